This design comes from an exercise in tuning for small area on the open sky130 flow, not from production work.
RTL that was checked went through simulation tests only; none was proved equivalent to the original.
The runs stand in the order in which they began. Some may have run side by side, so a run need not build on the results above it, and the first need not be the original design.
Not every run is shown, and edits may drop behaviour that the tests do not exercise.
For runs 4, 5 and 8, only the layout was checked, not whether the RTL still works.
Power and IR drop assume default switching activity.

**flow/config.mk**
```make
export PLATFORM = sky130hd
export DESIGN_NAME = eeprom93c86_ctrl
export DESIGN_NICKNAME = eeprom93c86_ctrl
export VERILOG_FILES = /design/flow/design.v
export SDC_FILE = /design/flow/constraint.sdc
export NUM_CORES = 4
export LEC_CHECK = 0
export CAP_MARGIN = 20
export CORE_MARGIN = 2
export CORE_UTILIZATION = 40
export SLEW_MARGIN = 20
```
**flow/constraint.sdc**
```tcl
create_clock -name core_clock -period 20.0 [get_ports {clk}]
set_input_delay 4.0000 -clock core_clock [delete_from_list [all_inputs] [get_ports {clk}]]
set_output_delay 4.0000 -clock core_clock [all_outputs]
set_load 0.01 [all_outputs]
```
**flow/design.v**
```verilog
module eeprom93c86_ctrl (
    input  wire        clk,
    input  wire        rst,           
    input  wire        host_we,
    input  wire [2:0]  host_addr,
    input  wire [31:0] host_wdata,
    output reg  [31:0] host_rdata,
    output reg         ee_cs,
    output reg         ee_clk,
    output reg         ee_di,
    output reg         ee_cs_oe,
    output reg         ee_clk_oe,
    output reg         ee_di_oe,
    input  wire        ee_do,
    output wire [31:0] pinmap
);
    localparam integer HOLD_CYCLES = 50;     
    localparam integer POLL_LIMIT  = 5000;
    localparam [2:0] R_CMD = 3'd0, R_ADDR = 3'd1, R_DATA = 3'd2,
                     R_RESULT = 3'd3, R_STATUS = 3'd4, R_PINMAP = 3'd5;
    localparam [3:0] P_IDLE      = 4'd0,
                     P_CONFIG    = 4'd1,
                     P_SELECT    = 4'd2,
                     P_SEND_CODE = 4'd3,
                     P_SEND_ADDR = 4'd4,
                     P_SEND_DATA = 4'd5,
                     P_RECV      = 4'd6,
                     P_POLL_DIR  = 4'd7,
                     P_POLL      = 4'd8,
                     P_DESELECT  = 4'd9;
    reg [15:0] addr_reg;
    reg [15:0] data_reg;
    reg [15:0] result_reg;
    reg [31:0] pinmap_reg;
    reg        st_busy, st_to, st_init, st_ovr, st_noinit, st_illop;
    reg [2:0]  tx_op;
    reg [15:0] tx_addr;
    reg [15:0] tx_data;
    reg [3:0]  phase;
    reg [2:0]  sub;
    reg [3:0]  bitn;
    reg [15:0] acc;
    reg [12:0] poll_cnt;
    reg        timed_out;
    reg [5:0]  hold_cnt;
    assign pinmap = pinmap_reg;
    reg [3:0] d_code;
    reg [2:0] d_code_len;
    reg [3:0] d_addr_len;
    reg [3:0] d_din_len;
    reg [3:0] d_dout_len;
    reg       d_poll;
    always @(*) begin
        case (tx_op)
            3'd0: begin d_code = 4'b0010; d_code_len = 3'd2; d_addr_len = 4'd11; d_din_len = 4'd0; d_dout_len = 4'd8; d_poll = 1'b0; end  
            3'd1: begin d_code = 4'b0011; d_code_len = 3'd4; d_addr_len = 4'd9;  d_din_len = 4'd0; d_dout_len = 4'd0; d_poll = 1'b0; end  
            3'd2: begin d_code = 4'b0011; d_code_len = 3'd2; d_addr_len = 4'd11; d_din_len = 4'd0; d_dout_len = 4'd0; d_poll = 1'b1; end  
            3'd3: begin d_code = 4'b0010; d_code_len = 3'd4; d_addr_len = 4'd9;  d_din_len = 4'd0; d_dout_len = 4'd0; d_poll = 1'b1; end  
            3'd4: begin d_code = 4'b0001; d_code_len = 3'd2; d_addr_len = 4'd11; d_din_len = 4'd8; d_dout_len = 4'd0; d_poll = 1'b1; end  
            3'd5: begin d_code = 4'b0001; d_code_len = 3'd4; d_addr_len = 4'd9;  d_din_len = 4'd8; d_dout_len = 4'd0; d_poll = 1'b1; end  
            default: begin d_code = 4'b0000; d_code_len = 3'd4; d_addr_len = 4'd9; d_din_len = 4'd0; d_dout_len = 4'd0; d_poll = 1'b0; end  
        endcase
    end
    reg [3:0] after_addr_phase, after_data_phase, after_recv_phase;
    reg [3:0] after_addr_bit, after_data_bit;
    always @(*) begin
        after_recv_phase = d_poll ? P_POLL_DIR : P_DESELECT;
        if (d_dout_len != 4'd0) begin
            after_data_phase = P_RECV;
            after_data_bit   = d_dout_len - 4'd1;
        end else begin
            after_data_phase = after_recv_phase;
            after_data_bit   = 4'd0;
        end
        if (d_din_len != 4'd0) begin
            after_addr_phase = P_SEND_DATA;
            after_addr_bit   = d_din_len - 4'd1;
        end else begin
            after_addr_phase = after_data_phase;
            after_addr_bit   = after_data_bit;
        end
    end
    reg send_bit;
    always @(*) begin
        case (phase)
            P_SEND_CODE: send_bit = d_code[bitn[1:0]];
            P_SEND_ADDR: send_bit = tx_addr[bitn];
            default:     send_bit = tx_data[bitn];
        endcase
    end
    reg is_hold;
    always @(*) begin
        case (phase)
            P_SELECT:    is_hold = (sub == 3'd3) || (sub == 3'd5);
            P_SEND_CODE,
            P_SEND_ADDR,
            P_SEND_DATA: is_hold = (sub == 3'd2) || (sub == 3'd4);
            P_RECV:      is_hold = (sub == 3'd1) || (sub == 3'd4);
            P_POLL:      is_hold = (sub == 3'd1);
            default:     is_hold = 1'b0;
        endcase
    end
    wire hold_done = (hold_cnt == HOLD_CYCLES - 1);
    wire step      = !is_hold || hold_done;    
    always @(*) begin
        case (host_addr)
            R_ADDR:   host_rdata = {16'd0, addr_reg};
            R_DATA:   host_rdata = {16'd0, data_reg};
            R_RESULT: host_rdata = {16'd0, result_reg};
            R_STATUS: host_rdata = {26'd0, st_illop, st_noinit, st_ovr, st_init, st_to, st_busy};
            R_PINMAP: host_rdata = pinmap_reg;
            default:  host_rdata = 32'd0;
        endcase
    end
    always @(posedge clk) begin
        if (rst) begin
            addr_reg   <= 16'd0;
            data_reg   <= 16'd0;
            result_reg <= 16'd0;
            pinmap_reg <= 32'd0;
            st_busy    <= 1'b0;
            st_to      <= 1'b0;
            st_init    <= 1'b0;
            st_ovr     <= 1'b0;
            st_noinit  <= 1'b0;
            st_illop   <= 1'b0;
            tx_op      <= 3'd0;
            tx_addr    <= 16'd0;
            tx_data    <= 16'd0;
            phase      <= P_IDLE;
            sub        <= 3'd0;
            bitn       <= 4'd0;
            acc        <= 16'd0;
            poll_cnt   <= 13'd0;
            timed_out  <= 1'b0;
            hold_cnt   <= 6'd0;
            ee_cs      <= 1'b0;
            ee_clk     <= 1'b0;
            ee_di      <= 1'b0;
            ee_cs_oe   <= 1'b0;
            ee_clk_oe  <= 1'b0;
            ee_di_oe   <= 1'b0;
        end else begin
            if (st_busy) begin
                if (is_hold) begin
                    if (hold_done) hold_cnt <= 6'd0;
                    else           hold_cnt <= hold_cnt + 6'd1;
                end
                if (step) begin
                    case (phase)
                        P_CONFIG: begin
                            case (sub)
                                3'd0: ee_cs_oe  <= 1'b1;
                                3'd1: ee_clk_oe <= 1'b1;
                                3'd2: ee_di_oe  <= 1'b1;
                                default: ;         
                            endcase
                            if (sub == 3'd3) begin
                                phase <= P_SELECT;
                                sub   <= 3'd0;
                            end else begin
                                sub <= sub + 3'd1;
                            end
                        end
                        P_SELECT: begin
                            case (sub)
                                3'd0: ee_cs  <= 1'b1;
                                3'd1: ee_di  <= 1'b1;
                                3'd2: ee_clk <= 1'b1;
                                3'd4: ee_clk <= 1'b0;
                                default: ;
                            endcase
                            if (sub == 3'd5) begin
                                phase <= P_SEND_CODE;
                                sub   <= 3'd0;
                                bitn  <= {1'b0, d_code_len} - 4'd1;
                            end else begin
                                sub <= sub + 3'd1;
                            end
                        end
                        P_SEND_CODE, P_SEND_ADDR, P_SEND_DATA: begin
                            case (sub)
                                3'd0: ee_di  <= send_bit;
                                3'd1: ee_clk <= 1'b1;
                                3'd3: ee_clk <= 1'b0;
                                default: ;
                            endcase
                            if (sub == 3'd4) begin
                                sub <= 3'd0;
                                if (bitn != 4'd0) begin
                                    bitn <= bitn - 4'd1;
                                end else if (phase == P_SEND_CODE) begin
                                    phase <= P_SEND_ADDR;
                                    bitn  <= d_addr_len - 4'd1;
                                end else if (phase == P_SEND_ADDR) begin
                                    phase <= after_addr_phase;
                                    bitn  <= after_addr_bit;
                                end else begin
                                    phase <= after_data_phase;
                                    bitn  <= after_data_bit;
                                end
                            end else begin
                                sub <= sub + 3'd1;
                            end
                        end
                        P_RECV: begin
                            case (sub)
                                3'd0: ee_clk <= 1'b1;
                                3'd2: acc    <= {acc[14:0], ee_do};
                                3'd3: ee_clk <= 1'b0;
                                default: ;
                            endcase
                            if (sub == 3'd4) begin
                                sub <= 3'd0;
                                if (bitn != 4'd0) begin
                                    bitn <= bitn - 4'd1;
                                end else begin
                                    phase <= after_recv_phase;
                                end
                            end else begin
                                sub <= sub + 3'd1;
                            end
                        end
                        P_POLL_DIR: begin
                            poll_cnt  <= 13'd0;
                            timed_out <= 1'b0;
                            phase     <= P_POLL;
                            sub       <= 3'd0;
                        end
                        P_POLL: begin
                            if (sub == 3'd0) begin
                                if (ee_do) phase <= P_DESELECT;
                                else       sub   <= 3'd1;
                            end else begin
                                poll_cnt <= poll_cnt + 13'd1;
                                sub      <= 3'd0;
                                if (poll_cnt + 13'd1 == POLL_LIMIT) begin
                                    timed_out <= 1'b1;
                                    phase     <= P_DESELECT;
                                end
                            end
                        end
                        P_DESELECT: begin
                            ee_cs      <= 1'b0;
                            result_reg <= acc;
                            st_to      <= timed_out;
                            st_busy    <= 1'b0;
                            phase      <= P_IDLE;
                            sub        <= 3'd0;
                        end
                        default: begin
                            phase <= P_IDLE;
                            sub   <= 3'd0;
                        end
                    endcase
                end
            end
            if (host_we) begin
                case (host_addr)
                    R_CMD: begin
                        if (st_busy) begin
                            st_ovr <= 1'b1;
                        end else if (host_wdata[2:0] == 3'd7) begin
                            st_illop <= 1'b1;
                        end else begin
                            if (!st_init) st_noinit <= 1'b1;
                            tx_op     <= host_wdata[2:0];
                            tx_addr   <= addr_reg;
                            tx_data   <= data_reg;
                            acc       <= 16'd0;
                            poll_cnt  <= 13'd0;
                            timed_out <= 1'b0;
                            hold_cnt  <= 6'd0;
                            st_to     <= 1'b0;
                            st_busy   <= 1'b1;
                            phase     <= P_CONFIG;
                            sub       <= 3'd0;
                        end
                    end
                    R_ADDR: addr_reg <= host_wdata[15:0];
                    R_DATA: data_reg <= host_wdata[15:0];
                    R_STATUS: begin
                        if (host_wdata[3]) st_ovr    <= 1'b0;
                        if (host_wdata[4]) st_noinit <= 1'b0;
                        if (host_wdata[5]) st_illop  <= 1'b0;
                    end
                    R_PINMAP: begin
                        if (st_busy) begin
                            st_ovr <= 1'b1;
                        end else begin
                            pinmap_reg <= host_wdata;
                            st_init    <= 1'b1;
                        end
                    end
                    default: ;
                endcase
            end
        end
    end
endmodule
```
**flow/run.sh**
```bash
#!/bin/bash
# synth_recipe.tcl (not shown) runs the flow's synth.tcl, then flattens the netlist and writes it again
# the make line also repeats each setting of config.mk as NAME=value (left out here)
make -C /OpenROAD-flow-scripts/flow DESIGN_CONFIG=/design/flow/config.mk WORK_HOME=/design/flow/orfs CLKGATE_MAP_FILE= SYNTH_SCRIPT=/design/flow/synth_recipe.tcl finish
```
==> summary.txt, run 1 <==
Run status
  – Status: timing/DRC/antenna clean

Synthesis
  – Synth Warn #: 1
  – Sequential share of the synthesized area: 0.408
  – Ys async rst share: 0
  – Syn_nets: around 1.1k
  – Post-synth cell types: 71
  – Cells after synthesis: between 1k and 1.5k
  – Post-synth EDFFs: 0
  – Synth Register Bits: about 170
  – Area of the mapped netlist: around 8500 sq um
  – Syn Area/Cell: 7.85 sq um
  – Top FF cell, synth: dfxtp_1

Clock tree
  – CTS Sinks: 174
  – Worst skew pair latency: about 0.43 ns
  – Longest Clk Path Bufs: 2
  – CTS tree: done
  – # H-tree levels: 4
  – Num CTS Buffers: 17
  – Clock-pin slew on the worst setup and hold paths: 0.07 ns
  – CTS root buf: clkbuf_16
  – PostCTS Resize Cnt: 0
  – CTS Hold Buffers Added: 0
  – Post-CTS setup buffer count: 0

Power
  – Leak: between 3 and 4 nW
  – VDD IR max: between 50 and 60 uV
  – PD cells: between 70 and 80 nW/um^2
  – Pwr Total: 0.000725 W

Setup path
  – Critical path's top delay family: buffers and inverters
  – Critical path's slowest cell: clkdlybuf4s50_1
  – Worst path required time: around 16 ns
  – Nature of the critical path endpoint: output pin
  – Startpoint types: input port
  – Most used cell, CP: clkdlybuf4s50_1
  – CP cell instances: clkdlybuf4s50_1 > inv_1 > nor2_1 > a22oi_1 > o21ai_0 > clkdlybuf4s50_1
  – Critical path peak fanout: 17
  – CP arrival: approximately 7 ns
  – Slowest Stage Delay on Critical Path: around 1 ns
  – Kind of critical path: input port to output pin
  – Worst Path Buf+Inv: 3

Timing
  – Fin crit period: between 10 and 15 ns
  – Hold_ws: ~0.45 ns
  – Hold Vio Cnt, Final: 0
  – Slew HR: 0.348
  – Max-slew violations: 0
  – Slew at the pin closest to its max-slew limit: 0.978 ns
  – Setup TNS: 0 ns
  – Max Freq: 90.2 MHz
  – Unrepaired setup endpoints after global routing: false
  – Final setup violation count: 0
  – Post-route setup slack: about 8.9 ns
  – Skew final: about 0.010 ns
  – Final period utilization: 0.555

Drt
  – Via Count: between 7k and 8k
  – WL final: between 20000 and 25000 um
  – Antenna Nets Post-Route: 0
  – Per-cell routed wire length: approximately 17 um
  – Initial DRC count: approximately 580
  – Pre-antenna DRT Iters: 5
  – DRC: 0
  – Vias per inst: 5.48

Worst hold path
  – Hold Crit Class: register to register

Final layout
  – Max reg flops: 32
  – Most frequent cells in the layout: nand2_1, dfxtp_1, a21oi_1, clkdlybuf4s50_1, nor2_1
  – Fill cell count: between 2k and 2.5k
  – Antenna Cells: 0
  – Share of cells above drive strength 1: 0.0683
  – Area growth syn-to-layout: 20.3%
  – Commonest non-fill, non-tap cell in the layout: nand2_1
  – Post-layout util: 0.490
  – Post-layout net count: 1192

Floorplanning
  – Core Box Area: between 20000 and 25000 sq um
  – Die Y-Extent: between 150 and 200 um
  – Starting Density: 0.407
  – Die ar.: roughly 23000 sq um
  – Chip Width: 150 um
  – # rows: between 50 and 60
  – Io pins: roughly 110

Run
  – Total of max-cap violations: 0

GRT
  – Total gr overflow: 0
  – First-pass GRT wire length: around 40000 um
  – Initial antenna violation count: 0
  – Number of global-route vias before repair: roughly 7.2k
  – Gr usage total: 0.226
  – Pin count of the biggest net entering global routing: 74

Place
  – GP Congestion: around 0.86
  – PortBufs: roughly 110
  – DP Wirelength: between 15000 and 20000 um
  – DP Worst Slack: roughly 9.0 ns
-- worst reg2reg max path, delay by kind of cell, from the launching register on --
family,cells,cell delay (ns)
and+or+nand+nor,2,1.34
DFF,1,0.76
AOI/OAI and AO/OA,3,0.62
buffers and inverters,1,0.30
muxes,1,0.28
-- through the flow --
stage / cells / instance area, sq um
final: 1431 / 10300
after detailed placement: 1399 / 9690
after CTS: 1431 / 10300
after floorplan: 1087 / 8530
after global placement: 1398 / 9670
after global routing: 1431 / 10300
-- routing by layer --
metal,vias to the layer above,GRT usage,part of all wire
li1,3897,-,-
met5,-,0,0
met1,3673,0.339,0.49
met4,0,0.0594,0.015
met2,254,0.325,0.43
met3,22,0.0488,0.069
-- final timing paths --
check                                   from        endpoint  slack [ns]  cells past startpoint
worst max-delay path            host_addr[1]  host_rdata[14]        8.91                      6
worst max register to register      phase[2]          acc[3]       16.65                      7
worst min register to register    tx_data[2]      tx_data[2]        0.45                      2
worst min-delay path              tx_data[2]      tx_data[2]        0.45                      2
-- area by class of cell --
cell class                      count  area [sq um]  area share
Timing Repair Buffer              118          1160       0.113
Tap cell                          275           344      0.0335
Clock inverter                     15           150      0.0146
Clock buffer                       17           425      0.0414
Multi-Input combinational cell    817          4640       0.452
Sequential cell                   174          3480       0.339
Inverter                           15          56.3     0.00549
-- power breakdown --
group	leakage (nW)	internal, W	switching, W
Clock	0.275	0.000166	0.000160
Combinational	1.64	0.0000182	0.0000261
Sequential	1.40	0.000350	0.00000545
-- cells by family after synthesis --
family / after synthesis / share of synthesized area
adders and majority gates: 11 / 0.0158
buffers and inverters: 96 / 0.0474
AOI/OAI and AO/OA: 279 / 0.199
muxes: 48 / 0.0689
xor gates and xnor gates: 7 / 0.00719
and+or+nand+nor: 472 / 0.254
DFF: 174 / 0.408
-- Yosys cell counts (3+ instances only) --
cell type  instances  share of area
nand3_1           13         0.0076
inv_1             15         0.0066
o211ai_1          13          0.011
nor3b_1            4         0.0035
nor2_1            45          0.020
nor2b_1           11         0.0081
nand2_1          297           0.13
a211oi_1          10         0.0088
o2bb2ai_1          3         0.0031
xnor2_1            4         0.0041
dfxtp_1          174           0.41
o22ai_1            9         0.0066
or3_1              7         0.0051
o32ai_1            4         0.0041
buf_1             13         0.0057
nand4_1            3         0.0022
mux4_2             7          0.018
a311oi_1           3         0.0031
nand3b_1           4         0.0035
nand4b_1           3         0.0031
o21ai_1            3         0.0018
xor2_1             3         0.0031
buf_2              8         0.0047
mux2_2            16          0.021
nor4b_1            4         0.0041
o31ai_1            8         0.0070
clkbuf_1          55          0.024
nand2b_1           8         0.0059
a31oi_1            9         0.0066
a211o_1            3         0.0031
mux2i_1           25          0.029
a22oi_1           16          0.014
and2_1            23          0.017
and3_1            11         0.0081
nor4_1             4         0.0029
and4_1             3         0.0031
o21ai_0           34          0.020
ha_1              10          0.015
nor3_1            16         0.0094
a21oi_1          144          0.084
==> run 2, diff against run 1 <==
==> flow/design.v (replaced) <==
module eeprom93c86_ctrl (
    input  wire        clk,
    input  wire        rst,           
    input  wire        host_we,
    input  wire [2:0]  host_addr,
    input  wire [31:0] host_wdata,
    output reg  [31:0] host_rdata,
    output reg         ee_cs,
    output reg         ee_clk,
    output reg         ee_di,
    output reg         ee_cs_oe,
    output reg         ee_clk_oe,
    output reg         ee_di_oe,
    input  wire        ee_do,
    output wire [31:0] pinmap
);
    reg [15:0] addr_reg;
    reg [15:0] data_reg;
    reg [7:0]  result_reg;
    reg [31:0] pinmap_reg;
    reg        st_busy, st_to, st_init, st_ovr, st_noinit, st_illop;
    reg [6:0]  c;       
    reg [4:0]  b;       
    reg [21:0] S;       
    reg        rd;      
    reg        pl;      
    assign pinmap = pinmap_reg;
    wire [2:0] op = host_wdata[2:0];
    wire accept = host_we && host_addr == 3'd0 && !st_busy && op != 3'd7;
    wire c0   = (c == 7'd0);
    wire c1   = (c == 7'd1);
    wire c50  = (c == 7'd50);
    wire c51  = (c == 7'd51);
    wire c52  = (c == 7'd52);
    wire c102 = (c == 7'd102);
    wire send     = !(b[4] && (b[3] || rd));             
    wire recv     = rd && b[4] && !b[3];                 
    wire b24      = b[4] && b[3] && !b[1] && !b[0];
    wire poll     = b[4] && b[3] && b[0];                
    wire b26      = b[4] && b[3] && b[1];                
    wire tmo      = (S[20:8] == 13'b0110110000010);      
    wire lfsr_fb  = ~(S[20] ^ S[11] ^ S[10] ^ S[8]);
    wire di_step  = st_busy && c0 && send;
    wire sh_send  = di_step;
    wire sh_recv  = st_busy && c51 && recv;
    wire sh_poll  = st_busy && c50 && poll;
    wire deselect = st_busy && ((c0 && b24 && !pl) || (c0 && poll && tmo) || b26);
    always @(*) begin
        case (host_addr)
            3'd1:    host_rdata = {16'd0, addr_reg};
            3'd2:    host_rdata = {16'd0, data_reg};
            3'd3:    host_rdata = {24'd0, result_reg};
            3'd4:    host_rdata = {26'd0, st_illop, st_noinit, st_ovr, st_init, st_to, st_busy};
            3'd5:    host_rdata = pinmap_reg;
            default: host_rdata = 32'd0;
        endcase
    end
    wire        shortc = !op[0] && op != 3'd6;           
    wire [21:0] S_load = {
        1'b1,                                            
        !op[2] && !op[0],                                
        op == 3'd2 || op == 3'd4,                        
        shortc ? addr_reg[10] : (op == 3'd1 || op == 3'd3),
        shortc ? addr_reg[9]  : (op == 3'd1 || op == 3'd5),
        addr_reg[8:0],
        (op == 3'd4 || op == 3'd5) ? data_reg[7:0] : 8'd0
    };
    always @(posedge clk) begin
        if (accept) begin
            c  <= 7'd98;
            b  <= (op == 3'd0 || op == 3'd4 || op == 3'd5) ? 5'd1 : 5'd9;
            S  <= S_load;
            rd <= op == 3'd0;
            pl <= op[2] ^ op[1];                             
        end else begin
            if (c102 || (poll && c50) || (c0 && b24))
                c <= 7'd0;
            else
                c <= c + 7'd1;
            if (c102 || (c0 && (b24 || (poll && ee_do))))
                b <= b + 5'd1;
            if (sh_send || sh_recv || sh_poll)
                S[21:9] <= S[20:8];
            if (sh_send || sh_recv)
                S[8] <= S[7];
            else if (sh_poll)
                S[8] <= lfsr_fb;
            if (sh_send || sh_recv)
                S[7:0] <= {S[6:0], rd && ee_do};
        end
    end
    always @(posedge clk) begin
        if (rst) begin
            addr_reg   <= 16'd0;
            data_reg   <= 16'd0;
            result_reg <= 8'd0;
            pinmap_reg <= 32'd0;
            st_busy    <= 1'b0;
            st_to      <= 1'b0;
            st_init    <= 1'b0;
            st_ovr     <= 1'b0;
            st_noinit  <= 1'b0;
            st_illop   <= 1'b0;
            ee_clk     <= 1'b0;
            ee_cs      <= 1'b0;
            ee_di      <= 1'b0;
            ee_cs_oe   <= 1'b0;
            ee_clk_oe  <= 1'b0;
            ee_di_oe   <= 1'b0;
        end else begin
            ee_cs_oe  <= ee_cs_oe | st_busy;
            ee_clk_oe <= ee_cs_oe;
            ee_di_oe  <= ee_clk_oe;
            if (di_step)
                ee_di <= S[21];
            if (st_busy && ((c1 && send) || (c0 && recv)))
                ee_clk <= 1'b1;
            else if (c52)
                ee_clk <= 1'b0;
            if (deselect)
                ee_cs <= 1'b0;
            else if (st_busy && c102)
                ee_cs <= 1'b1;
            if (deselect) begin
                result_reg <= S[7:0];
                st_to      <= poll;
                st_busy    <= 1'b0;
            end
            if (host_we) begin
                case (host_addr)
                    3'd0: begin
                        if (st_busy) begin
                            st_ovr <= 1'b1;
                        end else if (op == 3'd7) begin
                            st_illop <= 1'b1;
                        end else begin
                            if (!st_init) st_noinit <= 1'b1;
                            st_to   <= 1'b0;
                            st_busy <= 1'b1;
                        end
                    end
                    3'd1: addr_reg <= host_wdata[15:0];
                    3'd2: data_reg <= host_wdata[15:0];
                    3'd4: begin
                        if (host_wdata[3]) st_ovr    <= 1'b0;
                        if (host_wdata[4]) st_noinit <= 1'b0;
                        if (host_wdata[5]) st_illop  <= 1'b0;
                    end
                    3'd5: begin
                        if (st_busy) begin
                            st_ovr <= 1'b1;
                        end else begin
                            pinmap_reg <= host_wdata;
                            st_init    <= 1'b1;
                        end
                    end
                    default: ;
                endcase
            end
        end
    end
endmodule
==> run 2 against run 1 <==
- sequential share of layout area is 3.3 points higher
- flip-flop and latch count decreased by 54
- area after synthesis down 36%
- highest routed layer unchanged
- sequential power down 22%
- cell count decreased by 34%
==> summary.txt, run 2 <==
Synthesis
  – Dominant cells by area after synthesis: dfxtp_1, edfxtp_1, nand2_1
  – Post-synth top area cell: dfxtp_1
  – Sequential share of the synthesized area: 0.489
  – Commonest cells post-synth: nand2_1, dfxtp_1, a21oi_1
  – Synth top area share: 0.336
  – Synth Register Bits: 120
  – Post-synth EDFFs: 28
  – Syn Area/Cell: 8.22 sq um
  – Top-count cell post-synth: nand2_1
  – Cells after synthesis: 667
  – Area of the mapped netlist: between 5000 and 6000 sq um
  – Post-synth cell types: 47
  – Ys async rst share: 0
  – Synth Warn #: 1
  – Syn_nets: between 700 and 800
  – Top FF cell, synth: dfxtp_1

Drt
  – Vias per inst: between 5 and 6
  – DRC: 0
  – Pre-antenna DRT Iters: 5
  – Via Count: between 5k and 6k
  – Per-cell routed wire length: 17.0 um
  – Antenna Nets Post-Route: 0
  – Initial DRC count: about 360
  – WL final: approximately 16000 um

Setup path
  – Worst r2r src: st_busy
  – Kind of critical path: input port to output pin
  – Worst path required time: around 16 ns
  – Startpoint types: input port
  – Critical path peak fanout: 17
  – CP arrival: 7.35 ns
  – Nature of the critical path endpoint: output pin
  – CP startpoint: host_addr[1]

Timing
  – Setup TNS: 0 ns
  – Slew at the pin closest to its max-slew limit: 1.03 ns
  – Slew HR: 0.314
  – Hold_ws: between 0.4 and 0.5 ns
  – Final period utilization: 0.567
  – Final setup violation count: 0
  – Fin crit period: about 11 ns
  – Skew final: roughly 0.0072 ns
  – Unrepaired setup endpoints after global routing: false
  – Hold Vio Cnt, Final: 0
  – Max Freq: ~88 MHz
  – Max-slew violations: 0

Power
  – PD cells: 88.9 nW/um^2
  – Leak: 2.67 nW
  – Pwr Total: 0.000640 W
  – VDD IR max: 62.3 uV

Floorplanning
  – Die ar.: around 15000 sq um
  – Io pins: 109
  – Starting Density: 0.413
  – Die Y-Extent: about 120 um
  – Core Box Area: ~13000 sq um
  – # rows: 42
  – Chip Width: about 120 um

Run
  – Total of max-cap violations: 0

Clock tree
  – Post-CTS setup buffer count: 0
  – Num CTS Buffers: 17
  – PostCTS Resize Cnt: 0
  – CTS Hold Buffers Added: 0
  – CTS tree: done
  – # H-tree levels: 4
  – Worst skew pair latency: about 0.42 ns
  – CTS root buf: clkbuf_16
  – CTS Sinks: 120
  – Clock-pin slew on the worst setup and hold paths: roughly 0.050 ns
  – Longest Clk Path Bufs: 2

Worst hold path
  – Hold_sp: addr_reg[12]
  – Hold Crit Class: register to register

Final layout
  – Cell area after layout: 7200 sq um
  – Max reg flops: 32
  – Commonest non-fill, non-tap cell in the layout: nand2_1
  – Share of cells above drive strength 1: 0.0600
  – Area growth syn-to-layout: 31.2%
  – Post-layout net count: 798
  – Antenna Cells: 0
  – Most frequent cells in the layout: nand2_1, clkdlybuf4s50_1, dfxtp_1, a21oi_1, o21ai_0
  – Non-Filler Instances: 943
  – Fill cell count: 1247

GRT
  – Gr usage total: 0.222
  – Number of global-route vias before repair: 4717
  – Initial antenna violation count: 0
  – Pin count of the biggest net entering global routing: 85
  – First-pass GRT wire length: roughly 25000 um
  – Total gr overflow: 0

Place
  – Dpl cell area: ~6600 sq um
  – GP Congestion: roughly 0.82
  – DP Wirelength: ~11000 um
  – PortBufs: roughly 110
  – Cells after DPL: approximately 910

Run status
  – Status: timing/DRC/antenna clean
==> run 2: changes by cell type in the layout (fill, tap and decap cells not counted), moves of 15 or more <==
cell,before,now
a22oi_1,16,0
mux2_2,16,0
nand2_1,297,199
dfxtp_1,174,92
a21oi_1,144,89
nor2_1,44,26
edfxtp_1,0,28
nand3_1,13,28
and2_1,23,4
==> run 2: through the flow <==
step / utilization / setup WS, ns
after floorplan: - / 11.10
after global placement: 0.498 / 8.86
after detailed placement: 0.498 / 8.72
after CTS: 0.541 / 8.71
after global routing: 0.541 / 8.47
final: 0.541 / 8.65
==> run 2: layer usage <==
metal  wire length (um)  GRT usage
met1               7250      0.286
met2               7570      0.353
met3                932     0.0616
met4                286     0.0879
met5                  0          0
==> run 2: area by class of cell <==
type	instances	area, sq um	area share
clock buffers	24	503	0.0699
repair buffers	114	1120	0.156
clock inverters	8	67.6	0.00939
well taps	176	220	0.0306
multi-input cells	492	2570	0.357
flip-flops and latches	120	2680	0.373
inverters	9	33.8	0.00469
==> run 2: logic make-up (layout without fill, tap and decap cells) <==
kind of cell,after synthesis,in the layout,share of synthesized area
AOI/OAI and AO/OA,140,140,0.141
xor gates and xnor gates,12,12,0.0192
adders and majority gates,5,5,0.0114
buffers and inverters,55,155,0.0433
DFF,120,120,0.489
muxes,20,20,0.0365
and+or+nand+nor,315,315,0.259
==> run 2: final timing paths <==
path              slack [ns]  depth (start not counted)       endpoint
setup / recovery        8.65                          5  host_rdata[6]
hold / removal          0.46                          2   addr_reg[12]
setup reg to reg       17.56                          8           c[6]
hold reg to reg         0.46                          2   addr_reg[12]
==> run 2: critical path, stage by stage <==
cell,delay [ns]
clkdlybuf4s50_1,0.88
nor2b_1,0.76
nor2b_1,0.89
a22o_1,0.27
clkdlybuf4s50_1,0.54
==> run 2: power breakdown <==
part	total, W	internal, W	switching [W]
registers	0.000276	0.000261	0.0000151
clock network	0.000293	0.000187	0.000107
logic	0.0000704	0.0000307	0.0000396
==> run 3, diff against run 2 <==
--- a/flow/config.mk
+++ b/flow/config.mk
@@ -9,3 +9,6 @@
 export CORE_MARGIN = 2
-export CORE_UTILIZATION = 40
+export CORE_UTILIZATION = 70
+export CTS_BUF_LIST = sky130_fd_sc_hd__clkbuf_4
+export CTS_CLUSTER_DIAMETER = 60
+export CTS_CLUSTER_SIZE = 30
 export SLEW_MARGIN = 20
==> run 3 against run 2 <==
- die area shrank 42%
- via count grew 9.1%
- combinational power grew 7.4%
- register-to-register slack lost 0.09 ns
- synthesized cell count is the same
==> summary.txt, run 3 <==
Timing
  – Max Freq: a little under 90 MHz
  – Final setup violation count: 0
  – Max-slew violations: 0
  – Slew at the pin closest to its max-slew limit: ~0.89 ns
  – Setup TNS: 0 ns
  – Unrepaired setup endpoints after global routing: false
  – Fin crit period: 11.25 ns
  – Hold Vio Cnt, Final: 0
  – Skew final: between 0.015 and 0.02 ns
  – Hold_ws: between 0.4 and 0.5 ns
  – Final period utilization: 0.562
  – Slew HR: 0.405

Synthesis
  – Post-synth cell types: 47
  – Post-synth EDFFs: 28
  – Synth top area share: 0.336
  – Synth Register Bits: 120
  – Syn_nets: slightly above 700
  – Top FF cell, synth: dfxtp_1
  – Synth Warn #: 1
  – Commonest cells post-synth: nand2_1, dfxtp_1, a21oi_1
  – Dominant cells by area after synthesis: dfxtp_1, edfxtp_1, nand2_1
  – Sequential share of the synthesized area: 0.489
  – Area of the mapped netlist: about 5500 sq um
  – Post-synth top area cell: dfxtp_1
  – Syn Area/Cell: slightly above 8 sq um
  – Ys async rst share: 0
  – Top-count cell post-synth: nand2_1
  – Cells after synthesis: 667

Drt
  – Initial DRC count: approximately 650
  – Vias per inst: 6.30
  – Antenna Nets Post-Route: 0
  – WL final: around 16000 um
  – Pre-antenna DRT Iters: 7
  – DRC: 0
  – Via Count: approximately 5.5k
  – Per-cell routed wire length: about 19 um

Floorplanning
  – Die Y-Extent: 92.5 um
  – Core Box Area: between 7000 and 8000 sq um
  – Chip Width: 92.5 um
  – # rows: 32
  – Die ar.: ~8600 sq um
  – Starting Density: 0.717
  – Io pins: around 110

Power
  – Sequential share of power: 0.492
  – VDD IR max: about 55 uV
  – Leak: 2.58 nW
  – Logic pwr share: 0.134
  – P_int: 0.000404 W
  – Clock power frac: 0.374
  – PD cells: 82.0 nW/um^2
  – Net Sw Power: about 0.00016 W
  – Switch share: 0.285

Place
  – GP Congestion: around 0.9
  – PortBufs: around 110
  – DP Wirelength: 10100 um

Clock tree
  – Clock-pin slew on the worst setup and hold paths: 0.11 ns
  – PostCTS Resize Cnt: 0
  – Num CTS Buffers: 17
  – Longest Clk Path Bufs: 2
  – # H-tree levels: 4
  – CTS Hold Buffers Added: 0
  – Worst skew pair latency: approximately 0.54 ns
  – CTS tree: done
  – CTS root buf: clkbuf_4
  – CTS Sinks: 120
  – Post-CTS setup buffer count: 0

Setup path
  – R2R Setup Slk: 17.47 ns
  – Worst reg-to-reg path cell count: 3
  – Startpoint types: input port
  – Worst path required time: 16.00 ns
  – Kind of critical path: input port to output pin
  – Critical path peak fanout: 17
  – Nature of the critical path endpoint: output pin
  – CP arrival: slightly above 7 ns

GRT
  – Number of global-route vias before repair: 5264
  – Initial antenna violation count: 0
  – Gr usage total: 0.383
  – First-pass GRT wire length: ~25000 um
  – Total gr overflow: 0
  – Pin count of the biggest net entering global routing: between 80 and 90

Worst hold path
  – Hold depth: 2
  – Hold Crit Class: register to register

Run status
  – Status: timing/DRC/antenna clean

Final layout
  – Most frequent cells in the layout: nand2_1, clkdlybuf4s50_1, dfxtp_1, a21oi_1, o21ai_0
  – Max reg flops: 32
  – Area taken by multi-input logic gates: 2570 sq um
  – Post-layout util: 0.900
  – Post-layout net count: 798
  – Antenna Cells: 0
  – Area growth syn-to-layout: 25.5%
  – Sequential cell area: 2680 sq um
  – Commonest non-fill, non-tap cell in the layout: nand2_1
  – Share of cells above drive strength 1: 0.0639
  – Fill cell count: roughly 370

Run
  – Total of max-cap violations: 0
## run 3: changes by cell type in the layout (fill, tap and decap cells not counted)
cell,delta
inv_4,+2
bufinv_16,+4
clkbuf_1,-3
clkbuf_16,-18
clkbuf_4,+17
clkinv_2,-5
clkbuf_8,-3
clkinv_4,+4
inv_6,+1
inv_2,+1
## run 3: final cells by class
type / instances / share of cell area
Tap cell: 102 / 0.0185
Sequential cell: 120 / 0.390
Clock inverter: 15 / 0.0324
Timing Repair Buffer: 114 / 0.163
Multi-Input combinational cell: 492 / 0.373
Clock buffer: 17 / 0.0185
Inverter: 9 / 0.00491
## run 3: final timing paths
| kind | startpoint | endpoint |
|---|---|---|
| hold reg to reg | data_reg[12] | data_reg[12] |
| setup / recovery | host_addr[1] | host_rdata[14] |
| hold / removal | data_reg[12] | data_reg[12] |
| setup reg to reg | c[4] | S[11] |
## run 3: cell families (layout without fill, tap and decap cells)
logic type,count (synthesis),in the layout,share of synthesized area
flops,120,120,0.489
mux,20,20,0.0365
compound gates,140,140,0.141
buf+inv,55,155,0.0433
fa+ha+maj,5,5,0.0114
xor+xnor,12,12,0.0192
simple gates,315,315,0.259
## run 3: power groups by stage
stage | sequential, W | clock (W) | combinational (W)
floorplan | 0.000275 | 0 | 0.0000484
global placement | 0.000280 | 0 | 0.0000652
detailed placement | 0.000281 | 0 | 0.0000699
CTS | 0.000277 | 0.000209 | 0.0000736
global route | 0.000279 | 0.000220 | 0.0000816
finish | 0.000278 | 0.000211 | 0.0000756
## run 3: stage by stage
step / setup WS (ns) / power, W / area (sq um) / instances
2_1_floorplan: 11.10 / 0.000323 / 5490 / 667
3_3_place_gp: 9.01 / 0.000345 / 6530 / 837
3_5_place_dp: 8.83 / 0.000351 / 6530 / 837
4_1_cts: 8.82 / 0.000559 / 6880 / 869
5_1_grt: 8.55 / 0.000580 / 6880 / 869
6_report: 8.75 / 0.000565 / 6880 / 869
## run 3: critical path, cell delays in order
cell	delay, ns
clkdlybuf4s50_1	0.84
nor2b_1	0.76
nor2b_1	0.80
nand2_1	0.13
o21ai_0	0.13
clkdlybuf4s50_1	0.58
## run 3: routing by layer
layer	track usage	vias up	wire length (um)
met5	0	-	0
met4	0.172	0	648
met3	0.104	73	1560
met2	0.641	393	7990
met1	0.463	2544	6050
li1	-	2467	-
==> run 4, diff against run 3 <==
--- a/flow/design.v
+++ b/flow/design.v
@@ -29,8 +29,8 @@
     wire accept = host_we && host_addr == 3'd0 && !st_busy && op != 3'd7;
-    wire c0   = (c == 7'd0);
-    wire c1   = (c == 7'd1);
-    wire c50  = (c == 7'd50);
-    wire c51  = (c == 7'd51);
-    wire c52  = (c == 7'd52);
-    wire c102 = (c == 7'd102);
+    wire c0   = (c == 7'b0000000);
+    wire c1   = (c == 7'b0000001);
+    wire c50  = (c == 7'b1010110);
+    wire c51  = (c == 7'b0101100);
+    wire c52  = (c == 7'b1011000);
+    wire c102 = (c == 7'b1011010);
     wire send     = !(b[4] && (b[3] || rd));             
@@ -69,3 +69,3 @@
         if (accept) begin
-            c  <= 7'd98;
+            c  <= 7'b1100101;                              
             b  <= (op == 3'd0 || op == 3'd4 || op == 3'd5) ? 5'd1 : 5'd9;
@@ -78,3 +78,3 @@
             else
-                c <= c + 7'd1;
+                c <= {c[5:0], ~(c[6] ^ c[5])};
             if (c102 || (c0 && (b24 || (poll && ee_do))))
==> flow/flow/run.sh (new file) <==
#!/bin/bash
# The standard layout, with two changes:
#  - ABC maps for area only (no buffering / upsizing for the 0.01 pF output load,
#    which the port buffers isolate anyway);
#  - the port buffers are buf_1 instead of the default clkdlybuf4s50_1.
set -e
rm -rf scripts_local
cp -r "$FLOW_HOME/scripts" scripts_local
cp flow/abc_area.script scripts_local/abc_area.script
export SCRIPTS_DIR="$PWD/scripts_local"
export ABC_AREA=1
export BUFFER_PORTS_ARGS="-buffer_cell sky130_fd_sc_hd__buf_1"
bash standard.sh > standard.log 2>&1
==> flow/flow/abc_area.script (new file) <==
strash
dch -f
amap
strash
dch -f
amap
topo
dnsize -c
==> flow/standard.sh (new file) <==
#!/bin/bash
# synth_recipe.tcl (not shown) runs the flow's synth.tcl, then flattens the netlist and writes it again
# the make line also repeats each setting of config.mk as NAME=value (left out here)
make -C /OpenROAD-flow-scripts/flow DESIGN_CONFIG=/design/flow/config.mk WORK_HOME=/design/flow/orfs CLKGATE_MAP_FILE= SYNTH_SCRIPT=/design/flow/synth_recipe.tcl "${@:-finish}"
--- a/flow/config.mk
+++ b/flow/config.mk
@@ -9,6 +9,3 @@
 export CORE_MARGIN = 2
-export CORE_UTILIZATION = 70
-export CTS_BUF_LIST = sky130_fd_sc_hd__clkbuf_4
-export CTS_CLUSTER_DIAMETER = 60
-export CTS_CLUSTER_SIZE = 30
+export CORE_UTILIZATION = 60
 export SLEW_MARGIN = 20
removed: flow/run.sh
==> run 4 against run 3 <==
- still clean on timing, DRC and antenna
- combinational power is 33% lower
- worst hold slack worse by 0.017 ns
- clock skew is 0.0083 ns lower
- largest cell class unchanged
==> summary.txt, run 4 <==
Run status
  – Status: timing/DRC/antenna clean

Clock tree
  – Num CTS Buffers: 17
  – CTS tree: done
  – Post-CTS setup buffer count: 0
  – PostCTS Resize Cnt: 0
  – CTS Sinks: 120
  – Clock-pin slew on the worst setup and hold paths: roughly 0.060 ns
  – # H-tree levels: 4
  – CTS root buf: clkbuf_8
  – CTS Hold Buffers Added: 0
  – Worst skew pair latency: slightly above 0.5 ns
  – Longest Clk Path Bufs: 2

Power
  – Logic pwr share: 0.081
  – Net Sw Power: 0.000154 W
  – VDD IR max: 67.5 uV
  – PD cells: a little over 100 nW/um^2
  – Clock power frac: 0.480
  – Sequential share of power: 0.439
  – Leak: 2.12 nW
  – Switch share: 0.246
  – P_int: approximately 0.00047 W

Synthesis
  – Syn_nets: between 500 and 600
  – Post-synth cell types: 34
  – Sequential share of the synthesized area: 0.557
  – Dominant cells by area after synthesis: dfxtp_1, edfxtp_1, nor2_1
  – Top FF cell, synth: dfxtp_1
  – Synth Register Bits: between 100 and 150
  – Ys async rst share: 0
  – Post-synth EDFFs: 28
  – Synth Warn #: 1
  – Cells after synthesis: a little over 500
  – Area of the mapped netlist: approximately 4800 sq um
  – Commonest cells post-synth: nor2_1, dfxtp_1, clkinv_1
  – Post-synth top area cell: dfxtp_1
  – Synth top area share: 0.383
  – Top-count cell post-synth: nor2_1
  – Syn Area/Cell: 9.38 sq um

Drt
  – Initial DRC count: roughly 440
  – Pre-antenna DRT Iters: 7
  – Top sig layer: met4
  – Vias per inst: between 6 and 7
  – Detail Route met3 WL: roughly 1300 um
  – DRC: 0
  – Per-cell routed wire length: ~18 um
  – WL final: approximately 14000 um
  – Antenna Nets Post-Route: 0
  – WL met2: around 6700 um
  – DRT met1 WL: ~5800 um
  – Via Count: 4725

GRT
  – Initial antenna violation count: 0
  – Pin count of the biggest net entering global routing: between 70 and 80
  – Number of global-route vias before repair: between 4k and 5k
  – First-pass GRT wire length: 22000 um
  – Total gr overflow: 0
  – Gr usage total: 0.320

Final layout
  – Max reg flops: 32
  – Most frequent cells in the layout: buf_1, nor2_1, dfxtp_1, clkinv_1, o22ai_1
  – Sequential cell area: 2680 sq um
  – Post-layout net count: about 690
  – Fill cell count: 561
  – Antenna Cells: 0
  – Area taken by multi-input logic gates: approximately 2000 sq um
  – Area growth syn-to-layout: 25.1%
  – Non-Filler Instances: 763
  – Share of cells above drive strength 1: 0.0666
  – Post-layout util: 0.775
  – Commonest non-fill, non-tap cell in the layout: buf_1

Setup path
  – R2R Path End: result_reg[7]
  – CP arrival: 5.70 ns
  – Worst reg-to-reg path cell count: 10
  – Kind of critical path: input port to output pin
  – Worst path required time: approximately 16 ns
  – CP endpoint: host_rdata[31]
  – Startpoint types: input port
  – Critical path peak fanout: 18
  – CP startpoint: host_addr[2]
  – R2R Setup Slk: 16.35 ns
  – Worst r2r src: c[4]
  – Nature of the critical path endpoint: output pin

Timing
  – Final period utilization: 0.485
  – Slew at the pin closest to its max-slew limit: around 0.99 ns
  – Fin crit period: 9.70 ns
  – Setup TNS: 0 ns
  – Slew HR: 0.338
  – Max Freq: between 100 and 150 MHz
  – Skew final: ~0.0074 ns
  – Post-route setup slack: 10.30 ns
  – Final setup violation count: 0
  – Max-slew violations: 0
  – Hold Vio Cnt, Final: 0
  – Unrepaired setup endpoints after global routing: false

Run
  – Total of max-cap violations: 0

Place
  – GP Congestion: between 0.8 and 0.9
  – Cells after DPL: 731
  – DP Wirelength: between 8000 and 9000 um
  – DP Worst Slack: around 10 ns
  – PortBufs: approximately 110

Floorplanning
  – # rows: 32
  – Starting Density: 0.620
  – Io pins: about 110
  – Core Box Area: approximately 7800 sq um
  – Chip Width: 93.6 um
  – Die Y-Extent: about 94 um
  – Die ar.: about 8800 sq um

Worst hold path
  – Hold Crit Class: register to register
-- run 4: changes by cell type in the layout (fill, tap and decap cells not counted), sizes merged, moves of 17 or more --
cell | previous run | this run
mux2i | 20 | 0
nor2b | 9 | 26
clkinv | 5 | 55
a22oi | 0 | 30
and3 | 21 | 1
buf | 7 | 116
nand2 | 199 | 21
a21oi | 89 | 24
clkdlybuf4s50 | 107 | 0
o22ai | 0 | 44
nor2 | 26 | 102
nand3 | 29 | 4
-- run 4: cells by family after synthesis --
group,synth area share
flip-flops,0.557
AO/OA/AOI/OAI,0.238
adder cells (fa/ha/maj),0.00260
AND/OR/NAND/NOR,0.162
buffers and inverters,0.0405
-- run 4: through the flow --
stage / area, sq um / hold WS (ns) / power, W
6_report: 6020 / 0.455 / 0.000623
3_3_place_gp: 5430 / 0.439 / 0.000323
4_1_cts: 6020 / 0.454 / 0.000623
5_1_grt: 6020 / 0.479 / 0.000642
2_1_floorplan: 4810 / 0.419 / 0.000305
3_5_place_dp: 5430 / 0.442 / 0.000326
-- run 4: worst max-delay path, cell delays in order --
cell	delay, ns
buf_1	0.22
clkinv_1	0.17
nor3_2	0.13
buf_4	0.29
clkinv_1	0.46
nor2b_1	0.24
buf_1	0.18
-- run 4: final cells by class --
cell class              instances  share of cell area
multi-input cells             341               0.325
inverters                      51              0.0318
flip-flops and latches        120               0.446
clock buffers                  22              0.0788
repair buffers                117              0.0788
clock inverters                10              0.0191
well taps                     102              0.0212
-- run 4: worst min-delay path by stage --
stage,startpoint,to,slack (ns),cells past startpoint
floorplan,result_reg[6],result_reg[6],0.42,2
global placement,result_reg[6],result_reg[6],0.44,2
detailed placement,result_reg[6],result_reg[6],0.44,2
CTS,result_reg[6],result_reg[6],0.45,2
global route,result_reg[6],result_reg[6],0.48,2
finish,c[5],c[6],0.45,2
-- run 4: power groups by stage --
stage / sequential, W / combinational [W] / clock (W)
after floorplan: 0.000276 / 0.0000290 / 0
after global placement: 0.000277 / 0.0000466 / 0
after detailed placement: 0.000278 / 0.0000487 / 0
after CTS: 0.000273 / 0.0000494 / 0.000300
after global routing: 0.000275 / 0.0000559 / 0.000311
final: 0.000274 / 0.0000505 / 0.000299
-- run 4: metal layers --
| metal | GRT usage | up-vias |
|---|---|---|
| met2 | 0.517 | 302 |
| met1 | 0.437 | 2198 |
| li1 | - | 2198 |
| met5 | 0 | - |
| met3 | 0.0741 | 27 |
| met4 | 0.0809 | 0 |
==> run 5, diff against run 4 <==
--- a/flow/flow/run.sh
+++ b/flow/flow/run.sh
@@ -4,2 +4,3 @@
 #    which the port buffers isolate anyway);
+#  - a smaller clock tree (clkbuf_8, large sink clusters, no dummy loads);
 #  - the port buffers are buf_1 instead of the default clkdlybuf4s50_1.
@@ -11,2 +12,3 @@
 export ABC_AREA=1
+export CTS_ARGS="-sink_clustering_enable -sink_clustering_size 60 -sink_clustering_max_diameter 150 -buf_list sky130_fd_sc_hd__clkbuf_8 -root_buf sky130_fd_sc_hd__clkbuf_8 -dont_use_dummy_load -repair_clock_nets"
 export BUFFER_PORTS_ARGS="-buffer_cell sky130_fd_sc_hd__buf_1"
==> run 5 against run 4 <==
- combinational power shrank 2%
- setup slack improved by 0.020 ns
- clock-buffer cell count shrank 5
- core utilization fell by 4.6 points
- worst hold slack about the same
- clock skew increased by 0.015 ns
- flip-flop and latch count unchanged
- total power fell by 24%
- global-route usage fell by 1.1 points
- wire length fell by 4.9%
- non-clock buffer count unchanged
- clock power fell by 49%
- critical path type unchanged
- highest routed layer unchanged
==> summary.txt, run 5 <==
GRT
  – GR Util met1: 0.426
  – Met3 Usage GRT: 0.0725
  – Number of global-route vias before repair: 4320
  – Total gr overflow: 0
  – Pin count of the biggest net entering global routing: 77
  – Initial antenna violation count: 0
  – First-pass GRT wire length: 21200 um
  – Gr usage total: 0.308
  – Busiest grt layer: met2
  – GRT met2 Usage: 0.498

Synthesis
  – Dominant cells by area after synthesis: dfxtp_1, edfxtp_1, nor2_1
  – Synth top area share: 0.383
  – Post-synth EDFFs: 28
  – Syn_nets: 553
  – Ys async rst share: 0
  – Syn Area/Cell: ~9.4 sq um
  – Post-synth cell types: 34
  – Post-synth top area cell: dfxtp_1
  – Sequential share of the synthesized area: 0.557
  – Area of the mapped netlist: around 4800 sq um
  – Synth Warn #: 1
  – Synth Register Bits: 120
  – Top FF cell, synth: dfxtp_1
  – Cells after synthesis: 513
  – Commonest cells post-synth: nor2_1, dfxtp_1, clkinv_1
  – Top-count cell post-synth: nor2_1

Final layout
  – Most frequent cells in the layout: buf_1, nor2_1, dfxtp_1, clkinv_1, o22ai_1
  – Area growth syn-to-layout: 17.7%
  – Antenna Cells: 0
  – Share of cells above drive strength 1: 0.0480
  – Cell area after layout: ~5700 sq um
  – Commonest non-fill, non-tap cell in the layout: buf_1
  – Max reg flops: 32
  – Non-Filler Instances: between 700 and 800
  – Post-layout net count: approximately 690

Timing
  – Hold_ws: 0.454 ns
  – Final setup violation count: 0
  – Max Freq: approximately 100 MHz
  – Final period utilization: 0.484
  – Slew HR: 0.365
  – Fin crit period: roughly 9.7 ns
  – Slew at the pin closest to its max-slew limit: approximately 0.95 ns
  – Skew final: around 0.022 ns
  – Hold Vio Cnt, Final: 0
  – Max-slew violations: 0
  – Setup TNS: 0 ns
  – Unrepaired setup endpoints after global routing: false

Clock tree
  – Clock-pin slew on the worst setup and hold paths: 0.06 ns
  – Num CTS Buffers: 17
  – # H-tree levels: 4
  – Longest Clk Path Bufs: 2
  – CTS tree: done
  – PostCTS Resize Cnt: 0
  – CTS Sinks: 120
  – Post-CTS setup buffer count: 0
  – CTS root buf: clkbuf_8
  – Worst skew pair latency: approximately 0.43 ns
  – CTS Hold Buffers Added: 0

Setup path
  – R2R Setup Slk: between 15 and 20 ns
  – Critical path's slowest cell: clkinv_1
  – Worst r2r src: c[4]
  – Worst path required time: approximately 16 ns
  – Worst reg-to-reg path cell count: 10
  – CP arrival: 5.68 ns
  – Nature of the critical path endpoint: output pin
  – Slowest Stage Delay on Critical Path: ~0.46 ns
  – Critical path peak fanout: 18
  – CP cell instances: buf_1 > clkinv_1 > nor3_2 > buf_4 > clkinv_1 > nor2b_1 > buf_1
  – Kind of critical path: input port to output pin
  – Startpoint types: input port
  – R2R Path End: result_reg[4]

Run status
  – Status: timing/DRC/antenna clean

Floorplanning
  – Die ar.: 8750 sq um
  – Chip Width: 93.6 um
  – Die Y-Extent: 93.6 um
  – Core Box Area: between 7000 and 8000 sq um
  – # rows: 32
  – Io pins: around 110
  – Starting Density: 0.620

Power
  – PD cells: 84.0 nW/um^2
  – VDD IR max: roughly 48 uV
  – Leak: about 2 nW

Drt
  – Vias per inst: 6.07
  – Via Count: around 4.5k
  – WL final: between 10000 and 15000 um
  – Per-cell routed wire length: around 18 um
  – Antenna Nets Post-Route: 0
  – DRC: 0
  – Initial DRC count: between 400 and 500
  – Pre-antenna DRT Iters: 5

Worst hold path
  – Hold depth: 2
  – Hold_sp: result_reg[6]
  – Worst Hold Path EP: result_reg[6]
  – Hold Crit Class: register to register

Place
  – GP Congestion: around 0.89
  – Cells after DPL: approximately 730
  – PortBufs: between 100 and 150
  – DP Wirelength: ~8700 um
  – Dpl cell area: 5430 sq um

Run
  – Total of max-cap violations: 0
run 5: layer usage:
metal	part of all wire	routed length, um
met5	0	0
met4	0.011	144
met3	0.092	1220
met2	0.48	6350
met1	0.42	5550
run 5: kinds of logic after synthesis:
family                   Yosys count  synth area share
AO/OA/AOI/OAI                    164             0.238
AND/OR/NAND/NOR                  176             0.162
adder cells (fa/ha/maj)            1           0.00260
flip-flops                       120             0.557
buffers and inverters             52            0.0405
run 5: worst max-delay path by stage:
stage	end	slack, ns	startpoint
5_1_grt	host_rdata[18]	10.19	host_addr[2]
3_5_place_dp	host_rdata[31]	10.35	host_addr[2]
3_3_place_gp	host_rdata[30]	10.50	host_addr[2]
4_1_cts	host_rdata[31]	10.35	host_addr[2]
6_report	host_rdata[31]	10.32	host_addr[2]
2_1_floorplan	host_rdata[16]	9.94	host_addr[0]
run 5: power breakdown:
part | internal, W | switching, W
clock network | 0.0000745 | 0.0000790
registers | 0.000262 | 0.0000114
logic | 0.0000165 | 0.0000329
total | 0.000353 | 0.000123
run 5: metrics by stage:
stage	total power [W]	utilization	worst slack [ns]
floorplan	0.000305	-	9.94
global placement	0.000323	0.699	10.50
detailed placement	0.000326	0.699	10.35
CTS	0.000476	0.729	10.35
global route	0.000493	0.729	10.19
finish	0.000476	0.729	10.32
run 5: worst max-delay path, delay by kind of cell:
family / cells / cell delay, ns
buffers and inverters: 5 / 1.29
and+or+nand+nor: 2 / 0.39
run 5: cell type report:
| cell class | count | area (sq um) |
|---|---|---|
| flip-flops and latches | 120 | 2680 |
| fillers | 629 | 2100 |
| multi-input cells | 341 | 1960 |
| repair buffers | 117 | 474 |
| clock buffers | 17 | 234 |
| inverters | 51 | 191 |
| well taps | 102 | 128 |
==> run 6, diff against run 5 <==
--- a/flow/design.v
+++ b/flow/design.v
@@ -67,3 +67,11 @@
     };
+    wire sh_hi = !accept && (sh_send || sh_recv || sh_poll);
+    wire sh_lo = !accept && (sh_send || sh_recv);
+    wire ho_hi = !accept && !(sh_send || sh_recv || sh_poll);
+    wire ho_lo = !accept && !(sh_send || sh_recv);
+    wire [21:0] S_prev = {S[20:8], sh_poll ? lfsr_fb : S[7], S[6:0], rd && ee_do};
+    wire [21:0] S_sh   = {{14{sh_hi}}, {8{sh_lo}}};
+    wire [21:0] S_ho   = {{14{ho_hi}}, {8{ho_lo}}};
     always @(posedge clk) begin
+        S <= ({22{accept}} & S_load) | (S_sh & S_prev) | (S_ho & S);
         if (accept) begin
@@ -71,3 +79,2 @@
             b  <= (op == 3'd0 || op == 3'd4 || op == 3'd5) ? 5'd1 : 5'd9;
-            S  <= S_load;
             rd <= op == 3'd0;
@@ -81,10 +88,2 @@
                 b <= b + 5'd1;
-            if (sh_send || sh_recv || sh_poll)
-                S[21:9] <= S[20:8];
-            if (sh_send || sh_recv)
-                S[8] <= S[7];
-            else if (sh_poll)
-                S[8] <= lfsr_fb;
-            if (sh_send || sh_recv)
-                S[7:0] <= {S[6:0], rd && ee_do};
         end
==> run 6 against run 5 <==
- critical path type unchanged
- clock skew rose by 0.0010 ns
- non-clock buffer count did not move
- synthesized cell count rose by 3.5%
- die area fell by 2.4%
- core utilization fell by 0.39 points
- area after synthesis fell by 2.5%
- wire length fell by 2.3%
- cell count rose by 2.5%
- setup slack got worse by 0.011 ns
- sequential power barely moved
- final area fell by 2.1%
- critical endpoint is now host_rdata[0]
==> summary.txt, run 6 <==
Run status
  – Status: timing/DRC/antenna clean

Power
  – Leak: roughly 1.9 nW
  – Logic pwr share: 0.120
  – VDD IR max: 51.4 uV
  – PD cells: 86.9 nW/um^2
  – Clock power frac: 0.316
  – Sequential share of power: 0.564
  – Pwr Total: slightly below 0.0005 W
  – Net Sw Power: 0.000127 W
  – Switch share: 0.264
  – P_int: around 0.00035 W

Setup path
  – Worst reg-to-reg path cell count: 9
  – Worst path required time: ~16 ns
  – Nature of the critical path endpoint: output pin
  – Startpoint types: input port
  – R2R Path End: st_to
  – R2R Setup Slk: roughly 17 ns
  – Slowest Stage Delay on Critical Path: 0.49 ns
  – CP arrival: around 5.7 ns
  – Critical path's slowest cell: nor2_1
  – Worst r2r src: c[1]
  – Worst Path Buf+Inv: 4
  – Kind of critical path: input port to output pin
  – CP cell instances: buf_1 > clkinv_1 > nor2_1 > clkinv_1 > o21ai_0 > a221o_1 > buf_1
  – Critical path peak fanout: 8
  – Critical path's top delay family: buffers and inverters

Floorplanning
  – Core Box Area: about 7600 sq um
  – Starting Density: 0.614
  – Io pins: ~110
  – # rows: 32
  – Die ar.: roughly 8500 sq um
  – Die Y-Extent: a little over 90 um
  – Chip Width: just over 90 um

Drt
  – Vias per inst: between 6 and 7
  – Via Count: 4661
  – WL final: around 13000 um
  – DRC: 0
  – Initial DRC count: approximately 510
  – Per-cell routed wire length: ~17 um
  – Pre-antenna DRT Iters: 6
  – Antenna Nets Post-Route: 0

Timing
  – Hold Vio Cnt, Final: 0
  – Setup TNS: 0 ns
  – Max Freq: just over 100 MHz
  – Unrepaired setup endpoints after global routing: false
  – Final period utilization: 0.485
  – Final setup violation count: 0
  – Slew HR: 0.349
  – Slew at the pin closest to its max-slew limit: just under 1 ns
  – Max-slew violations: 0
  – Hold_ws: 0.459 ns
  – Skew final: around 0.023 ns
  – Fin crit period: ~9.7 ns

Synthesis
  – Simple-gate share of the synthesized area: 0.159
  – Adder-cell area share of the yosys netlist: 0.00267
  – Xor-xnor portion of the synthesized cell area: 0
  – Syn Area/Cell: between 8 and 9 sq um
  – Dominant cells by area after synthesis: dfxtp_1, nor2_1, clkinv_1
  – Synth Warn #: 1
  – Post-synthesis mux area share: 0
  – Post-synth EDFFs: 7
  – Main combinational cell family by area after synthesis: compound AO/OA/AOI/OAI gates
  – Cells after synthesis: roughly 530
  – Post-synthesis compound-gate area fraction: 0.254
  – Post-synth cell types: 32
  – Ys async rst share: 0
  – Area of the mapped netlist: between 4000 and 5000 sq um
  – Top FF cell, synth: dfxtp_1
  – Synth top area share: 0.482
  – Post-synth top area cell: dfxtp_1
  – Sequential share of the synthesized area: 0.527
  – Commonest cells post-synth: dfxtp_1, nor2_1, clkinv_1
  – Syn_nets: between 500 and 600
  – Top-count cell post-synth: dfxtp_1
  – Synth Register Bits: 120

GRT
  – Gr usage total: 0.309
  – Total gr overflow: 0
  – Pin count of the biggest net entering global routing: 76
  – Initial antenna violation count: 0
  – First-pass GRT wire length: between 20000 and 25000 um
  – Number of global-route vias before repair: around 4.3k

Clock tree
  – CTS Hold Buffers Added: 0
  – PostCTS Resize Cnt: 0
  – Worst skew pair latency: between 0.4 and 0.5 ns
  – # H-tree levels: 4
  – CTS Sinks: 120
  – Clock-pin slew on the worst setup and hold paths: roughly 0.060 ns
  – CTS root buf: clkbuf_8
  – Post-CTS setup buffer count: 0
  – CTS tree: done
  – Num CTS Buffers: 17
  – Longest Clk Path Bufs: 2

Worst hold path
  – Hold Crit Class: register to register
  – Hold_sp: data_reg[6]
  – Worst Hold Path EP: data_reg[6]
  – Hold depth: 2

Final layout
  – Cell area after layout: roughly 5500 sq um
  – Most frequent cells in the layout: dfxtp_1, buf_1, nor2_1, clkinv_1, o22ai_1
  – Share of cells above drive strength 1: 0.0466
  – Antenna Cells: 0
  – Max reg flops: 32
  – Non-Filler Instances: between 700 and 800
  – Fill cell count: 650
  – Post-layout net count: 707
  – Area growth syn-to-layout: 18.2%
  – Commonest non-fill, non-tap cell in the layout: dfxtp_1

Place
  – GP Congestion: about 0.88
  – Dpl cell area: 5310 sq um
  – PortBufs: approximately 110
  – Cells after DPL: 750
  – DP Wirelength: between 8000 and 9000 um

Run
  – Total of max-cap violations: 0
run 6: changes by cell type after synthesis, moves of 9 or more:
cell / delta
a221o_1: -10
a222oi_1: +12
clkinv_1: +20
dfxtp_1: +21
edfxtp_1: -21
nor2_1: -9
o21ai_0: +9
o221ai_1: +14
run 6: kinds of logic (layout without fill, tap and decap cells):
group / Yosys count / count (layout)
AO/OA/AOI/OAI: 170 / 170
flip-flops: 120 / 120
adder cells (fa/ha/maj): 1 / 1
AND/OR/NAND/NOR: 169 / 169
buffers and inverters: 71 / 205
run 6: power by group through the flow:
stage / sequential (W) / combinational (W) / clock [W]
2_1_floorplan: 0.000275 / 0.0000368 / 0
3_3_place_gp: 0.000276 / 0.0000550 / 0
3_5_place_dp: 0.000277 / 0.0000568 / 0
4_1_cts: 0.000272 / 0.0000571 / 0.000155
5_1_grt: 0.000274 / 0.0000654 / 0.000164
6_report: 0.000272 / 0.0000577 / 0.000152
run 6: worst max-delay path by stage:
stage	from	to	slack (ns)	cells past startpoint
final	host_addr[2]	host_rdata[0]	10.31	7
after global routing	host_addr[2]	host_rdata[2]	10.13	7
after CTS	host_addr[1]	host_rdata[6]	10.22	7
after detailed placement	host_addr[1]	host_rdata[6]	10.23	7
after global placement	host_addr[1]	host_rdata[6]	10.22	7
after floorplan	host_addr[0]	host_rdata[16]	9.94	4
run 6: area by class of cell:
cell class,count,area (sq um),share of cell area
flip-flops and latches,120,2470,0.446
multi-input cells,340,1970,0.356
repair buffers,117,474,0.0855
inverters,71,267,0.0480
clock buffers,17,234,0.0422
well taps,102,128,0.0230
run 6: per-layer routing:
layer	GRT usage	wire, um	vias to the layer above
li1	-	-	2223
met1	0.400	5470	2186
met2	0.496	6230	234
met3	0.0911	1110	18
met4	0.102	159	0
met5	0	0	-
run 6: metrics by stage:
step / setup WS [ns] / utilization
after floorplan: 9.94 / -
after global placement: 10.22 / 0.694
after detailed placement: 10.23 / 0.694
after CTS: 10.22 / 0.725
after global routing: 10.13 / 0.725
final: 10.31 / 0.725
run 6: worst min-delay path, stage by stage (launching register included):
cell      delay, ns
dfxtp_1        0.31
clkinv_1       0.05
a21oi_1        0.05
==> run 7, diff against run 6 <==
==> flow/flow/run.sh (replaced) <==
#!/bin/bash
# The standard layout, with two changes:
#  - ABC maps for area only (no buffering / upsizing for the 0.01 pF output load,
#    which the port buffers isolate anyway);
#  - a smaller clock tree (clkbuf_4 leaves, no dummy loads);
#  - the port buffers are buf_1 instead of the default clkdlybuf4s50_1.
set -e
rm -rf scripts_local
cp -r "$FLOW_HOME/scripts" scripts_local
cp flow/abc_area.script scripts_local/abc_area.script
export SCRIPTS_DIR="$PWD/scripts_local"
export ABC_AREA=1
export CTS_ARGS="-sink_clustering_enable -sink_clustering_size 60 -sink_clustering_max_diameter 150 -buf_list sky130_fd_sc_hd__clkbuf_4 -root_buf sky130_fd_sc_hd__clkbuf_8 -dont_use_dummy_load -repair_clock_nets"
export BUFFER_PORTS_ARGS="-buffer_cell sky130_fd_sc_hd__buf_1"
bash standard.sh > standard.log 2>&1
--- a/flow/config.mk
+++ b/flow/config.mk
@@ -9,3 +9,3 @@
 export CORE_MARGIN = 2
-export CORE_UTILIZATION = 60
+export CORE_UTILIZATION = 75
 export SLEW_MARGIN = 20
==> run 7 against run 6 <==
- sequential power hardly changed
- critical path depth is the same
- register-to-register slack improved by 0.07 ns
- setup slack got worse by 0.26 ns
- via count increased by 6.8%
- clock skew grew 0.014 ns
- clock-buffer cell count stayed put
- critical path type unchanged
- largest power group unchanged
- highest routed layer unchanged
==> summary.txt, run 7 <==
Run status
  – Status: timing/DRC/antenna clean

GRT
  – First-pass GRT wire length: approximately 22000 um
  – Total gr overflow: 0
  – Gr usage total: 0.406
  – Initial antenna violation count: 0
  – Pin count of the biggest net entering global routing: 75
  – Number of global-route vias before repair: between 4k and 5k

Final layout
  – Area growth syn-to-layout: 15.3%
  – Share of cells above drive strength 1: 0.0451
  – Max reg flops: 32
  – Commonest non-fill, non-tap cell in the layout: dfxtp_1
  – Cell area after layout: about 5400 sq um
  – Most frequent cells in the layout: dfxtp_1, buf_1, nor2_1, clkinv_1, o22ai_1
  – Post-layout util: 0.903
  – Antenna Cells: 0
  – Post-layout net count: ~710
  – Non-Filler Instances: 740

Place
  – Dpl cell area: approximately 5300 sq um
  – Cells after DPL: just over 700
  – PortBufs: 108
  – DP Wirelength: between 9000 and 10000 um
  – GP Congestion: 0.965

Floorplanning
  – Core Box Area: 5990 sq um
  – Die ar.: between 6000 and 7000 sq um
  – # rows: 28
  – Io pins: around 110
  – Chip Width: 83.1 um
  – Die Y-Extent: 83.1 um
  – Starting Density: 0.783

Timing
  – Slew HR: 0.262
  – Max-slew violations: 0
  – Slew at the pin closest to its max-slew limit: 1.10 ns
  – Max Freq: about 100 MHz
  – Fin crit period: 9.95 ns
  – Setup TNS: 0 ns
  – Final period utilization: 0.497
  – Unrepaired setup endpoints after global routing: false
  – Final setup violation count: 0
  – Skew final: 0.0378 ns
  – Hold Vio Cnt, Final: 0

Synthesis
  – Top FF cell, synth: dfxtp_1
  – Post-synth cell types: 32
  – Sequential share of the synthesized area: 0.527
  – Commonest cells post-synth: dfxtp_1, nor2_1, clkinv_1
  – Syn Area/Cell: just under 9 sq um
  – Synth Warn #: 1
  – Top-count cell post-synth: dfxtp_1
  – Area of the mapped netlist: 4690 sq um
  – Post-synth top area cell: dfxtp_1
  – Dominant cells by area after synthesis: dfxtp_1, nor2_1, clkinv_1
  – Post-synth EDFFs: 7
  – Synth top area share: 0.482
  – Synth Register Bits: 120
  – Cells after synthesis: about 530
  – Ys async rst share: 0
  – Syn_nets: ~570

Setup path
  – Worst path required time: roughly 16 ns
  – CP arrival: roughly 6.0 ns
  – Startpoint types: input port
  – Nature of the critical path endpoint: output pin
  – Critical path peak fanout: 8
  – Kind of critical path: input port to output pin

Clock tree
  – Longest Clk Path Bufs: 2
  – Worst skew pair latency: about 0.4 ns
  – PostCTS Resize Cnt: 0
  – Post-CTS setup buffer count: 0
  – CTS tree: done
  – CTS root buf: clkbuf_8
  – CTS Sinks: 120
  – # H-tree levels: 4
  – Clock-pin slew on the worst setup and hold paths: approximately 0.08 ns
  – CTS Hold Buffers Added: 0
  – Num CTS Buffers: 17

Worst hold path
  – Hold Crit Class: register to register

Drt
  – Antenna Nets Post-Route: 0
  – Vias per inst: 6.73
  – Per-cell routed wire length: ~19 um
  – DRC: 0
  – WL final: approximately 14000 um
  – Initial DRC count: slightly below 700
  – Pre-antenna DRT Iters: 7
  – Via Count: between 4k and 5k

Power
  – PD cells: 82.9 nW/um^2
  – P_int: approximately 0.00032 W
  – Switch share: 0.283
  – Leak: approximately 1.8 nW
  – Clock power frac: 0.256
  – VDD IR max: just over 70 uV
  – Logic pwr share: 0.136
  – Net Sw Power: around 0.00013 W
  – Sequential share of power: 0.608

Run
  – Total of max-cap violations: 0
## run 7: path summary, 6_finish.rpt
path	cells after the start	slack, ns	to	startpoint
setup / recovery	7	10.05	host_rdata[6]	host_addr[1]
hold / removal	2	0.45	result_reg[6]	result_reg[6]
setup reg to reg	9	17.08	S[21]	b[4]
hold reg to reg	2	0.45	result_reg[6]	result_reg[6]
## run 7: metal layers
| layer | vias to the layer above | global-route usage | part of all wire |
|---|---|---|---|
| li1 | 2230 | - | - |
| met1 | 2267 | 0.512 | 0.36 |
| met2 | 410 | 0.661 | 0.48 |
| met3 | 70 | 0.102 | 0.12 |
| met4 | 0 | 0.182 | 0.038 |
| met5 | - | 0 | 0 |
## run 7: cell families (layout without fill, tap and decap cells)
kind of cell	count (synthesis)	after routing	synth area share
AOI/OAI and AO/OA	170	170	0.254
DFF	120	120	0.527
buffers and inverters	71	205	0.0568
adders and majority gates	1	1	0.00267
and+or+nand+nor	169	169	0.159
## run 7: power groups by stage
stage               clock (W)  combinational [W]  sequential [W]
floorplan                   0          0.0000368        0.000275
global placement            0          0.0000545        0.000276
detailed placement          0          0.0000577        0.000277
CTS                  0.000113          0.0000592        0.000272
global route         0.000122          0.0000675        0.000274
finish               0.000115          0.0000610        0.000273
## run 7: cell type report
class,count,area [sq um]
repair buffers,117,474
inverters,71,267
clock buffers,17,134
fillers,260,582
well taps,75,93.8
flip-flops and latches,120,2470
multi-input cells,340,1970
## run 7: per-stage QoR
stage | setup WS, ns | total power [W] | hold slack, ns
final | 10.05 | 0.000448 | 0.454
after global routing | 9.90 | 0.000464 | 0.464
after CTS | 10.12 | 0.000444 | 0.449
after detailed placement | 10.15 | 0.000335 | 0.438
after global placement | 10.22 | 0.000330 | 0.436
after floorplan | 9.94 | 0.000312 | 0.419
## run 7: worst max-delay path, cell delays in order
cell	delay [ns]
buf_1	0.19
clkinv_1	0.15
nor3_1	0.90
clkinv_1	0.19
o22ai_1	0.21
a221o_1	0.15
buf_1	0.15
==> run 8, diff against run 7 <==
--- a/flow/design.v
+++ b/flow/design.v
@@ -7,3 +7,3 @@
     output reg  [31:0] host_rdata,
-    output reg         ee_cs,
+    output wire        ee_cs,
     output reg         ee_clk,
@@ -23,4 +23,4 @@
     reg [4:0]  b;       
-    reg [21:0] S;       
-    reg        rd;      
+    reg [20:0] S;       
+    reg        lg;      
     reg        pl;      
@@ -28,2 +28,3 @@
     wire [2:0] op = host_wdata[2:0];
+    wire rd = lg && !pl;                                
     wire accept = host_we && host_addr == 3'd0 && !st_busy && op != 3'd7;
@@ -35,2 +36,4 @@
     wire c102 = (c == 7'b1011010);
+    wire cfg      = b == 5'd1;
+    wire startbit = b == 5'd2;
     wire send     = !(b[4] && (b[3] || rd));             
@@ -43,5 +46,6 @@
     wire di_step  = st_busy && c0 && send;
-    wire sh_send  = di_step;
+    wire sh_send  = di_step && !startbit;
     wire sh_recv  = st_busy && c51 && recv;
     wire sh_poll  = st_busy && c50 && poll;
+    assign ee_cs = st_busy && !cfg;
     wire deselect = st_busy && ((c0 && b24 && !pl) || (c0 && poll && tmo) || b26);
@@ -58,4 +62,3 @@
     wire        shortc = !op[0] && op != 3'd6;           
-    wire [21:0] S_load = {
-        1'b1,                                            
+    wire [20:0] S_load = {
         !op[2] && !op[0],                                
@@ -71,11 +74,11 @@
     wire ho_lo = !accept && !(sh_send || sh_recv);
-    wire [21:0] S_prev = {S[20:8], sh_poll ? lfsr_fb : S[7], S[6:0], rd && ee_do};
-    wire [21:0] S_sh   = {{14{sh_hi}}, {8{sh_lo}}};
-    wire [21:0] S_ho   = {{14{ho_hi}}, {8{ho_lo}}};
+    wire [20:0] S_prev = {S[19:8], sh_poll ? lfsr_fb : S[7], S[6:0], rd && ee_do};
+    wire [20:0] S_sh   = {{13{sh_hi}}, {8{sh_lo}}};
+    wire [20:0] S_ho   = {{13{ho_hi}}, {8{ho_lo}}};
     always @(posedge clk) begin
-        S <= ({22{accept}} & S_load) | (S_sh & S_prev) | (S_ho & S);
+        S <= ({21{accept}} & S_load) | (S_sh & S_prev) | (S_ho & S);
         if (accept) begin
             c  <= 7'b1100101;                              
-            b  <= (op == 3'd0 || op == 3'd4 || op == 3'd5) ? 5'd1 : 5'd9;
-            rd <= op == 3'd0;
+            b  <= 5'd1;
+            lg <= op == 3'd0 || op == 3'd4 || op == 3'd5;
             pl <= op[2] ^ op[1];                             
@@ -87,3 +90,3 @@
             if (c102 || (c0 && (b24 || (poll && ee_do))))
-                b <= b + 5'd1;
+                b <= (b + 5'd1) | {1'b0, startbit && !lg, 3'b000};    
         end
@@ -103,3 +106,2 @@
             ee_clk     <= 1'b0;
-            ee_cs      <= 1'b0;
             ee_di      <= 1'b0;
@@ -113,3 +115,3 @@
             if (di_step)
-                ee_di <= S[21];
+                ee_di <= startbit | S[20];
             if (st_busy && ((c1 && send) || (c0 && recv)))
@@ -118,6 +120,2 @@
                 ee_clk <= 1'b0;
-            if (deselect)
-                ee_cs <= 1'b0;
-            else if (st_busy && c102)
-                ee_cs <= 1'b1;
             if (deselect) begin
--- a/flow/config.mk
+++ b/flow/config.mk
@@ -9,3 +9,3 @@
 export CORE_MARGIN = 2
-export CORE_UTILIZATION = 75
+export CORE_UTILIZATION = 80
 export SLEW_MARGIN = 20
==> run 8 against run 7 <==
- the run now fails in global placement
- area after synthesis down 0.91%
- synthesized cell count increased by 1.3%
==> summary.txt, run 8 <==
Run status
  – Status: did not finish
  – Halt Stage: global placement
  – Stop err: [ERROR GPL-0301] Utilization 102.791 % exceeds 100%.

Floorplanning
  – Starting Density: 0.834
  – # rows: 27
  – Io pins: approximately 110
  – Die Y-Extent: 80.2 um
  – Chip Width: between 80 and 90 um

Synthesis
  – Sequential share of the synthesized area: 0.512
  – Post-synth cell types: 32
  – Area of the mapped netlist: about 4600 sq um
  – Synth Register Bits: ~120
  – Dominant cells by area after synthesis: dfxtp_1, nor2_1, clkinv_1
  – Post-synth top area cell: dfxtp_1
  – Top-count cell post-synth: dfxtp_1
  – Syn_nets: 580
  – Synth Warn #: 1
  – Commonest cells post-synth: dfxtp_1, nor2_1, clkinv_1
  – Cells after synthesis: approximately 540
  – Post-synth EDFFs: 2
  – Top FF cell, synth: dfxtp_1
  – Syn Area/Cell: 8.64 sq um
  – Synth top area share: 0.499
  – Ys async rst share: 0

Place
  – PortBufs: approximately 110
==> run 8: cell count changes after synthesis, moves of 3 or more <==
cell and change:
nand3_1 +3, edfxtp_1 -5, a222oi_1 -5, nand2_1 +12, nor2_1 -4, o221ai_1 +8, o22ai_1 -3, dfxtp_1 +3
a31oi_1 +5, o21ai_0 -3
==> run 8: cells by family after synthesis <==
kind of cell	synth area share
flops	0.512
compound gates	0.253
fa+ha+maj	0.00807
simple gates	0.169
buf+inv	0.0573
==> run 9, diff against run 8 <==
--- a/flow/design.v
+++ b/flow/design.v
@@ -51,12 +51,10 @@
     wire deselect = st_busy && ((c0 && b24 && !pl) || (c0 && poll && tmo) || b26);
-    always @(*) begin
-        case (host_addr)
-            3'd1:    host_rdata = {16'd0, addr_reg};
-            3'd2:    host_rdata = {16'd0, data_reg};
-            3'd3:    host_rdata = {24'd0, result_reg};
-            3'd4:    host_rdata = {26'd0, st_illop, st_noinit, st_ovr, st_init, st_to, st_busy};
-            3'd5:    host_rdata = pinmap_reg;
-            default: host_rdata = 32'd0;
-        endcase
-    end
+    wire r_addr = host_addr == 3'd1, r_data = host_addr == 3'd2, r_res = host_addr == 3'd3,
+         r_stat = host_addr == 3'd4, r_pin  = host_addr == 3'd5;
+    always @(*)
+        host_rdata = ({32{r_pin}} & pinmap_reg)
+                   | {16'd0, {16{r_addr}} & addr_reg}
+                   | {16'd0, {16{r_data}} & data_reg}
+                   | {24'd0, {8{r_res}} & result_reg}
+                   | {26'd0, {6{r_stat}} & {st_illop, st_noinit, st_ovr, st_init, st_to, st_busy}};
     wire        shortc = !op[0] && op != 3'd6;           
==> flow/flow/abc_area.script (replaced) <==
strash
&get -n
&deepsyn -T 60
&put
dch -f
amap
strash
dch -f
amap
topo
dnsize -c
--- a/flow/config.mk
+++ b/flow/config.mk
@@ -9,3 +9,3 @@
 export CORE_MARGIN = 2
-export CORE_UTILIZATION = 80
+export CORE_UTILIZATION = 72
 export SLEW_MARGIN = 20
==> run 9 against run 8 <==
- the run now finishes clean
- area after synthesis fell by 0.73%
- synthesized cell count rose by 3.0%
==> summary.txt, run 9 <==
Run status
  – Status: timing/DRC/antenna clean

Synthesis
  – Area of the mapped netlist: between 4000 and 5000 sq um
  – Commonest cells post-synth: clkinv_1, dfxtp_1, o22ai_1
  – Post-synth EDFFs: 2
  – Cells after synthesis: 554
  – Sequential share of the synthesized area: 0.516
  – Syn_nets: between 500 and 600
  – Post-synth cell types: 31
  – Synth Register Bits: 118
  – Synth Warn #: 1
  – Top FF cell, synth: dfxtp_1
  – Top-count cell post-synth: clkinv_1
  – Syn Area/Cell: roughly 8.3 sq um
  – Synth top area share: 0.503
  – Post-synth top area cell: dfxtp_1
  – Dominant cells by area after synthesis: dfxtp_1, clkinv_1, o22ai_1
  – Ys async rst share: 0

Final layout
  – Non-Filler Instances: between 700 and 800
  – Post-layout net count: between 700 and 800
  – Antenna Cells: 0
  – Commonest non-fill, non-tap cell in the layout: clkinv_1
  – Area growth syn-to-layout: 14.6%
  – Max reg flops: 32
  – Fill cell count: 402
  – Share of cells above drive strength 1: 0.0336
  – Most frequent cells in the layout: clkinv_1, dfxtp_1, buf_1, o22ai_1, nor2_1

Drt
  – Top sig layer: met4
  – Pre-antenna DRT Iters: 8
  – Detail Route met3 WL: approximately 1400 um
  – Via Count: 4578
  – WL final: between 10000 and 15000 um
  – DRC: 0
  – DRT met1 WL: ~4800 um
  – Per-cell routed wire length: approximately 16 um
  – Initial DRC count: between 600 and 700
  – Vias per inst: roughly 6.0
  – Antenna Nets Post-Route: 0
  – WL met2: 5780 um

Clock tree
  – CTS root buf: clkbuf_8
  – Longest Clk Path Bufs: 2
  – CTS Hold Buffers Added: 0
  – Worst skew pair latency: around 0.41 ns
  – # H-tree levels: 4
  – PostCTS Resize Cnt: 0
  – Post-CTS setup buffer count: 0
  – CTS tree: done
  – Num CTS Buffers: 17
  – Clock-pin slew on the worst setup and hold paths: around 0.090 ns
  – CTS Sinks: about 120

Setup path
  – Critical path peak fanout: 22
  – CP cell instances: buf_1 > clkinv_1 > nor3_1 > buf_4 > clkinv_1 > o221ai_1 > buf_1
  – CP arrival: between 5 and 6 ns
  – Critical path's top delay family: buffers and inverters
  – Nature of the critical path endpoint: output pin
  – Startpoint types: input port
  – Slowest Stage Delay on Critical Path: about 0.52 ns
  – Worst Path Buf+Inv: 5
  – Worst path required time: 16.00 ns
  – Critical path's slowest cell: clkinv_1
  – Kind of critical path: input port to output pin

Timing
  – Max-slew violations: 0
  – Final setup violation count: 0
  – Skew final: 0.0451 ns
  – Hold Vio Cnt, Final: 0
  – Slew HR: 0.276
  – Unrepaired setup endpoints after global routing: false
  – Hold_ws: approximately 0.44 ns
  – Max Freq: just over 100 MHz
  – Final period utilization: 0.492
  – Fin crit period: ~10 ns
  – Slew at the pin closest to its max-slew limit: ~1.1 ns
  – Setup TNS: 0 ns
  – Post-route setup slack: slightly above 10 ns

Floorplanning
  – Io pins: roughly 110
  – # rows: 29
  – Die ar.: 7070 sq um
  – Starting Density: 0.735
  – Core Box Area: ~6300 sq um
  – Chip Width: approximately 84 um
  – Die Y-Extent: roughly 84 um

Worst hold path
  – Hold Crit Class: register to register

Power
  – Pwr Total: 0.000442 W
  – PD cells: 83.6 nW/um^2
  – VDD IR max: between 70 and 80 uV
  – Leak: ~1.8 nW

GRT
  – First-pass GRT wire length: approximately 20000 um
  – Total gr overflow: 0
  – Initial antenna violation count: 0
  – Pin count of the biggest net entering global routing: 33
  – Gr usage total: 0.349
  – Number of global-route vias before repair: 4372

Place
  – GP Congestion: 0.934
  – DP Worst Slack: between 10 and 15 ns
  – PortBufs: 108
  – DP Wirelength: 8610 um
  – Cells after DPL: 744

Run
  – Total of max-cap violations: 0
## run 9: final cells by class
type                            instances  area, sq um  area share
Tap cell                               77         96.3      0.0182
Multi-Input combinational cell        275         1630       0.308
Timing Repair Buffer                  113          443      0.0837
Clock buffer                           17          134      0.0253
Sequential cell                       118         2380       0.450
Inverter                              161          604       0.114
## run 9: worst min-delay path, stage by stage, from the launching register on
cell,delay [ns]
dfxtp_1,0.32
clkinv_1,0.06
nor2_1,0.04
## run 9: report_power, final
part / total (W) / internal (W) / leakage, nW / switching [W]
logic: 0.0000607 / 0.0000211 / 0.713 / 0.0000397
clock network: 0.000113 / 0.0000416 / 0.0808 / 0.0000715
registers: 0.000268 / 0.000254 / 0.961 / 0.0000140
total: 0.000442 / 0.000317 / 1.76 / 0.000125
## run 9: cells by family (layout without fill, tap and decap cells)
| kind of cell | after synthesis | in the layout | synth area share |
|---|---|---|---|
| buffers and inverters | 161 | 291 | 0.131 |
| adder cells (fa/ha/maj) | 3 | 3 | 0.00813 |
| flip-flops | 118 | 118 | 0.516 |
| AND/OR/NAND/NOR | 117 | 117 | 0.112 |
| AO/OA/AOI/OAI | 155 | 155 | 0.233 |
## run 9: metrics by stage
step | util | cell area (sq um)
floorplan | - | 4620
global placement | 0.821 | 5150
detailed placement | 0.821 | 5150
CTS | 0.843 | 5290
global route | 0.843 | 5290
finish | 0.843 | 5290
## run 9: worst paths after layout
check	start	end	slack (ns)	cells after the start
setup / recovery	host_addr[2]	host_rdata[3]	10.15	7
hold / removal	ee_cs_oe	ee_clk_oe	0.44	2
setup reg to reg	c[1]	S[10]	16.80	14
hold reg to reg	ee_cs_oe	ee_clk_oe	0.44	2
## run 9: layer usage
metal	vias to the layer above	GRT usage
met1	2061	0.435
met5	-	0
met4	0	0.0938
li1	2188	-
met2	297	0.587
met3	32	0.107
==> run 10, diff against run 9 <==
--- a/flow/design.v
+++ b/flow/design.v
@@ -16,5 +16,8 @@
 );
-    reg [15:0] addr_reg;
-    reg [15:0] data_reg;
-    reg [7:0]  result_reg;
+    reg [15:0] addr_n;
+    reg [15:0] data_n;
+    reg [7:0]  result_n;
+    wire [15:0] addr_reg = ~addr_n;
+    wire [15:0] data_reg = ~data_n;
+    wire [7:0]  result_reg = ~result_n;
     reg [31:0] pinmap_reg;
@@ -93,5 +96,5 @@
         if (rst) begin
-            addr_reg   <= 16'd0;
-            data_reg   <= 16'd0;
-            result_reg <= 8'd0;
+            addr_n     <= 16'hffff;
+            data_n     <= 16'hffff;
+            result_n   <= 8'hff;
             pinmap_reg <= 32'd0;
@@ -119,3 +122,3 @@
             if (deselect) begin
-                result_reg <= S[7:0];
+                result_n   <= ~S[7:0];
                 st_to      <= poll;
@@ -136,4 +139,4 @@
                     end
-                    3'd1: addr_reg <= host_wdata[15:0];
-                    3'd2: data_reg <= host_wdata[15:0];
+                    3'd1: addr_n <= ~host_wdata[15:0];
+                    3'd2: data_n <= ~host_wdata[15:0];
                     3'd4: begin
==> run 10 against run 9 <==
- still clean
- global-route usage is 1.2 points higher
- die area is 1.1% lower
- flip-flop and latch count stayed put
- via count is 0.15% lower
- critical path type unchanged
- largest cell class unchanged
- largest power group unchanged
==> summary.txt, run 10 <==
Timing
  – Max Freq: 93.0 MHz
  – Setup TNS: 0 ns
  – Slew at the pin closest to its max-slew limit: 1.12 ns
  – Final setup violation count: 0
  – Max-slew violations: 0
  – Unrepaired setup endpoints after global routing: false
  – Final period utilization: 0.538
  – Hold_ws: around 0.45 ns
  – Slew HR: 0.253
  – Skew final: approximately 0.043 ns
  – Fin crit period: 10.76 ns
  – Hold Vio Cnt, Final: 0

Final layout
  – Post-layout net count: just over 700
  – Sequential cell area: between 2000 and 2500 sq um
  – Cell area after layout: between 5000 and 6000 sq um
  – Antenna Cells: 0
  – Commonest non-fill, non-tap cell in the layout: dfxtp_1
  – Fill cell count: about 430
  – Area growth syn-to-layout: 14.9%
  – Most frequent cells in the layout: dfxtp_1, buf_1, clkinv_1, nor2_1, a21oi_1
  – Max reg flops: 32
  – Share of cells above drive strength 1: 0.0353
  – Area taken by multi-input logic gates: approximately 1800 sq um

Power
  – Net Sw Power: between 0.0001 and 0.00015 W
  – Sequential share of power: 0.620
  – Leak: 1.76 nW
  – Clock power frac: 0.258
  – Pwr Total: about 0.00043 W
  – PD cells: ~82 nW/um^2
  – Switch share: 0.274
  – P_int: around 0.00031 W
  – VDD IR max: 73.9 uV
  – Logic pwr share: 0.122

Synthesis
  – Adder-cell area share of the yosys netlist: 0.00823
  – Syn Area/Cell: a little over 8 sq um
  – Post-synth cell types: 33
  – Synth Register Bits: ~120
  – Commonest cells post-synth: dfxtp_1, clkinv_1, nor2_1
  – Post-synth top area cell: dfxtp_1
  – Top-count cell post-synth: dfxtp_1
  – Syn_nets: roughly 600
  – Post-synth EDFFs: 2
  – Top FF cell, synth: dfxtp_1
  – Area of the mapped netlist: 4560 sq um
  – Synth top area share: 0.509
  – Dominant cells by area after synthesis: dfxtp_1, clkinv_1, nor2_1
  – Main combinational cell family by area after synthesis: compound AO/OA/AOI/OAI gates
  – Synth Warn #: 1
  – Post-synthesis mux area share: 0
  – Simple-gate share of the synthesized area: 0.137
  – Cells after synthesis: 550
  – Sequential share of the synthesized area: 0.522
  – Ys async rst share: 0
  – Xor-xnor portion of the synthesized cell area: 0
  – Post-synthesis compound-gate area fraction: 0.246

Setup path
  – CP startpoint: host_addr[2]
  – Kind of critical path: input port to output pin
  – R2R Setup Slk: between 15 and 20 ns
  – Worst r2r src: st_busy
  – Worst reg-to-reg path cell count: 11
  – CP cell instances: buf_1 > clkinv_1 > nor3_1 > clkinv_1 > o22ai_1 > a21oi_1 > o221ai_1 > buf_1
  – Critical path peak fanout: 28
  – R2R Path End: S[19]
  – CP arrival: approximately 6.8 ns
  – Critical path's slowest cell: clkinv_1
  – Nature of the critical path endpoint: output pin
  – Slowest Stage Delay on Critical Path: around 0.97 ns
  – Startpoint types: input port
  – Worst Path Buf+Inv: 4
  – Critical path's top delay family: buffers and inverters
  – Worst path required time: 16.00 ns
  – WP depth: 8

Place
  – PortBufs: approximately 110
  – DP Wirelength: ~8500 um
  – Dpl cell area: between 5000 and 6000 sq um
  – GP Congestion: 0.932

GRT
  – Gr usage total: 0.361
  – First-pass GRT wire length: 19900 um
  – Initial antenna violation count: 0
  – Total gr overflow: 0
  – Pin count of the biggest net entering global routing: 34
  – Number of global-route vias before repair: roughly 4.3k

Clock tree
  – Clock-pin slew on the worst setup and hold paths: 0.07 ns
  – Longest Clk Path Bufs: 2
  – # H-tree levels: 4
  – PostCTS Resize Cnt: 0
  – Num CTS Buffers: 17
  – CTS Sinks: 118
  – CTS Hold Buffers Added: 0
  – CTS root buf: clkbuf_8
  – Post-CTS setup buffer count: 0
  – Worst skew pair latency: 0.41 ns
  – CTS tree: done

Worst hold path
  – Hold Crit Class: register to register
  – Worst Hold Path EP: ee_clk_oe
  – Hold_sp: ee_cs_oe
  – Hold depth: 2

Drt
  – Antenna Nets Post-Route: 0
  – Vias per inst: between 6 and 7
  – Pre-antenna DRT Iters: 9
  – DRC: 0
  – Per-cell routed wire length: 16.0 um
  – Via Count: ~4.6k
  – WL final: between 10000 and 15000 um
  – Initial DRC count: 496

Floorplanning
  – Die ar.: between 6000 and 7000 sq um
  – # rows: 29
  – Core Box Area: 6240 sq um
  – Chip Width: 83.6 um
  – Starting Density: 0.731
  – Die Y-Extent: about 84 um
  – Io pins: 109

Run
  – Total of max-cap violations: 0

Run status
  – Status: timing/DRC/antenna clean
run 10: cell count changes after synthesis, moves of 12 or more:
cell / before / now
a222oi_1: 19 / 1
nor2_1: 44 / 87
clkinv_1: 161 / 105
nand2_1: 29 / 17
a21oi_1: 9 / 55
o22ai_1: 76 / 47
run 10: kinds of logic after synthesis:
family | count (synthesis)
buffers and inverters | 105
AOI/OAI and AO/OA | 178
and+or+nand+nor | 146
DFF | 118
adders and majority gates | 3
run 10: final cells by class:
class,count,share of cell area
repair buffers,113,0.0845
flip-flops and latches,118,0.455
clock buffers,17,0.0255
well taps,77,0.0184
multi-input cells,327,0.342
inverters,105,0.0752
run 10: power by group through the flow:
| stage | clock [W] | combinational, W | sequential [W] |
|---|---|---|---|
| floorplan | 0 | 0.0000343 | 0.000268 |
| global placement | 0 | 0.0000487 | 0.000270 |
| detailed placement | 0 | 0.0000512 | 0.000271 |
| CTS | 0.000112 | 0.0000513 | 0.000266 |
| global route | 0.000123 | 0.0000592 | 0.000268 |
| finish | 0.000111 | 0.0000522 | 0.000266 |
run 10: stage by stage:
stage	instances	utilization	setup WS (ns)
floorplan	550	-	10.38
global placement	740	0.818	9.45
detailed placement	740	0.818	9.28
CTS	757	0.840	9.30
global route	757	0.840	8.96
finish	757	0.840	9.24
run 10: worst register-to-register path: cells and delay by family, from the launching register on:
| kind | cells | cell delay, ns |
|---|---|---|
| AO/OA/AOI/OAI | 2 | 0.49 |
| buffers and inverters | 4 | 0.76 |
| flip-flops | 1 | 0.48 |
| AND/OR/NAND/NOR | 5 | 1.35 |
run 10: layer usage:
layer | vias up | wire length (um) | part of all wire | global-route usage
met3 | 39 | 1390 | 0.11 | 0.122
met4 | 0 | 319 | 0.026 | 0.174
li1 | 2178 | - | - | -
met5 | - | 0 | 0 | 0
met2 | 283 | 5720 | 0.47 | 0.571
met1 | 2071 | 4680 | 0.39 | 0.443
run 10: worst max path at each step:
stage,endpoint
4_1_cts,host_rdata[2]
2_1_floorplan,host_rdata[2]
6_report,host_rdata[2]
5_1_grt,host_rdata[2]
3_3_place_gp,host_rdata[2]
3_5_place_dp,host_rdata[2]
==> run 11, diff against run 10 <==
==> flow/flow/abc_area.script (replaced) <==
strash
&get -n
&deepsyn -T 180
&put
dch -f
amap
strash
dch -f
amap
topo
dnsize -c
==> run 11 against run 10 <==
- clock-buffer cell count unchanged
- synthesized cell count unchanged
- global-route usage unchanged
- clock skew unchanged
- critical endpoint unchanged
- largest power group unchanged
==> summary.txt, run 11 <==
Final layout
  – Fill cell count: between 400 and 500
  – Sequential cell area: 2380 sq um
  – Max reg flops: 32
  – Commonest non-fill, non-tap cell in the layout: dfxtp_1
  – Post-layout net count: between 700 and 800
  – Area growth syn-to-layout: 14.9%
  – Antenna Cells: 0
  – Most frequent cells in the layout: dfxtp_1, buf_1, clkinv_1, nor2_1, a21oi_1
  – Share of cells above drive strength 1: 0.0353
  – Area taken by multi-input logic gates: between 1500 and 2000 sq um
  – Cell area after layout: about 5200 sq um

Timing
  – Max Freq: 93.0 MHz
  – Hold Vio Cnt, Final: 0
  – Fin crit period: about 11 ns
  – Final period utilization: 0.538
  – Setup TNS: 0 ns
  – Final setup violation count: 0
  – Skew final: around 0.043 ns
  – Slew HR: 0.253
  – Unrepaired setup endpoints after global routing: false
  – Max-slew violations: 0
  – Post-route setup slack: slightly above 9 ns
  – Slew at the pin closest to its max-slew limit: roughly 1.1 ns

Drt
  – Per-cell routed wire length: between 15 and 20 um
  – DRC: 0
  – Pre-antenna DRT Iters: 9
  – Vias per inst: ~6.0
  – Initial DRC count: roughly 500
  – Via Count: roughly 4.6k
  – WL final: between 10000 and 15000 um
  – Antenna Nets Post-Route: 0

GRT
  – Number of global-route vias before repair: 4349
  – Total gr overflow: 0
  – Initial antenna violation count: 0
  – Pin count of the biggest net entering global routing: 34
  – First-pass GRT wire length: approximately 20000 um
  – Gr usage total: 0.361

Worst hold path
  – Worst Hold Path EP: ee_clk_oe
  – Hold_sp: ee_cs_oe
  – Hold depth: 2
  – Hold Crit Class: register to register

Synthesis
  – Synth top area share: 0.509
  – Top-count cell post-synth: dfxtp_1
  – Synth Warn #: 1
  – Syn Area/Cell: about 8.3 sq um
  – Commonest cells post-synth: dfxtp_1, clkinv_1, nor2_1
  – Ys async rst share: 0
  – Sequential share of the synthesized area: 0.522
  – Top FF cell, synth: dfxtp_1
  – Dominant cells by area after synthesis: dfxtp_1, clkinv_1, nor2_1
  – Synth Register Bits: roughly 120
  – Post-synth top area cell: dfxtp_1
  – Post-synth EDFFs: 2
  – Post-synth cell types: 33
  – Cells after synthesis: 550
  – Area of the mapped netlist: roughly 4600 sq um
  – Syn_nets: 592

Floorplanning
  – Chip Width: approximately 84 um
  – Die Y-Extent: about 84 um
  – Core Box Area: around 6200 sq um
  – Die ar.: between 6000 and 7000 sq um
  – Io pins: ~110
  – Starting Density: 0.731
  – # rows: 29

Setup path
  – Startpoint types: input port
  – Worst reg-to-reg path cell count: 11
  – R2R Setup Slk: about 17 ns
  – CP arrival: about 6.8 ns
  – R2R Path End: S[19]
  – Worst r2r src: st_busy
  – Nature of the critical path endpoint: output pin
  – Kind of critical path: input port to output pin
  – Worst path required time: ~16 ns
  – Critical path peak fanout: 28

Power
  – P_int: between 0.0003 and 0.0004 W
  – Clock power frac: 0.258
  – Leak: roughly 1.8 nW
  – PD cells: 81.9 nW/um^2
  – Logic pwr share: 0.122
  – VDD IR max: between 70 and 80 uV
  – Switch share: 0.274
  – Sequential share of power: 0.620
  – Net Sw Power: roughly 0.00012 W

Clock tree
  – # H-tree levels: 4
  – Longest Clk Path Bufs: 2
  – Worst skew pair latency: approximately 0.41 ns
  – Post-CTS setup buffer count: 0
  – Clock-pin slew on the worst setup and hold paths: about 0.07 ns
  – Num CTS Buffers: 17
  – CTS tree: done
  – CTS Hold Buffers Added: 0
  – CTS root buf: clkbuf_8
  – PostCTS Resize Cnt: 0
  – CTS Sinks: around 120

Place
  – DP Worst Slack: ~9.3 ns
  – DP Wirelength: ~8500 um
  – Dpl cell area: slightly above 5000 sq um
  – PortBufs: between 100 and 150
  – GP Congestion: ~0.93

Run status
  – Status: timing/DRC/antenna clean

Run
  – Total of max-cap violations: 0
-- run 11: how the worst max path moves through the flow --
stage | endpoint | slack, ns | cells after the start | start
after floorplan | host_rdata[2] | 10.38 | 6 | host_addr[2]
after global placement | host_rdata[2] | 9.45 | 8 | host_addr[2]
after detailed placement | host_rdata[2] | 9.28 | 8 | host_addr[2]
after CTS | host_rdata[2] | 9.30 | 8 | host_addr[2]
after global routing | host_rdata[2] | 8.96 | 8 | host_addr[2]
final | host_rdata[2] | 9.24 | 8 | host_addr[2]
-- run 11: layout make-up --
class                           count  share of cell area
Multi-Input combinational cell    327               0.342
Tap cell                           77              0.0184
Clock buffer                       17              0.0255
Timing Repair Buffer              113              0.0845
Sequential cell                   118               0.455
Inverter                          105              0.0752
-- run 11: critical path, stage by stage --
cell and delay, ns:
buf_1 0.12, clkinv_1 0.13, nor3_1 0.72, clkinv_1 0.97
o22ai_1 0.45, a21oi_1 0.08, o221ai_1 0.10, buf_1 0.17
-- run 11: layer usage --
metal	wire length [um]	GRT usage	share of wire	up-vias
met5	0	0	0	-
met4	319	0.174	0.026	0
met3	1390	0.122	0.11	39
met2	5720	0.571	0.47	283
met1	4680	0.443	0.39	2071
li1	-	-	-	2178
-- run 11: power by group through the flow --
stage | combinational [W] | clock, W | sequential (W)
6_report | 0.0000522 | 0.000111 | 0.000266
5_1_grt | 0.0000592 | 0.000123 | 0.000268
4_1_cts | 0.0000513 | 0.000112 | 0.000266
3_5_place_dp | 0.0000512 | 0 | 0.000271
3_3_place_gp | 0.0000487 | 0 | 0.000270
2_1_floorplan | 0.0000343 | 0 | 0.000268
-- run 11: stage by stage --
step	power [W]	utilization	instances	hold WS, ns
after floorplan	0.000302	-	550	0.441
after global placement	0.000319	0.818	740	0.429
after detailed placement	0.000322	0.818	740	0.437
after CTS	0.000429	0.840	757	0.449
after global routing	0.000450	0.840	757	0.463
final	0.000429	0.840	757	0.446
-- run 11: cells by family after synthesis --
family	count (synthesis)	synth area share
AOI/OAI and AO/OA	178	0.246
and+or+nand+nor	146	0.137
DFF	118	0.522
buffers and inverters	105	0.0864
adders and majority gates	3	0.00823

==> separate check: timing with driven ports <==
In the flow no input, the clock included, has a driving cell. The finished layouts below were timed again as built, in two steps. Step 1, drivers: a clkbuf_16 drives clk and a buf_2 each remaining input, both assumed. Step 2 also shifts input and output timing later by t, the mid clock arrival at the registers, as if the neighbouring blocks saw the same clock. a / b / c = ideal / step 1 / step 2; a / b = the first two.
| run | shift t [ns] | slack for setup (ns) | latest minus earliest clock arrival (ns) | worst data-port slew with drivers (ns) |
|---|---|---|---|---|
| run 1 | 0.478 | 8.908 / 8.875 / 8.875 | 0.010 / 0.011 | 0.06 |
| run 2 | 0.458 | 8.650 / 8.610 / 8.610 | 0.009 / 0.009 | 0.05 |
| run 3 | 0.562 | 8.755 / 8.724 / 8.724 | 0.019 / 0.019 | 0.05 |
| run 4 | 0.529 | 10.298 / 10.277 / 10.277 | 0.008 / 0.008 | 0.05 |
| run 5 | 0.442 | 10.318 / 10.298 / 10.298 | 0.026 / 0.025 | 0.05 |
| run 6 | 0.449 | 10.307 / 10.284 / 10.284 | 0.023 / 0.023 | 0.04 |
| run 7 | 0.431 | 10.051 / 10.023 / 10.023 | 0.038 / 0.038 | 0.04 |
| run 9 | 0.415 | 10.153 / 10.125 / 10.125 | 0.046 / 0.046 | 0.04 |
| run 10 | 0.423 | 9.244 / 9.220 / 9.220 | 0.053 / 0.053 | 0.05 |
| run 11 | 0.423 | 9.244 / 9.220 / 9.220 | 0.053 / 0.053 | 0.05 |
After both steps every run listed still meets setup and hold. For run 2, which loses most, drivers alone change the setup slack by -0.040 ns; drivers and shift together by -0.040 ns.
